From an optimization exercise on the open Yosys and OpenROAD flow, aimed at small area; shortcuts taken in it are not production practice.
Only simulation tests tie the RTL to the original design; equivalence was not proved.
The runs stand in the order in which they began. Some may have run side by side, so a run need not build on the results above it, and the first need not be the original design.
Some runs may be left out. An edit can pass the tests and still lose a function that they never use.
Power figures rest on the tool's default switching activity, not on a simulated workload.

==> design.v <==
module codec_echo (
    input  wire        clk,
    input  wire        rst,           
    output reg         ctl_cs_n,
    output wire        ctl_valid,
    output wire [7:0]  ctl_byte,
    input  wire        ctl_ready,
    input  wire        ctl_err,
    input  wire        rx_ready,
    input  wire        rx_ovr,
    input  wire [15:0] rx_data,
    output wire        rx_pop,
    input  wire        tx_ready,
    input  wire        tx_udr,
    output wire        tx_valid,
    output wire [15:0] tx_data,
    output reg  [1:0]  mode,
    output reg  [1:0]  halt_cause,
    output reg  [1:0]  codec_state
);
    localparam BUF_LEN   = 96;
    localparam DELAY     = 80;
    localparam N_BRINGUP = 10;
    localparam ACT_IDX   = 8;
    localparam CS_HOLD   = 100;    
    localparam NTAP      = 12;     
    localparam M_BOOT = 2'd0, M_RUN = 2'd1, M_HALT = 2'd2;
    localparam H_NONE = 2'd0, H_BUS = 2'd1, H_OVR = 2'd2, H_UDR = 2'd3;
    localparam C_RESET = 2'd0, C_CONF = 2'd1, C_ACTIVE = 2'd2;
    localparam B_CS = 2'd0, B_B0 = 2'd1, B_B1 = 2'd2, B_HOLD = 2'd3;
    localparam S_RX_POLL = 2'd0, S_RX_SERV = 2'd1, S_TX_POLL = 2'd2, S_TX_SERV = 2'd3;
    localparam P_LT = 2'd0, P_LB = 2'd1;    
    reg [1:0]  bstate;
    reg [3:0]  boot_idx;
    reg [6:0]  hold_cnt;
    reg [1:0]  sched_pc;
    reg [1:0]  rx_phase;
    reg [1:0]  tx_phase;
    reg [6:0]  wp;         
    reg [6:0]  rp;         
    reg [15:0] seq_word;
    always @(*) begin
        case (boot_idx)
            4'd0: seq_word = {7'h0F, 9'h000};    
            4'd1: seq_word = {7'h06, 9'h07F};    
            4'd2: seq_word = {7'h00, 9'h017};    
            4'd3: seq_word = {7'h01, 9'h017};    
            4'd4: seq_word = {7'h04, 9'h012};    
            4'd5: seq_word = {7'h05, 9'h006};    
            4'd6: seq_word = {7'h07, 9'h042};    
            4'd7: seq_word = {7'h08, 9'h000};    
            4'd8: seq_word = {7'h09, 9'h001};    
            4'd9: seq_word = {7'h06, 9'h062};    
            default: seq_word = 16'h0000;
        endcase
    end
    wire [7:0] byte0 = {seq_word[15:9], seq_word[8]};
    wire [7:0] byte1 = seq_word[7:0];
    wire in_boot = (mode == M_BOOT);
    wire in_run  = (mode == M_RUN);
    assign ctl_valid = in_boot && (bstate == B_B0 || bstate == B_B1);
    assign ctl_byte  = (bstate == B_B0) ? byte0 : byte1;
    assign rx_pop   = in_run && (sched_pc == S_RX_SERV);
    assign tx_valid = in_run && (sched_pc == S_TX_SERV);
    wire wr_top = rx_pop && (rx_phase == P_LT);
    wire wr_bot = rx_pop && (rx_phase == P_LB);
    wire rd_adv = tx_valid && (tx_phase == P_LB);
    function [6:0] pos_inc;
        input [6:0] p;
        input       two;
        begin
            if (two)
                pos_inc = (p >= 7'd94) ? p - 7'd94 : p + 7'd2;
            else
                pos_inc = (p == 7'd95) ? 7'd0 : p + 7'd1;
        end
    endfunction
    always @(posedge clk) begin
        if (rst) begin
            mode        <= M_BOOT;
            halt_cause  <= H_NONE;
            codec_state <= C_RESET;
            ctl_cs_n    <= 1'b1;
            bstate      <= B_CS;
            boot_idx    <= 4'd0;
            hold_cnt    <= 7'd0;
            sched_pc    <= S_RX_POLL;
            rx_phase    <= P_LT;
            tx_phase    <= P_LT;
            wp          <= 7'd0;
            rp          <= BUF_LEN - DELAY;
        end else begin
            wp <= pos_inc(wp, wr_bot);
            rp <= pos_inc(rp, rd_adv);
            case (mode)
                M_BOOT: begin
                    case (bstate)
                        B_CS: begin
                            ctl_cs_n <= 1'b0;
                            bstate   <= B_B0;
                        end
                        B_B0: begin
                            if (ctl_ready) begin
                                if (ctl_err) begin
                                    mode       <= M_HALT;
                                    halt_cause <= H_BUS;
                                    ctl_cs_n   <= 1'b1;
                                end else begin
                                    bstate <= B_B1;
                                end
                            end
                        end
                        B_B1: begin
                            if (ctl_ready) begin
                                ctl_cs_n <= 1'b1;
                                if (ctl_err) begin
                                    mode       <= M_HALT;
                                    halt_cause <= H_BUS;
                                end else begin
                                    boot_idx <= boot_idx + 1'b1;
                                    if (boot_idx + 1'b1 == ACT_IDX)
                                        codec_state <= C_CONF;
                                    if (boot_idx + 1'b1 == N_BRINGUP)
                                        codec_state <= C_ACTIVE;
                                    hold_cnt <= 7'd0;
                                    bstate   <= B_HOLD;
                                end
                            end
                        end
                        B_HOLD: begin
                            if (hold_cnt == CS_HOLD - 1) begin
                                if (boot_idx == N_BRINGUP) begin
                                    mode     <= M_RUN;
                                    sched_pc <= S_RX_POLL;
                                end else begin
                                    bstate <= B_CS;
                                end
                            end else begin
                                hold_cnt <= hold_cnt + 1'b1;
                            end
                        end
                    endcase
                end
                M_RUN: begin
                    case (sched_pc)
                        S_RX_POLL: begin
                            if (rx_ovr) begin
                                mode       <= M_HALT;
                                halt_cause <= H_OVR;
                            end else if (rx_ready) begin
                                sched_pc <= S_RX_SERV;
                            end else begin
                                sched_pc <= S_TX_POLL;
                            end
                        end
                        S_RX_SERV: begin
                            rx_phase <= rx_phase + 1'b1;
                            sched_pc <= S_TX_POLL;
                        end
                        S_TX_POLL: begin
                            if (tx_udr) begin
                                mode       <= M_HALT;
                                halt_cause <= H_UDR;
                            end else if (tx_ready) begin
                                sched_pc <= S_TX_SERV;
                            end else begin
                                sched_pc <= S_RX_POLL;
                            end
                        end
                        S_TX_SERV: begin
                            tx_phase <= tx_phase + 1'b1;
                            sched_pc <= S_RX_POLL;
                        end
                    endcase
                end
                default: ;    
            endcase
        end
    end
    reg  [15:0] wbuf_t, wbuf_b;        
    reg         pend;                  
    reg  [15:0] cur_t, cur_b;          
    reg         fv;                    
    wire        commit = pend && (wp[2:0] == 3'd0);
    wire [31:0] wdata  = in_boot ? 32'h0 : {wbuf_t, wbuf_b};
    wire [6:0]  wp_m1 = (wp == 7'd0) ? 7'd95 : wp - 7'd1;
    wire        rc_is_wc   = (rp == wp);
    wire        rc_is_wcm1 = (rp == wp_m1);
    wire [NTAP-1:0] tap_we;
    wire [31:0]     ring_q   [0:BUF_LEN-1];
    wire [31:0]     tap_word [0:NTAP-1];
    genvar p;
    generate
        for (p = 0; p < BUF_LEN; p = p + 1) begin : g_ring
            reg [31:0] q;
            assign ring_q[p] = q;
            if (p % 8 == 0) begin : g_tap
                assign tap_we[p / 8]   = in_boot || (commit && wp[6:3] == p / 8);
                assign tap_word[p / 8] = q;
                always @(posedge clk)
                    q <= tap_we[p / 8] ? wdata : ring_q[(p + BUF_LEN - 1) % BUF_LEN];
            end else begin : g_pass
                always @(posedge clk)
                    q <= ring_q[p - 1];
            end
        end
    endgenerate
    wire        fetch = (in_boot || !fv) && (rp[2:0] == 3'd0);
    reg  [31:0] tap_q;
    integer k;
    always @(*) begin
        tap_q = 32'h0;
        for (k = 0; k < NTAP; k = k + 1)
            tap_q = tap_q | ({32{rp[6:3] == k}} & tap_word[k]);
    end
    wire [15:0] fetch_t = ((pend && rc_is_wcm1) || (rx_phase == P_LB && rc_is_wc)) ? wbuf_t : tap_q[31:16];
    wire [15:0] fetch_b = (pend && rc_is_wcm1) ? wbuf_b : tap_q[15:0];
    always @(posedge clk) begin
        if (wr_top) wbuf_t <= rx_data;
        if (wr_bot) wbuf_b <= rx_data;
        if (wr_top && rc_is_wc)      cur_t <= rx_data;
        else if (fetch)              cur_t <= fetch_t;
        if (wr_bot && rc_is_wc)      cur_b <= rx_data;
        else if (fetch)              cur_b <= fetch_b;
    end
    always @(posedge clk) begin
        if (rst) begin
            pend <= 1'b0;
            fv   <= 1'b0;
        end else begin
            if (wr_bot)      pend <= 1'b1;
            else if (commit) pend <= 1'b0;
            if (rd_adv)      fv <= 1'b0;
            else if (fetch)  fv <= 1'b1;
        end
    end
    assign tx_data = (tx_phase == P_LT) ? cur_t :
                     (tx_phase == P_LB) ? cur_b : 16'h0000;
endmodule
==> run.sh <==
#!/bin/bash
# synth_recipe.tcl (not shown) runs the flow's synth.tcl, then flattens the netlist and writes it again
# the make line also repeats each setting of config.mk as NAME=value (left out here)
make -C /OpenROAD-flow-scripts/flow DESIGN_CONFIG=/design/flow/config.mk WORK_HOME=/design/flow/orfs CLKGATE_MAP_FILE= SYNTH_SCRIPT=/design/flow/synth_recipe.tcl finish
==> config.mk <==
export PLATFORM = sky130hd
export DESIGN_NAME = codec_echo
export DESIGN_NICKNAME = codec_echo
export VERILOG_FILES = /design/flow/design.v
export SDC_FILE = /design/flow/constraint.sdc
export NUM_CORES = 4
export LEC_CHECK = 0
export CAP_MARGIN = 20
export CORE_MARGIN = 2
export CORE_UTILIZATION = 60
export SLEW_MARGIN = 20
==> constraint.sdc <==
create_clock -name core_clock -period 10.0 [get_ports {clk}]
set_input_delay 2.0000 -clock core_clock [delete_from_list [all_inputs] [get_ports {clk}]]
set_output_delay 2.0000 -clock core_clock [all_outputs]
set_load 0.01 [all_outputs]
==> results of run 1 <==
power by group through the flow:
stage                     clock network, mW  registers, mW  logic [mW]
after floorplan                           0           13.1       0.224
after global placement                    0           13.1       0.369
after detailed placement                  0           13.1       0.372
after CTS                              11.2           12.8       0.375
after global routing                   11.7           12.8       0.400
final                                  11.0           12.8       0.375
per-layer routing:
| metal | vias to the layer above | wire (um) | share of wire, % |
|---|---|---|---|
| li1 | 18100 | - | - |
| met1 | 19200 | 86300 | 47 |
| met5 | - | 80 | 0.044 |
| met4 | 12 | 5830 | 3.2 |
| met3 | 365 | 13700 | 7.5 |
| met2 | 1444 | 77200 | 42 |
logic make-up after synthesis:
logic type | synth area share (%)
AOI/OAI and AO/OA | 5.80
other | 0.00493
xor gates and xnor gates | 0.276
muxes | 1.27
adders and majority gates | 0.477
and+or+nand+nor | 6.04
buffers and inverters | 1.43
DFF | 84.7
worst paths after layout:
path,from,endpoint,slack [ns]
hold / removal,g_ring[65].q[21],g_ring[66].q[21],0.30
hold reg to reg,g_ring[65].q[21],g_ring[66].q[21],0.30
setup reg to reg,mode[0],cur_b[2],5.04
setup / recovery,tx_phase[0],tx_data[7],4.67
per-stage QoR:
step / utilization, % / cells / total power [mW] / hold slack (ns) / cell area [um^2]
after floorplan: - / 5418 / 13.3 / 0.310 / 76100
after global placement: 62.4 / 6933 / 13.5 / 0.310 / 78500
after detailed placement: 62.4 / 6933 / 13.5 / 0.312 / 78500
after CTS: 70.1 / 7443 / 24.4 / 0.301 / 88200
after global routing: 70.1 / 7443 / 24.9 / 0.309 / 88200
final: 70.2 / 7444 / 24.2 / 0.304 / 88200
cell usage after synthesis, types with 29 or more instances:
master	n	area share, %
nor2_1	81	0.40
mux2i_1	67	0.88
dfxtp_1	3125	82
a22o_1	40	0.46
ha_1	29	0.48
clkbuf_1	217	1.1
a22oi_1	63	0.62
nor3_1	43	0.28
edfxtp_1	64	2.5
a21oi_1	428	2.8
nand2_1	814	4.0
nand3_1	34	0.22
state kept, by name, summed over array words and instances, names as in the netlist, 4 cells and up:
name / count
hold_cnt: 7
seq_word: 11
rp: 7
wbuf_b: 16
cur_t: 16
g_ring.q: 3072
cur_b: 16
wbuf_t: 16
wp: 7
boot_idx: 4
critical path, stage by stage (launching register included):
cell and delay [ns]:
dfxtp_1 0.37, inv_1 0.06, ha_1 0.40, nor2b_1 0.83, a22o_1 0.26, clkdlybuf4s50_1 0.55
cell type report:
type	count	area, um^2	share of cell area (%)
sequential	3189	64500	73.1
multi-input combinational	1951	10800	12.3
clock buffer	438	8950	10.1
tap	1650	2060	2.34
timing repair buffer	115	1030	1.17
clock inverter	72	753	0.854
inverter	28	105	0.119
antenna	1	2.50	0.00284
==> impl_summary.log, run 1 <==
INFO  metric met1_usage = 42.0%
INFO  metric rsz0062_at_grt = false
INFO  metric grt_antenna_before_repair = 13
INFO  metric count_of_cell_types_in_the_netlist = 78
INFO  metric power.leakage = 33.5 nW
INFO  metric most_common_library_cell_in_the_layout_ignoring_fill_and_taps = dfxtp_1
INFO  metric worst-endpoint-arrival = 3.33 ns
INFO  metric tns = 0 ns
INFO  metric seqPwrFrac = 52.9%
INFO  metric mappedNetlistNets = 5471
INFO  metric top_level_ports = 58
INFO  metric tritoncts_clock_tree = built
INFO  metric placeableCoreArea = 0.126 mm^2
INFO  metric route.detailed.vias_per_inst = 5.25
INFO  metric initial_utilization = 60.5%
INFO  metric hpwlAfterDp = 104000 um
INFO  metric drive_gt1_share = 10.3%
INFO  metric final-hold-violation-count = 0
INFO  metric finalNetCount = 5637
INFO  metric achievable-frequency = 188 MHz
INFO  metric worst_hold_class = flop to flop
INFO  metric slew_viol_final = 0
INFO  metric grt.met3_usage = 5.83%
INFO  metric max_rail_drop_vdd = 0.220 mV
INFO  metric mostFrequentLayoutCells = dfxtp_1, nand2_1, a21oi_1
INFO  metric num_rows = 130
INFO  metric path_class = flop to output pin
INFO  metric clk_pin_slew_worst_paths = 0.07 ns
INFO  metric cts_repair_resize_count = 0
INFO  metric cts.sinks = 3189
INFO  metric clockBufferDepth = 4
INFO  metric dpl_worst_slack = 4.76 ns
INFO  metric routed-via-count = 39.0k
INFO  metric worstSetupEndpointType = output pin
INFO  metric holdPathStages = 0
INFO  metric groute.usage.overall = 28.1%
INFO  metric total_switching_power = 4.81 mW
INFO  metric worstPathRequired = 8.00 ns
INFO  metric path_max_fanout = 18
INFO  metric die_h = 360 um
INFO  metric synth_ff_type = dfxtp_1
INFO  metric power.clock.fraction = 45.5%
INFO  metric tritoncts.num_buffers = 299
INFO  metric synth.avg_cell_area = 14.1 um^2
INFO  metric drc_errors = 0
INFO  metric cts_post_setup_buffers_inserted = 0
INFO  metric drt_wl_total = 183000 um
INFO  metric post_drt_wl_per_cell = 24.6 um
INFO  metric global_route.peak_usage_layer = met1
INFO  metric n_fill_cell = 8669
INFO  metric clock_skew = 0.0631 ns
INFO  metric post_synth_edffs = 64
INFO  metric synthesized_area = 0.0761 mm^2
INFO  metric clkLatencyLatePin = 0.90 ns
INFO  metric die-width = 360 um
INFO  metric area_delta_synth_final = 15.9%
INFO  metric grt_overflow_total = 0
INFO  metric async_flop_share = 0%
INFO  metric postSynthCellCount = 5418
INFO  metric drt_iter0_markers = 3719
INFO  metric grt_max_degree = 159
INFO  metric setup_failing_eps_final = 0
INFO  metric cts_root_buffer = clkbuf_16
INFO  metric placement.io_buffers = 56
INFO  metric synth-seq-area-share = 84.7%
INFO  metric switching_share = 19.8%
INFO  metric first_global_vias = 37.5k
INFO  metric groute.layer.met2.usage = 40.6%
INFO  metric final.setup.worst_slack = 4.67 ns
INFO  metric powerDensity = 275 mW/mm^2
INFO  metric maxCapViolations = 0
INFO  metric cell_internal_pwr = 19.4 mW
INFO  metric worst_pin_slew = 1.23 ns
INFO  metric timing.reg2reg.worst_path_depth = 5
INFO  metric max_slew_margin = 17.5%
INFO  metric final_min_period_over_clock_period = 53.3%
INFO  metric design.die.area = 0.130 mm^2
INFO  metric synth.yosys.warnings = 1
INFO  metric globalplace.congestion = 0.907
INFO  metric global_route_wire_length_before_repair = 261000 um
INFO  metric hold_buffers = 0
INFO  metric critical_path.startpoint_type = flop
INFO  metric route.antenna.remaining_nets = 0
INFO  metric status = complete, no violations
INFO  metric power_frac_comb = 1.5%
INFO  metric fin_crit = 5.33 ns
INFO  metric drt_pre_antenna_iters = 7
INFO  metric number_of_register_bits_inferred_by_synthesis = 3189
INFO  metric cts_htree_levels = 5
==> inputs of run 2 (changes only) <==
--- a/design.v
+++ b/design.v
@@ -23,7 +23,7 @@
     localparam N_BRINGUP = 10;
     localparam ACT_IDX   = 8;
     localparam CS_HOLD   = 100;    
-    localparam NTAP      = 12;     
+    localparam NRT       = 12;     
     localparam M_BOOT = 2'd0, M_RUN = 2'd1, M_HALT = 2'd2;
     localparam H_NONE = 2'd0, H_BUS = 2'd1, H_OVR = 2'd2, H_UDR = 2'd3;
     localparam C_RESET = 2'd0, C_CONF = 2'd1, C_ACTIVE = 2'd2;
@@ -68,11 +68,13 @@
     function [6:0] pos_inc;
         input [6:0] p;
         input       two;
+        reg   [4:0] l;
         begin
-            if (two)
-                pos_inc = (p >= 7'd94) ? p - 7'd94 : p + 7'd2;
+            l = p[3:0] + (two ? 5'd2 : 5'd1);
+            if (l >= 5'd12)
+                pos_inc = {p[6:4] + 3'd1, l[3:0] - 4'd12};
             else
-                pos_inc = (p == 7'd95) ? 7'd0 : p + 7'd1;
+                pos_inc = {p[6:4], l[3:0]};
         end
     endfunction
     always @(posedge clk) begin
@@ -88,7 +90,7 @@
             rx_phase    <= P_LT;
             tx_phase    <= P_LT;
             wp          <= 7'd0;
-            rp          <= BUF_LEN - DELAY;
+            rp          <= {3'd1, 4'd4};    
         end else begin
             wp <= pos_inc(wp, wr_bot);
             rp <= pos_inc(rp, rd_adv);
@@ -178,43 +180,68 @@
         end
     end
     reg  [15:0] wbuf_t, wbuf_b;        
-    reg         pend;                  
+    reg         tp;                    
+    reg         bp;                    
     reg  [15:0] cur_t, cur_b;          
     reg         fv;                    
-    wire        commit = pend && (wp[2:0] == 3'd0);
-    wire [31:0] wdata  = in_boot ? 32'h0 : {wbuf_t, wbuf_b};
-    wire [6:0]  wp_m1 = (wp == 7'd0) ? 7'd95 : wp - 7'd1;
-    wire        rc_is_wc   = (rp == wp);
-    wire        rc_is_wcm1 = (rp == wp_m1);
-    wire [NTAP-1:0] tap_we;
-    wire [31:0]     ring_q   [0:BUF_LEN-1];
-    wire [31:0]     tap_word [0:NTAP-1];
+    wire       t_adv = (rx_phase != P_LB);
+    wire [2:0] w_hi  = wp[6:4];
+    wire [3:0] w_lo  = wp[3:0];
+    wire [6:0] wp_m1 = (w_lo == 4'd0) ? {w_hi - 3'd1, 4'd11} : wp - 7'd1;
+    wire       rc_is_wc   = (rp == wp);
+    wire       rc_is_wcm1 = (rp == wp_m1);
+    wire       tw_now = tp && (t_adv ? (w_lo == 4'd0) : (w_lo == 4'd11));
+    wire [2:0] tw_idx = t_adv ? w_hi : w_hi + 3'd1;
+    wire       bw_now = bp && (w_lo == 4'd0);
+    wire [15:0] wd_t  = in_boot ? 16'h0 : wbuf_t;
+    wire [15:0] wd_b  = in_boot ? 16'h0 : wbuf_b;
+    wire [31:0] ring_q  [0:BUF_LEN-1];    
+    wire [31:0] rd_word [0:NRT-1];
     genvar p;
     generate
         for (p = 0; p < BUF_LEN; p = p + 1) begin : g_ring
             reg [31:0] q;
             assign ring_q[p] = q;
-            if (p % 8 == 0) begin : g_tap
-                assign tap_we[p / 8]   = in_boot || (commit && wp[6:3] == p / 8);
-                assign tap_word[p / 8] = q;
-                always @(posedge clk)
-                    q <= tap_we[p / 8] ? wdata : ring_q[(p + BUF_LEN - 1) % BUF_LEN];
+            if (p % 8 == 0) begin : g_rtap
+                assign rd_word[p / 8] = q;
+            end
+            if (p % 12 == 0) begin : g_wtap
+                wire we_t = in_boot || (tw_now && tw_idx == p / 12);
+                wire we_b = in_boot || (bw_now && w_hi == p / 12);
+                always @(posedge clk) begin
+                    q[31:16] <= we_t ? wd_t : ring_q[(p + BUF_LEN - 1) % BUF_LEN][31:16];
+                    q[15:0]  <= we_b ? wd_b : ring_q[(p + BUF_LEN - 1) % BUF_LEN][15:0];
+                end
             end else begin : g_pass
                 always @(posedge clk)
                     q <= ring_q[p - 1];
             end
         end
     endgenerate
-    wire        fetch = (in_boot || !fv) && (rp[2:0] == 3'd0);
+    function [6:0] rtap_pos;
+        input integer j;
+        reg   [2:0] h;
+        reg   [3:0] l;
+        begin
+            h = j * 8 / 12;
+            l = j * 8 % 12;
+            rtap_pos = {h, l};
+        end
+    endfunction
     reg  [31:0] tap_q;
+    reg         at_rtap;
     integer k;
     always @(*) begin
-        tap_q = 32'h0;
-        for (k = 0; k < NTAP; k = k + 1)
-            tap_q = tap_q | ({32{rp[6:3] == k}} & tap_word[k]);
-    end
-    wire [15:0] fetch_t = ((pend && rc_is_wcm1) || (rx_phase == P_LB && rc_is_wc)) ? wbuf_t : tap_q[31:16];
-    wire [15:0] fetch_b = (pend && rc_is_wcm1) ? wbuf_b : tap_q[15:0];
+        tap_q   = 32'h0;
+        at_rtap = 1'b0;
+        for (k = 0; k < NRT; k = k + 1) begin
+            tap_q   = tap_q | ({32{rp == rtap_pos(k)}} & rd_word[k]);
+            at_rtap = at_rtap | (rp == rtap_pos(k));
+        end
+    end
+    wire        fetch   = (in_boot || !fv) && at_rtap;
+    wire [15:0] fetch_t = (tp && (t_adv ? rc_is_wcm1 : rc_is_wc)) ? wbuf_t : tap_q[31:16];
+    wire [15:0] fetch_b = (bp && rc_is_wcm1) ? wbuf_b : tap_q[15:0];
     always @(posedge clk) begin
         if (wr_top) wbuf_t <= rx_data;
         if (wr_bot) wbuf_b <= rx_data;
@@ -225,11 +252,14 @@
     end
     always @(posedge clk) begin
         if (rst) begin
-            pend <= 1'b0;
-            fv   <= 1'b0;
+            tp <= 1'b0;
+            bp <= 1'b0;
+            fv <= 1'b0;
         end else begin
-            if (wr_bot)      pend <= 1'b1;
-            else if (commit) pend <= 1'b0;
+            if (wr_top)      tp <= 1'b1;
+            else if (tw_now) tp <= 1'b0;
+            if (wr_bot)      bp <= 1'b1;
+            else if (bw_now) bp <= 1'b0;
             if (rd_adv)      fv <= 1'b0;
             else if (fetch)  fv <= 1'b1;
         end
--- a/config.mk
+++ b/config.mk
@@ -7,5 +7,8 @@
 export LEC_CHECK = 0
 export CAP_MARGIN = 20
 export CORE_MARGIN = 2
-export CORE_UTILIZATION = 60
+export CORE_UTILIZATION = 75
+export CTS_BUF_LIST = sky130_fd_sc_hd__clkbuf_16
+export CTS_CLUSTER_DIAMETER = 50
+export CTS_CLUSTER_SIZE = 32
 export SLEW_MARGIN = 20
==> impl_summary.log, run 2 <==
INFO  metric synth_xor_xnor_area_share = 0.273% (-0.0029 points)
INFO  metric power.clock.fraction = 35.4% (-10 points)
INFO  metric top_level_ports = 58 (unchanged)
INFO  metric tritoncts.num_buffers = 146 (-51%)
INFO  metric cts_root_buffer = clkbuf_16
INFO  metric largest_register_ffs = 3072 (unchanged)
INFO  metric grt_antenna_before_repair = 5 (-8)
INFO  metric placement.io_buffers = 56 (unchanged)
INFO  metric post_synth_fa_ha_maj_area_fraction = 0.733% (+0.26 points)
INFO  metric fin_util = 82.8% (+13 points)
INFO  metric power.leakage = 31.6 nW (-5.7%)
INFO  metric max_slew_margin = 21.8% (+4.3 points)
INFO  metric most_common_library_cell_in_the_layout_ignoring_fill_and_taps = dfxtp_1
INFO  metric routed-via-count = 33.3k (-15%)
INFO  metric first_global_vias = 33.6k (-10%)
INFO  metric achievable-frequency = 170 MHz (-9.5%)
INFO  metric cts_htree_levels = 4 (-1)
INFO  metric globalplace.congestion = 0.823 (-9.2%)
INFO  metric drt_iter0_markers = 2769 (-26%)
INFO  metric design_power_total = 21.1 mW (-13%)
INFO  metric clk_pin_slew_worst_paths = 0.10 ns (+0.03 ns)
INFO  metric final-hold-violation-count = 0 (unchanged)
INFO  metric post_synth_edffs = 64 (unchanged)
INFO  metric clkLatencyLatePin = 0.79 ns (-0.11 ns)
INFO  metric powerDensity = 260 mW/mm^2 (-5.4%)
INFO  metric yosys.area.top_type = dfxtp_1
INFO  metric worst_hold_class = flop to flop
INFO  metric mostFrequentLayoutCells = dfxtp_1, nand2_1, nor2_1
INFO  metric synth.avg_cell_area = 15.6 um^2 (+11%)
INFO  metric route.antenna.remaining_nets = 0 (unchanged)
INFO  metric rsz0062_at_grt = false
INFO  metric post_synthesis_compound_gate_area_fraction = 4.35% (-1.5 points)
INFO  metric drive_gt1_share = 6.99% (-3.3 points)
INFO  metric max_rail_drop_vdd = 0.211 mV (-4.1%)
INFO  metric clockBufferDepth = 3 (-1)
INFO  metric drc_errors = 0 (unchanged)
INFO  metric switching_share = 22.3% (+2.5 points)
INFO  metric finalNetCount = 4883 (-13%)
INFO  metric worstSetupEndpointType = output pin
INFO  metric synthTopCellsByCount = dfxtp_1, nand2_1, nor2_1
INFO  metric tritoncts_clock_tree = built
INFO  metric synthTopCellsByArea = dfxtp_1, edfxtp_1, mux2i_1, nand2_1, a21oi_1
INFO  metric design_area_final = 0.0810 mm^2 (-8.1%)
INFO  metric worst-r2r-setup-slack = 5.74 ns (+0.70 ns)
INFO  metric die-width = 318 um (-12%)
INFO  metric area_delta_synth_final = 9.88%
INFO  metric drt_wl_total = 144000 um (-21%)
INFO  metric count_of_cell_types_in_the_netlist = 65 (-17%)
INFO  metric postSynthCellCount = 4738 (-13%)
INFO  metric synth.yosys.warnings = 1 (unchanged)
INFO  metric final_cells = 6222 (-16%)
INFO  metric placement.cell_area = 0.0757 mm^2 (-3.6%)
INFO  metric power_frac_comb = 3.2% (+1.7 points)
INFO  metric final.setup.worst_slack = 4.11 ns (-0.557 ns)
INFO  metric placeableCoreArea = 0.0978 mm^2 (-22%)
INFO  metric hpwlAfterDp = 78700 um (-24%)
INFO  metric cts_repair_resize_count = 0 (unchanged)
INFO  metric path_class = flop to output pin
INFO  metric tns = 0 ns (unchanged)
INFO  metric num_rows = 115 (-12%)
INFO  metric global_route_wire_length_before_repair = 213000 um (-18%)
INFO  metric fin_crit = 5.89 ns (+0.557 ns)
INFO  metric cts_post_setup_buffers_inserted = 0 (unchanged)
INFO  metric synth_simple_gate_area_share = 3.94% (-2.1 points)
INFO  metric clock_skew = 0.0277 ns (-0.0353 ns)
INFO  metric slew_viol_final = 0 (unchanged)
INFO  metric grt_max_degree = 74 (-53%)
INFO  metric initial_utilization = 75.4% (+15 points)
INFO  metric final_min_period_over_clock_period = 58.9% (+5.6 points)
INFO  metric dpl_worst_slack = 4.87 ns (+0.111 ns)
INFO  metric grt_overflow_total = 0 (unchanged)
INFO  metric hold_buffers = 0 (unchanged)
INFO  metric seqPwrFrac = 61.4% (+8.5 points)
INFO  metric synth.area.mux_share = 2.11% (+0.85 points)
INFO  metric n_fill_cell = 4804 (-45%)
INFO  metric drt_pre_antenna_iters = 5 (-2)
INFO  metric critical_path.startpoint_type = flop
INFO  metric placed_cells = 5956 (-14%)
INFO  metric final.hold.worst_slack = 0.311 ns (+0.00679 ns)
INFO  metric worst_pin_slew = 1.17 ns (-0.0618 ns)
INFO  metric worstPathRequired = 8.00 ns (about the same)
INFO  metric die_h = 318 um (-12%)
INFO  metric cts.sinks = 3190 (+0.031%)
INFO  metric synthesized_area = 0.0737 mm^2 (-3.1%)
INFO  metric mappedNetlistNets = 4804 (-12%)
INFO  metric groute.usage.overall = 28.7% (+0.57 points)
INFO  metric design.die.area = 0.101 mm^2 (-22%)
INFO  metric yosys.area.top_type_share = 84.9% (+2.7 points)
INFO  metric maxCapViolations = 0 (unchanged)
INFO  metric dominant_combinational_cell_family_by_area_after_synthesis = compound AO/OA/AOI/OAI gates
INFO  metric synth_ff_type = dfxtp_1
INFO  metric route.detailed.vias_per_inst = 5.36 (+2.2%)
INFO  metric post_drt_wl_per_cell = 23.1 um (-6.0%)
INFO  metric status = complete, no violations
INFO  metric worst-endpoint-arrival = 3.89 ns (+0.56 ns)
INFO  metric cell_internal_pwr = 16.4 mW (-16%)
INFO  metric synth-seq-area-share = 87.5% (+2.8 points)
INFO  metric async_flop_share = 0% (unchanged)
INFO  metric most_frequent_cell_after_synthesis = dfxtp_1
INFO  metric largest_register = g_ring.q
INFO  metric total_switching_power = 4.70 mW (-2.1%)
INFO  metric setup_failing_eps_final = 0 (unchanged)
INFO  metric path_max_fanout = 18 (unchanged)
INFO  metric number_of_register_bits_inferred_by_synthesis = 3190 (+0.031%)
INFO  metric antenna_cells = 0 (-1)
run 2: logic make-up (layout without fill, tap and decap cells):
kind of cell,count (synthesis),after routing
adders and majority gates,42,42
and+or+nand+nor,674,674
AOI/OAI and AO/OA,445,445
other,1,1
muxes,155,155
buffers and inverters,208,405
xor gates and xnor gates,23,23
DFF,3190,3190
run 2: power by group through the flow:
stage          combinational, mW  clock [mW]  sequential, mW
4_1_cts                    0.662        7.52            12.9
5_1_grt                    0.701        7.97            12.9
3_5_place_dp               0.660           0            13.2
6_report                   0.668        7.47            12.9
2_1_floorplan              0.353           0            13.2
3_3_place_gp               0.655           0            13.2
run 2: critical path: stages, from the launching register on:
cell and delay [ns]:
dfxtp_1 0.39, inv_1 0.06, ha_1 0.58, nor2b_2 1.05, a22o_1 0.43, clkdlybuf4s50_1 0.60
run 2: path summary, 6_finish.rpt:
path / startpoint / endpoint / cells after the start
hold reg to reg: g_ring[25].q[3] / g_ring[26].q[3] / 0
setup reg to reg: rx_phase[1] / wp[6] / 15
hold / removal: g_ring[25].q[3] / g_ring[26].q[3] / 0
setup / recovery: tx_phase[0] / tx_data[6] / 5
run 2: per-layer routing:
metal  vias up  wire length [um]  GRT usage (%)
li1      15600                 -              -
met1     16600             65200           41.0
met2       853             67900           46.2
met3       244              7120           4.11
met4         8              3660           8.65
met5         -                54              0
run 2: layout make-up:
| cell class | instances | area [um^2] | share of cell area (%) |
|---|---|---|---|
| clock buffers | 160 | 4000 | 4.94 |
| clock inverters | 106 | 1340 | 1.65 |
| inverters | 36 | 135 | 0.167 |
| multi-input cells | 1340 | 8510 | 10.5 |
| flip-flops and latches | 3190 | 64500 | 79.6 |
| well taps | 1287 | 1610 | 1.99 |
| repair buffers | 103 | 921 | 1.14 |
==> inputs of run 3 (changes only) <==
--- a/config.mk
+++ b/config.mk
@@ -8,7 +8,7 @@
 export CAP_MARGIN = 20
 export CORE_MARGIN = 2
 export CORE_UTILIZATION = 75
-export CTS_BUF_LIST = sky130_fd_sc_hd__clkbuf_16
-export CTS_CLUSTER_DIAMETER = 50
-export CTS_CLUSTER_SIZE = 32
+export CTS_BUF_LIST = sky130_fd_sc_hd__clkbuf_8
+export CTS_CLUSTER_DIAMETER = 40
+export CTS_CLUSTER_SIZE = 18
 export SLEW_MARGIN = 20
==> impl_summary.log, run 3 <==
INFO  metric worst-endpoint-arrival = 4.06 ns (+0.17 ns)
INFO  metric num_rows = 115 (unchanged)
INFO  metric clock_skew = 0.0336 ns (+0.00592 ns)
INFO  metric most_common_library_cell_in_the_layout_ignoring_fill_and_taps = dfxtp_1
INFO  metric placement.cell_area = 0.0757 mm^2 (unchanged)
INFO  metric setup_failing_eps_final = 0 (unchanged)
INFO  metric clkLatencyLatePin = 0.93 ns (+0.14 ns)
INFO  metric design_area_final = 0.0799 mm^2 (-1.4%)
INFO  metric hold_buffers = 0 (unchanged)
INFO  metric global_route_wire_length_before_repair = 203000 um (-4.7%)
INFO  metric post_synth_edffs = 64 (unchanged)
INFO  metric drt_pre_antenna_iters = 6 (+1)
INFO  metric grt_max_degree = 74 (unchanged)
INFO  metric critical_path.n_buffers_inverters = 2 (unchanged)
INFO  metric tritoncts.num_buffers = 214 (+47%)
INFO  metric path_max_fanout = 18 (unchanged)
INFO  metric timing.critical_path.cells = inv_1 -> ha_1 -> nor2b_2 -> a22o_1 -> clkdlybuf4s50_1
INFO  metric cpMaxStageDelayCell = nor2b_2
INFO  metric synthTopCellsByArea = dfxtp_1, edfxtp_1, mux2i_1, nand2_1, a21oi_1
INFO  metric clk_pin_slew_worst_paths = 0.10 ns (about the same)
INFO  metric placeableCoreArea = 0.0978 mm^2 (unchanged)
INFO  metric power.leakage = 31.2 nW (-1.2%)
INFO  metric achievable-frequency = 165 MHz (-2.8%)
INFO  metric max_rail_drop_vdd = 0.191 mV (-9.8%)
INFO  metric route.detailed.vias_per_inst = 5.25 (-1.9%)
INFO  metric hpwlAfterDp = 78700 um (unchanged)
INFO  metric first_global_vias = 33.0k (-1.6%)
INFO  metric grt_overflow_total = 0 (unchanged)
INFO  metric maxCapViolations = 0 (unchanged)
INFO  metric design.die.area = 0.101 mm^2 (unchanged)
INFO  metric drt_iter0_markers = 2449 (-12%)
INFO  metric final-hold-violation-count = 0 (unchanged)
INFO  metric status = complete, no violations
INFO  metric clockBufferDepth = 3 (unchanged)
INFO  metric synthesized_area = 0.0737 mm^2 (unchanged)
INFO  metric most_frequent_cell_after_synthesis = dfxtp_1
INFO  metric grt_antenna_before_repair = 3 (-2)
INFO  metric synth.avg_cell_area = 15.6 um^2 (unchanged)
INFO  metric postSynthCellCount = 4738 (unchanged)
INFO  metric die_h = 318 um (unchanged)
INFO  metric top_level_ports = 58 (unchanged)
INFO  metric largest_register = g_ring.q
INFO  metric mappedNetlistNets = 4804 (unchanged)
INFO  metric cts_htree_levels = 4 (unchanged)
INFO  metric cts_post_setup_buffers_inserted = 0 (unchanged)
INFO  metric routed-via-count = 33.0k (-0.93%)
INFO  metric synth.yosys.warnings = 1 (unchanged)
INFO  metric final_min_period_over_clock_period = 60.6% (+1.7 points)
INFO  metric cpLargestDelayFamily = simple AND/OR/NAND/NOR gates
INFO  metric yosys.area.top_type = dfxtp_1
INFO  metric finalNetCount = 4951 (+1.4%)
INFO  metric placement.io_buffers = 56 (unchanged)
INFO  metric worstSetupEndpointType = output pin
INFO  metric critical_path.startpoint_type = flop
INFO  metric initial_utilization = 75.4% (unchanged)
INFO  metric globalplace.congestion = 0.823 (unchanged)
INFO  metric rsz0062_at_grt = false
INFO  metric area_delta_synth_final = 8.30%
INFO  metric drt_wl_total = 136000 um (-5.5%)
INFO  metric worst_pin_slew = 1.15 ns (-0.0208 ns)
INFO  metric cts_repair_resize_count = 0 (unchanged)
INFO  metric powerDensity = 249 mW/mm^2 (-4.2%)
INFO  metric worstPathRequired = 8.00 ns (about the same)
INFO  metric fin_util = 81.6% (-1.2 points)
INFO  metric mostFrequentLayoutCells = dfxtp_1, nand2_1, clkbuf_8
INFO  metric largest_register_ffs = 3072 (unchanged)
INFO  metric slowest_delay = 1.06 ns (about the same)
INFO  metric count_of_cell_types_in_the_netlist = 65 (unchanged)
INFO  metric drive_gt1_share = 7.82% (+0.83 points)
INFO  metric tns = 0 ns (unchanged)
INFO  metric die-width = 318 um (unchanged)
INFO  metric synth-seq-area-share = 87.5% (unchanged)
INFO  metric yosys.area.top_type_share = 84.9% (unchanged)
INFO  metric number_of_register_bits_inferred_by_synthesis = 3190 (unchanged)
INFO  metric post_drt_wl_per_cell = 21.6 um (-6.4%)
INFO  metric fin_crit = 6.06 ns (+0.171 ns)
INFO  metric max_slew_margin = 23.1% (+1.2 points)
INFO  metric path_class = flop to output pin
INFO  metric worst_hold_class = flop to flop
INFO  metric synthTopCellsByCount = dfxtp_1, nand2_1, nor2_1
INFO  metric slew_viol_final = 0 (unchanged)
INFO  metric async_flop_share = 0% (unchanged)
INFO  metric tritoncts_clock_tree = built
INFO  metric groute.usage.overall = 27.2% (-1.4 points)
INFO  metric worst-r2r-setup-slack = 5.76 ns (+0.02 ns)
INFO  metric route.antenna.remaining_nets = 0 (unchanged)
INFO  metric drc_errors = 0 (unchanged)
INFO  metric cts.sinks = 3190 (unchanged)
INFO  metric cts_root_buffer = clkbuf_8
INFO  metric synth_ff_type = dfxtp_1
-- run 3: cell counts after synthesis --
Identical to the previous run, type by type.
-- run 3: path summary, 6_finish.rpt --
check	end	depth (start not counted)	from
max reg2reg	wp[6]	15	rx_phase[1]
min	g_ring[43].q[25]	0	g_ring[42].q[25]
min reg2reg	g_ring[43].q[25]	0	g_ring[42].q[25]
max	tx_data[10]	5	tx_phase[0]
-- run 3: metrics by stage --
stage	worst slack, ns	hold WS (ns)	std cells	total power [mW]
6_report	3.94	0.316	6286	19.9
5_1_grt	3.83	0.318	6285	20.5
4_1_cts	3.83	0.315	6284	20.0
3_5_place_dp	4.87	0.312	5956	13.9
3_3_place_gp	4.88	0.310	5955	13.9
2_1_floorplan	6.27	0.310	4738	13.5
-- run 3: power by group --
group	total [mW]	internal [mW]	switching, mW
Clock	6.29	2.54	3.76
Combinational	0.664	0.212	0.452
Sequential	12.9	12.8	0.0918
-- run 3: kinds of logic (layout without fill, tap and decap cells) --
logic type	count (synthesis)	after routing	synth area share, %
other	1	3	0.00509
AOI/OAI and AO/OA	445	445	4.35
and+or+nand+nor	674	674	3.94
muxes	155	155	2.11
buffers and inverters	208	467	1.11
adders and majority gates	42	42	0.733
DFF	3190	3190	87.5
xor gates and xnor gates	23	23	0.273
-- run 3: cell type report --
class	count	area (um^2)
Timing Repair Buffer	103	921
Tap cell	1287	1610
Clock buffer	242	3330
Inverter	36	135
Fill cell	5136	18000
Antenna cell	2	5.00
Clock inverter	86	842
Sequential cell	3190	64500
Multi-Input combinational cell	1340	8510
-- run 3: metal layers --
layer / global-route usage, % / vias to the layer above / share of wire (%)
met1: 39.3 / 16200 / 47
li1: - / 15700 / -
met3: 4.64 / 249 / 5.3
met4: 9.15 / 4 / 2.7
met2: 42.4 / 828 / 45
met5: 0 / - / 0.019
==> inputs of run 4 (changes only) <==
--- a/config.mk
+++ b/config.mk
@@ -7,8 +7,8 @@
 export LEC_CHECK = 0
 export CAP_MARGIN = 20
 export CORE_MARGIN = 2
-export CORE_UTILIZATION = 75
+export CORE_UTILIZATION = 85
 export CTS_BUF_LIST = sky130_fd_sc_hd__clkbuf_8
-export CTS_CLUSTER_DIAMETER = 40
-export CTS_CLUSTER_SIZE = 18
+export CTS_CLUSTER_DIAMETER = 35
+export CTS_CLUSTER_SIZE = 20
 export SLEW_MARGIN = 20
==> impl_summary.log, run 4 <==
INFO  metric async_flop_share = 0% (unchanged)
INFO  metric status = did not finish
INFO  metric count_of_cell_types_in_the_netlist = 65 (unchanged)
INFO  metric number_of_register_bits_inferred_by_synthesis = 3190 (unchanged)
INFO  metric yosys.area.top_type = dfxtp_1
INFO  metric globalplace.congestion = 0.834 (+1.3%)
INFO  metric error_message = [ERROR DPL-0033] detailed placement checks failed during check placement.
INFO  metric num_rows = 108 (-6.1%)
INFO  metric failing_step = detailed placement (3_5_place_dp)
INFO  metric top_level_ports = 58 (unchanged)
INFO  metric hpwlAfterDp = 94100 um (+20%)
INFO  metric postSynthCellCount = 4738 (unchanged)
INFO  metric post_synth_edffs = 64 (unchanged)
INFO  metric most_frequent_cell_after_synthesis = dfxtp_1
INFO  metric synth-seq-area-share = 87.5% (unchanged)
INFO  metric mappedNetlistNets = 4804 (unchanged)
INFO  metric synth.yosys.warnings = 1 (unchanged)
INFO  metric initial_utilization = 85.4% (+10 points)
INFO  metric placement.io_buffers = 56 (unchanged)
INFO  metric synthesized_area = 0.0737 mm^2 (unchanged)
INFO  metric die-width = 299 um (-6.0%)
INFO  metric die_h = 299 um (-6.0%)
INFO  metric synthTopCellsByCount = dfxtp_1, nand2_1, nor2_1
INFO  metric yosys.area.top_type_share = 84.9% (unchanged)
INFO  metric synth_ff_type = dfxtp_1
INFO  metric synth.avg_cell_area = 15.6 um^2 (unchanged)
INFO  metric synthTopCellsByArea = dfxtp_1, edfxtp_1, mux2i_1, nand2_1, a21oi_1
run 4: cell counts after synthesis:
No cell type changed its count.
run 4: cell families after synthesis:
family | Yosys count | share of synthesized area (%)
AO/OA/AOI/OAI | 445 | 4.35
AND/OR/NAND/NOR | 674 | 3.94
buffers and inverters | 208 | 1.11
flip-flops | 3190 | 87.5
adder cells (fa/ha/maj) | 42 | 0.733
XOR/XNOR | 23 | 0.273
other | 1 | 0.00509
multiplexers | 155 | 2.11
run 4: through the flow:
step              area (um^2)  hold WS (ns)
floorplan               73700         0.310
global placement        75500         0.310
run 4: worst max-delay path by stage:
stage	end	slack, ns
floorplan	wp[5]	6.27
global placement	tx_data[9]	5.05
run 4: power by group through the flow:
stage / combinational [mW] / clock [mW] / sequential, mW
floorplan: 0.353 / 0 / 13.2
global placement: 0.640 / 0 / 13.2
==> inputs of run 5 (changes only) <==
--- a/design.v
+++ b/design.v
@@ -14,9 +14,9 @@
     input  wire        tx_udr,
     output wire        tx_valid,
     output wire [15:0] tx_data,
-    output reg  [1:0]  mode,
+    output wire [1:0]  mode,
     output reg  [1:0]  halt_cause,
-    output reg  [1:0]  codec_state
+    output wire [1:0]  codec_state
 );
     localparam BUF_LEN   = 96;
     localparam DELAY     = 80;
@@ -32,7 +32,7 @@
     localparam P_LT = 2'd0, P_LB = 2'd1;    
     reg [1:0]  bstate;
     reg [3:0]  boot_idx;
-    reg [6:0]  hold_cnt;
+    reg        hwrap;      
     reg [1:0]  sched_pc;
     reg [1:0]  rx_phase;
     reg [1:0]  tx_phase;
@@ -56,8 +56,11 @@
     end
     wire [7:0] byte0 = {seq_word[15:9], seq_word[8]};
     wire [7:0] byte1 = seq_word[7:0];
-    wire in_boot = (mode == M_BOOT);
-    wire in_run  = (mode == M_RUN);
+    wire halted  = (halt_cause != H_NONE);
+    wire in_run  = !halted && boot_idx[3] && boot_idx[1] && (bstate == B_CS);
+    wire in_boot = !halted && !in_run;
+    assign mode        = halted ? M_HALT : in_run ? M_RUN : M_BOOT;
+    assign codec_state = !boot_idx[3] ? C_RESET : boot_idx[1] ? C_ACTIVE : C_CONF;
     assign ctl_valid = in_boot && (bstate == B_B0 || bstate == B_B1);
     assign ctl_byte  = (bstate == B_B0) ? byte0 : byte1;
     assign rx_pop   = in_run && (sched_pc == S_RX_SERV);
@@ -79,13 +82,11 @@
     endfunction
     always @(posedge clk) begin
         if (rst) begin
-            mode        <= M_BOOT;
             halt_cause  <= H_NONE;
-            codec_state <= C_RESET;
             ctl_cs_n    <= 1'b1;
             bstate      <= B_CS;
             boot_idx    <= 4'd0;
-            hold_cnt    <= 7'd0;
+            hwrap       <= 1'b0;
             sched_pc    <= S_RX_POLL;
             rx_phase    <= P_LT;
             tx_phase    <= P_LT;
@@ -104,7 +105,6 @@
                         B_B0: begin
                             if (ctl_ready) begin
                                 if (ctl_err) begin
-                                    mode       <= M_HALT;
                                     halt_cause <= H_BUS;
                                     ctl_cs_n   <= 1'b1;
                                 end else begin
@@ -116,29 +116,22 @@
                             if (ctl_ready) begin
                                 ctl_cs_n <= 1'b1;
                                 if (ctl_err) begin
-                                    mode       <= M_HALT;
                                     halt_cause <= H_BUS;
                                 end else begin
                                     boot_idx <= boot_idx + 1'b1;
-                                    if (boot_idx + 1'b1 == ACT_IDX)
-                                        codec_state <= C_CONF;
-                                    if (boot_idx + 1'b1 == N_BRINGUP)
-                                        codec_state <= C_ACTIVE;
-                                    hold_cnt <= 7'd0;
+                                    wp       <= 7'd0;
+                                    rp       <= {3'd1, 4'd4};
+                                    hwrap    <= 1'b0;
                                     bstate   <= B_HOLD;
                                 end
                             end
                         end
                         B_HOLD: begin
-                            if (hold_cnt == CS_HOLD - 1) begin
-                                if (boot_idx == N_BRINGUP) begin
-                                    mode     <= M_RUN;
-                                    sched_pc <= S_RX_POLL;
-                                end else begin
-                                    bstate <= B_CS;
-                                end
-                            end else begin
-                                hold_cnt <= hold_cnt + 1'b1;
+                            if (wp == {3'd7, 4'd11})
+                                hwrap <= 1'b1;
+                            if (hwrap && wp == {3'd0, 4'd3}) begin
+                                bstate   <= B_CS;      
+                                sched_pc <= S_RX_POLL;
                             end
                         end
                     endcase
@@ -147,7 +140,6 @@
                     case (sched_pc)
                         S_RX_POLL: begin
                             if (rx_ovr) begin
-                                mode       <= M_HALT;
                                 halt_cause <= H_OVR;
                             end else if (rx_ready) begin
                                 sched_pc <= S_RX_SERV;
@@ -161,7 +153,6 @@
                         end
                         S_TX_POLL: begin
                             if (tx_udr) begin
-                                mode       <= M_HALT;
                                 halt_cause <= H_UDR;
                             end else if (tx_ready) begin
                                 sched_pc <= S_TX_SERV;
--- a/config.mk
+++ b/config.mk
@@ -7,8 +7,9 @@
 export LEC_CHECK = 0
 export CAP_MARGIN = 20
 export CORE_MARGIN = 2
-export CORE_UTILIZATION = 85
-export CTS_BUF_LIST = sky130_fd_sc_hd__clkbuf_8
-export CTS_CLUSTER_DIAMETER = 35
-export CTS_CLUSTER_SIZE = 20
+export CORE_UTILIZATION = 75
+export CTS_BUF_LIST = sky130_fd_sc_hd__clkbuf_16
+export CTS_CLUSTER_DIAMETER = 80
+export CTS_CLUSTER_SIZE = 34
+export GPL_TIMING_DRIVEN = 0
 export SLEW_MARGIN = 20
==> impl_summary.log, run 5 <==
INFO  metric synth.yosys.warnings = 1 (unchanged)
INFO  metric final_min_period_over_clock_period = 60.1%
INFO  metric detail_route.wirelength.met1 = 66900 um
INFO  metric mostFrequentLayoutCells = dfxtp_1, nand2_1, nor2_1
INFO  metric clockBufferDepth = 3
INFO  metric max_rail_drop_vdd = 0.172 mV
INFO  metric synthTopCellsByCount = dfxtp_1, nand2_1, nor2_1
INFO  metric yosys.area.top_type_share = 84.9% (about the same)
INFO  metric max_slew_margin = 18.6%
INFO  metric met2_length = 72000 um
INFO  metric cts_post_setup_buffers_inserted = 0
INFO  metric final-hold-violation-count = 0
INFO  metric number_of_register_bits_inferred_by_synthesis = 3180 (-0.31%)
INFO  metric async_flop_share = 0% (unchanged)
INFO  metric route.detailed.vias_per_inst = 5.39
INFO  metric drc_errors = 0
INFO  metric area_delta_synth_final = 6.99%
INFO  metric synthTopCellsByArea = dfxtp_1, edfxtp_1, mux2i_1, nand2_1, a22o_1
INFO  metric worstSetupEndpointType = output pin
INFO  metric final_cells = 6147
INFO  metric most_common_library_cell_in_the_layout_ignoring_fill_and_taps = dfxtp_1
INFO  metric yosys.area.top_type = dfxtp_1
INFO  metric path_class = flop to output pin
INFO  metric design_power_total = 19.3 mW
INFO  metric first_global_vias = 32.7k
INFO  metric tns = 0 ns
INFO  metric largest_register_ffs = 3072
INFO  metric cts.sinks = 3180
INFO  metric rsz0062_at_grt = false
INFO  metric num_rows = 114 (+5.6%)
INFO  metric postSynthCellCount = 4678 (-1.3%)
INFO  metric cts_repair_resize_count = 0
INFO  metric post_synth_edffs = 64 (unchanged)
INFO  metric cts_root_buffer = clkbuf_16
INFO  metric placeableCoreArea = 0.0969 mm^2
INFO  metric timing.critical_path.cells = inv_1 -> ha_1 -> and3_1 -> nor2_1 -> clkbuf_1 -> and2_1 -> clkdlybuf4s50_1
INFO  metric synth.avg_cell_area = 15.7 um^2 (+0.94%)
INFO  metric placement.io_buffers = 56 (unchanged)
INFO  metric largest_register = g_ring.q
INFO  metric clock_skew = 0.0277 ns
INFO  metric worstPathRequired = 8.00 ns
INFO  metric grt_max_degree = 36
INFO  metric cts_htree_levels = 3
INFO  metric clkLatencyLatePin = 0.73 ns
INFO  metric placed_cells = 6016
INFO  metric achievable-frequency = 166 MHz
INFO  metric drt_pre_antenna_iters = 8
INFO  metric powerDensity = 245 mW/mm^2
INFO  metric die_h = 317 um (+6.2%)
INFO  metric synth_ff_type = dfxtp_1
INFO  metric most_frequent_cell_after_synthesis = dfxtp_1
INFO  metric status = complete, no violations
INFO  metric tritoncts.num_buffers = 104
INFO  metric setup_failing_eps_final = 0
INFO  metric fin_util = 81.2%
INFO  metric fin_crit = 6.01 ns
INFO  metric final.setup.worst_slack = 3.99 ns
INFO  metric path_max_fanout = 10
INFO  metric drive_gt1_share = 4.87%
INFO  metric mappedNetlistNets = 4741 (-1.3%)
INFO  metric finalNetCount = 4909
INFO  metric slew_viol_final = 0
INFO  metric power.leakage = 30.6 nW
INFO  metric hpwlAfterDp = 94200 um (about the same)
INFO  metric route.antenna.remaining_nets = 0
INFO  metric count_of_cell_types_in_the_netlist = 68 (+4.6%)
INFO  metric grt_overflow_total = 0
INFO  metric clk_pin_slew_worst_paths = 0.12 ns
INFO  metric groute.usage.overall = 30.7%
INFO  metric critical_path.startpoint_type = flop
INFO  metric cpMaxStageDelayCell = clkbuf_1
INFO  metric top_level_ports = 58 (unchanged)
INFO  metric drt_iter0_markers = 3205
INFO  metric post_drt_wl_per_cell = 25.0 um
INFO  metric synth-seq-area-share = 87.5% (about the same)
INFO  metric synthesized_area = 0.0735 mm^2 (-0.34%)
INFO  metric met3_routed_wl = 8490 um
INFO  metric worst_pin_slew = 1.22 ns
INFO  metric slowest_delay = 0.80 ns
INFO  metric initial_utilization = 75.9% (-9.5 points)
INFO  metric highest-signal-layer = met4
INFO  metric tritoncts_clock_tree = built
INFO  metric design.die.area = 0.100 mm^2
INFO  metric worst-endpoint-arrival = 4.01 ns
INFO  metric global_route_wire_length_before_repair = 218000 um
INFO  metric globalplace.congestion = 0.874 (+4.8%)
INFO  metric routed-via-count = 33.1k
INFO  metric worst_hold_class = flop to flop
INFO  metric drt_wl_total = 154000 um
INFO  metric dpl_worst_slack = 4.81 ns
INFO  metric die-width = 317 um (+6.2%)
INFO  metric hold_buffers = 0
INFO  metric grt_antenna_before_repair = 7
INFO  metric maxCapViolations = 0
==> run 5: path summary, 6_finish.rpt <==
kind / startpoint / end / slack (ns) / cells past startpoint
worst min register to register: g_ring[86].q[18] / g_ring[87].q[18] / 0.32 / 0
worst max register to register: bstate[0] / wp[3] / 5.36 / 18
worst max-delay path: bstate[0] / ctl_valid / 3.99 / 7
worst min-delay path: g_ring[86].q[18] / g_ring[87].q[18] / 0.32 / 0
==> run 5: cells by family (layout without fill, tap and decap cells) <==
kind of cell	after synthesis	count (layout)	share of synthesized area [%]
adders and majority gates	39	39	0.684
muxes	176	176	2.40
DFF	3180	3180	87.5
buffers and inverters	203	395	1.28
other	1	2	0.00510
AOI/OAI and AO/OA	421	421	4.07
and+or+nand+nor	637	637	3.80
xor gates and xnor gates	21	21	0.250
==> run 5: power breakdown <==
| part | internal, mW | total [mW] | switching, mW |
|---|---|---|---|
| clock network | 1.95 | 5.42 | 3.47 |
| logic | 0.271 | 0.992 | 0.721 |
| registers | 12.8 | 12.9 | 0.0476 |
==> run 5: per-stage QoR <==
step	hold WS [ns]	area (um^2)
5_1_grt	0.317	78600
3_3_place_gp	0.310	75600
4_1_cts	0.324	78600
6_report	0.319	78600
2_1_floorplan	0.310	73500
3_5_place_dp	0.312	75800
==> run 5: critical path, delay by kind of cell, from the launching register on <==
family / cells / cell delay [ns]
adders and majority gates: 1 / 0.24
buffers and inverters: 3 / 1.43
DFF: 1 / 0.39
and+or+nand+nor: 3 / 1.23
==> run 5: layout make-up <==
cell class | instances | area [um^2]
flip-flops and latches | 3180 | 64300
well taps | 1276 | 1600
multi-input cells | 1295 | 8250
inverters | 32 | 120
clock inverters | 24 | 163
plain buffers | 171 | 840
fillers | 4899 | 18200
clock buffers | 106 | 2650
diodes | 1 | 2.50
repair buffers | 62 | 698
==> run 5: routing by layer <==
layer | vias up | GRT usage (%)
met2 | 1054 | 50.0
met5 | - | 0
met3 | 297 | 3.97
li1 | 15400 | -
met4 | 0 | 11.5
met1 | 16300 | 42.7
==> inputs of run 6 (changes only) <==
--- a/config.mk
+++ b/config.mk
@@ -11,5 +11,4 @@
 export CTS_BUF_LIST = sky130_fd_sc_hd__clkbuf_16
 export CTS_CLUSTER_DIAMETER = 80
 export CTS_CLUSTER_SIZE = 34
-export GPL_TIMING_DRIVEN = 0
 export SLEW_MARGIN = 20
==> impl_summary.log, run 6 <==
INFO  metric cts_post_setup_buffers_inserted = 0 (unchanged)
INFO  metric dpl_worst_slack = 5.36 ns (+0.547 ns)
INFO  metric final_cells = 6012 (-2.2%)
INFO  metric synth.yosys.warnings = 1 (unchanged)
INFO  metric initial_utilization = 75.9% (unchanged)
INFO  metric clockBufferDepth = 3 (unchanged)
INFO  metric yosys.area.top_type_share = 84.9% (unchanged)
INFO  metric route.antenna.remaining_nets = 0 (unchanged)
INFO  metric max_slew_margin = 25.2% (+6.6 points)
INFO  metric routed-via-count = 31.9k (-3.8%)
INFO  metric multi_input_comb_area = 0.00831 mm^2 (+0.76%)
INFO  metric critical_path.startpoint_type = flop
INFO  metric global_route_wire_length_before_repair = 199000 um (-8.6%)
INFO  metric fin_util = 80.6% (-0.59 points)
INFO  metric power.leakage = 30.2 nW (-1.2%)
INFO  metric num_rows = 114 (unchanged)
INFO  metric fin_crit = 5.27 ns (-0.736 ns)
INFO  metric status = complete, no violations
INFO  metric drive_gt1_share = 4.16% (-0.71 points)
INFO  metric post_drt_wl_per_cell = 22.7 um (-9.1%)
INFO  metric groute.usage.overall = 27.3% (-3.4 points)
INFO  metric setup_failing_eps_final = 0 (unchanged)
INFO  metric n_fill_cell = 5118 (+4.5%)
INFO  metric async_flop_share = 0% (unchanged)
INFO  metric yosys.area.top_type = dfxtp_1
INFO  metric clk_pin_slew_worst_paths = 0.11 ns (about the same)
INFO  metric placement.cell_area = 0.0752 mm^2 (-0.82%)
INFO  metric tritoncts.num_buffers = 104 (unchanged)
INFO  metric grt_overflow_total = 0 (unchanged)
INFO  metric globalplace.congestion = 0.812 (-7.2%)
INFO  metric die-width = 317 um (unchanged)
INFO  metric largest_register = g_ring.q
INFO  metric worst_pin_slew = 1.12 ns (-0.101 ns)
INFO  metric drc_errors = 0 (unchanged)
INFO  metric design.die.area = 0.100 mm^2 (unchanged)
INFO  metric synth.avg_cell_area = 15.7 um^2 (unchanged)
INFO  metric maxCapViolations = 0 (unchanged)
INFO  metric final.setup.worst_slack = 4.73 ns (+0.736 ns)
INFO  metric tns = 0 ns (unchanged)
INFO  metric most_common_library_cell_in_the_layout_ignoring_fill_and_taps = dfxtp_1
INFO  metric clkLatencyLatePin = 0.73 ns (about the same)
INFO  metric grt_max_degree = 76 (+110%)
INFO  metric tritoncts_clock_tree = built
INFO  metric mostFrequentLayoutCells = dfxtp_1, nand2_1, nor2_1
INFO  metric final-hold-violation-count = 0 (unchanged)
INFO  metric synthTopCellsByArea = dfxtp_1, edfxtp_1, mux2i_1, nand2_1, a22o_1
INFO  metric number_of_register_bits_inferred_by_synthesis = 3180 (unchanged)
INFO  metric first_global_vias = 31.2k (-4.5%)
INFO  metric worst-endpoint-arrival = 3.27 ns (-0.74 ns)
INFO  metric achievable-frequency = 190 MHz (+14%)
INFO  metric drt_wl_total = 137000 um (-11%)
INFO  metric die_h = 317 um (unchanged)
INFO  metric synthesized_area = 0.0735 mm^2 (unchanged)
INFO  metric design_area_final = 0.0780 mm^2 (-0.73%)
INFO  metric mappedNetlistNets = 4741 (unchanged)
INFO  metric hold_buffers = 0 (unchanged)
INFO  metric layout.area.seq = 0.0643 mm^2 (unchanged)
INFO  metric cts_htree_levels = 3 (unchanged)
INFO  metric placed_cells = 5878 (-2.3%)
INFO  metric final_min_period_over_clock_period = 52.7% (-7.4 points)
INFO  metric placement.io_buffers = 56 (unchanged)
INFO  metric antenna_cells = 0 (-1)
INFO  metric synth-seq-area-share = 87.5% (unchanged)
INFO  metric path_max_fanout = 18 (+8)
INFO  metric post_synth_edffs = 64 (unchanged)
INFO  metric cts_repair_resize_count = 0 (unchanged)
INFO  metric route.detailed.vias_per_inst = 5.30 (-1.6%)
INFO  metric synth_ff_type = dfxtp_1
INFO  metric placeableCoreArea = 0.0969 mm^2 (unchanged)
INFO  metric area_delta_synth_final = 6.21%
INFO  metric cts.sinks = 3180 (unchanged)
INFO  metric drt_iter0_markers = 2562 (-20%)
INFO  metric design_power_total = 19.1 mW (-0.81%)
INFO  metric top_level_ports = 58 (unchanged)
INFO  metric finalNetCount = 4771 (-2.8%)
INFO  metric synthTopCellsByCount = dfxtp_1, nand2_1, nor2_1
INFO  metric count_of_cell_types_in_the_netlist = 68 (unchanged)
INFO  metric hpwlAfterDp = 76700 um (-19%)
INFO  metric rsz0062_at_grt = false
INFO  metric postSynthCellCount = 4678 (unchanged)
INFO  metric powerDensity = 245 mW/mm^2 (about the same)
INFO  metric max_rail_drop_vdd = 0.227 mV (+32%)
INFO  metric worstSetupEndpointType = output pin
INFO  metric path_class = flop to output pin
INFO  metric worst_hold_class = flop to flop
INFO  metric worstPathRequired = 8.00 ns (about the same)
INFO  metric largest_register_ffs = 3072 (unchanged)
INFO  metric final.hold.worst_slack = 0.310 ns (-0.00901 ns)
INFO  metric most_frequent_cell_after_synthesis = dfxtp_1
INFO  metric clock_skew = 0.0320 ns (+0.00425 ns)
INFO  metric grt_antenna_before_repair = 2 (-5)
INFO  metric drt_pre_antenna_iters = 5 (-3)
INFO  metric cts_root_buffer = clkbuf_16
INFO  metric slew_viol_final = 0 (unchanged)
[run 6: cell types whose count changed in the layout (fill, tap and decap cells not counted), sizes merged]
| cell | change |
|---|---|
| buf | -49 |
| inv | +2 |
| diode | -1 |
| clkbuf | -87 |
[run 6: per-layer routing]
metal  vias to the layer above  share of wire (%)  global-route usage (%)
met5                         -                  0                       0
met4                         0                3.3                    8.74
met3                       228                5.1                    3.82
met2                       802                 45                    43.0
met1                     15700                 46                    39.8
li1                      15200                  -                       -
[run 6: cell families (layout without fill, tap and decap cells)]
family / Yosys count / in the layout / synth area share (%)
XOR/XNOR: 21 / 21 / 0.250
adder cells (fa/ha/maj): 39 / 39 / 0.684
AND/OR/NAND/NOR: 637 / 637 / 3.80
other: 1 / 1 / 0.00510
multiplexers: 176 / 176 / 2.40
buffers and inverters: 203 / 261 / 1.28
flip-flops: 3180 / 3180 / 87.5
AO/OA/AOI/OAI: 421 / 421 / 4.07
[run 6: cell type report]
cell class	instances	area share (%)
Clock buffer	108	3.46
Clock inverter	26	0.207
Inverter	32	0.154
Multi-Input combinational cell	1295	10.6
Sequential cell	3180	82.4
Tap cell	1276	2.05
Timing Repair Buffer	95	1.09
[run 6: power breakdown]
part	leakage [nW]	switching [mW]	internal, mW
Combinational	3.06	0.572	0.248
Clock	1.48	3.41	1.98
Sequential	25.7	0.0897	12.8
[run 6: worst paths after layout]
kind	startpoint	end	slack, ns	depth (start not counted)
worst max-delay path	tx_phase[0]	tx_data[6]	4.73	7
worst max register to register	bstate[0]	wp[3]	5.31	18
worst min register to register	g_ring[43].q[16]	g_ring[44].q[16]	0.31	0
worst min-delay path	g_ring[43].q[16]	g_ring[44].q[16]	0.31	0
[run 6: critical path, cell delays in order, from the launching register on]
cell and delay, ns:
dfxtp_1 0.40, inv_1 0.06, ha_1 0.19, buf_4 0.21, nor2b_2 0.42, buf_4 0.28, a22o_1 0.36, clkdlybuf4s50_1 0.62
==> inputs of run 7 (changes only) <==
==> flow/run.sh (new file) <==
#!/bin/bash
# The standard layout, with the port buffers made from the smallest buffer
# cell (buf_1) instead of the one buffer_ports picks by default.
set -euo pipefail
export BUFFER_PORTS_ARGS="-buffer_cell sky130_fd_sc_hd__buf_1"
bash standard.sh > standard_flow.log 2>&1
==> standard.sh (new file) <==
#!/bin/bash
# synth_recipe.tcl (not shown) runs the flow's synth.tcl, then flattens the netlist and writes it again
# the make line also repeats each setting of config.mk as NAME=value (left out here)
make -C /OpenROAD-flow-scripts/flow DESIGN_CONFIG=/design/flow/config.mk WORK_HOME=/design/flow/orfs CLKGATE_MAP_FILE= SYNTH_SCRIPT=/design/flow/synth_recipe.tcl "${@:-finish}"
--- a/config.mk
+++ b/config.mk
@@ -5,10 +5,11 @@
 export SDC_FILE = /design/flow/constraint.sdc
 export NUM_CORES = 4
 export LEC_CHECK = 0
+export ABC_AREA = 1
 export CAP_MARGIN = 20
 export CORE_MARGIN = 2
 export CORE_UTILIZATION = 75
 export CTS_BUF_LIST = sky130_fd_sc_hd__clkbuf_16
 export CTS_CLUSTER_DIAMETER = 80
-export CTS_CLUSTER_SIZE = 34
+export CTS_CLUSTER_SIZE = 32
 export SLEW_MARGIN = 20
removed: run.sh
==> impl_summary.log, run 7 <==
INFO  metric cts.sinks = 3180 (unchanged)
INFO  metric first_global_vias = 33.5k (+7.1%)
INFO  metric cts_repair_resize_count = 0 (unchanged)
INFO  metric most_common_library_cell_in_the_layout_ignoring_fill_and_taps = dfxtp_1
INFO  metric drc_errors = 0 (unchanged)
INFO  metric synth_ff_type = dfxtp_1
INFO  metric hpwlAfterDp = 78500 um (+2.4%)
INFO  metric count_of_cell_types_in_the_netlist = 49 (-28%)
INFO  metric n_fill_cell = 5209 (+1.8%)
INFO  metric r2r-end = wp[6]
INFO  metric num_rows = 114 (unchanged)
INFO  metric synthTopCellsByCount = dfxtp_1, nand2_1, o21ai_0
INFO  metric tritoncts.num_buffers = 109 (+4.8%)
INFO  metric largest_register = g_ring.q
INFO  metric timing.reg2reg.worst_path_depth = 18 (unchanged)
INFO  metric yosys.area.top_type_share = 85.2% (+0.32 points)
INFO  metric slew_viol_final = 0 (unchanged)
INFO  metric mappedNetlistNets = 5152 (+8.7%)
INFO  metric powerDensity = 274 mW/mm^2 (+12%)
INFO  metric rsz0062_at_grt = false
INFO  metric worstSetupEndpointType = output pin
INFO  metric grt_antenna_before_repair = 8 (+6)
INFO  metric hold_buffers = 0 (unchanged)
INFO  metric drt_wl_total = 139000 um (+1.6%)
INFO  metric path_max_fanout = 18 (unchanged)
INFO  metric clk_pin_slew_worst_paths = 0.11 ns (about the same)
INFO  metric worst_hold_class = flop to flop
INFO  metric design_power_total = 21.4 mW (+12%)
INFO  metric crit_start = tx_phase[0]
INFO  metric groute.usage.overall = 27.8% (+0.52 points)
INFO  metric final_cells = 6483 (+7.8%)
INFO  metric tritoncts_clock_tree = built
INFO  metric worstHoldStart = g_ring[89].q[24]
INFO  metric synthTopCellsByArea = dfxtp_1, nand2_1, edfxtp_1, o21ai_0, nand3_1
INFO  metric number_of_register_bits_inferred_by_synthesis = 3180 (unchanged)
INFO  metric synth-seq-area-share = 87.8% (+0.33 points)
INFO  metric worst-r2r-setup-slack = 5.84 ns (+0.53 ns)
INFO  metric worst-endpoint-arrival = 3.45 ns (+0.18 ns)
INFO  metric final_min_period_over_clock_period = 54.5% (+1.8 points)
INFO  metric top_level_ports = 58 (unchanged)
INFO  metric timing.hold.worst_endpoint = g_ring[90].q[24]
INFO  metric route.detailed.vias_per_inst = 5.20 (-1.8%)
INFO  metric yosys.area.top_type = dfxtp_1
INFO  metric worst_pin_slew = 1.17 ns (+0.0463 ns)
INFO  metric fin_crit = 5.45 ns (+0.181 ns)
INFO  metric synth.yosys.warnings = 1 (unchanged)
INFO  metric globalplace.congestion = 0.872 (+7.4%)
INFO  metric maxCapViolations = 0 (unchanged)
INFO  metric cts_post_setup_buffers_inserted = 0 (unchanged)
INFO  metric routed-via-count = 33.7k (+5.9%)
INFO  metric placement.io_buffers = 56 (unchanged)
INFO  metric final-hold-violation-count = 0 (unchanged)
INFO  metric die-width = 316 um (-0.19%)
INFO  metric largest_register_ffs = 3072 (unchanged)
INFO  metric clockBufferDepth = 3 (unchanged)
INFO  metric power.leakage = 31.6 nW (+4.4%)
INFO  metric initial_utilization = 75.7% (-0.18 points)
INFO  metric critical_path.startpoint_type = flop
INFO  metric worst_r2r_startpoint = bstate[0]
INFO  metric setup_failing_eps_final = 0 (unchanged)
INFO  metric placeableCoreArea = 0.0967 mm^2 (-0.15%)
INFO  metric drive_gt1_share = 4.36% (+0.20 points)
INFO  metric drt_iter0_markers = 2937 (+15%)
INFO  metric synthesized_area = 0.0732 mm^2 (-0.38%)
INFO  metric post_drt_wl_per_cell = 21.4 um (-5.8%)
INFO  metric async_flop_share = 0% (unchanged)
INFO  metric max_slew_margin = 22.3% (-2.9 points)
INFO  metric tns = 0 ns (unchanged)
INFO  metric cts_htree_levels = 3 (unchanged)
INFO  metric holdPathStages = 0 (unchanged)
INFO  metric worstPathRequired = 8.00 ns (about the same)
INFO  metric finalNetCount = 5240 (+9.8%)
INFO  metric grt_overflow_total = 0 (unchanged)
INFO  metric clkLatencyLatePin = 0.73 ns (about the same)
INFO  metric synth.avg_cell_area = 14.4 um^2 (-8.4%)
INFO  metric most_frequent_cell_after_synthesis = dfxtp_1
INFO  metric area_delta_synth_final = 6.40%
INFO  metric achievable-frequency = 183 MHz (-3.3%)
INFO  metric post_synth_edffs = 64 (unchanged)
INFO  metric global_route_wire_length_before_repair = 204000 um (+2.6%)
INFO  metric die_h = 316 um (-0.19%)
INFO  metric cts_root_buffer = clkbuf_16
INFO  metric status = complete, no violations
INFO  metric grt_max_degree = 42 (-45%)
INFO  metric drt_pre_antenna_iters = 6 (+1)
INFO  metric path_class = flop to output pin
INFO  metric mostFrequentLayoutCells = dfxtp_1, nand2_1, o21ai_0
INFO  metric postSynthCellCount = 5089 (+8.8%)
INFO  metric placed_cells = 6341 (+7.9%)
INFO  metric max_rail_drop_vdd = 0.217 mV (-4.4%)
INFO  metric clock_skew = 0.0211 ns (-0.0109 ns)
INFO  metric route.antenna.remaining_nets = 0 (unchanged)
INFO  metric design.die.area = 0.100 mm^2 (-0.38%)
[run 7: changes by cell type in the layout (fill, tap and decap cells not counted), sizes merged, moves of 51 or more]
cell           change
nand2            +514
o21ai            +249
mux2i            -172
nand3            +143
inv              +139
a21oi            -123
a22o             -104
nor2              -79
a221oi            -66
clkdlybuf4s50     -56
buf               +51
[run 7: area by class of cell]
type	instances	area (um^2)	area share (%)
Antenna cell	4	10.0	0.0129
Inverter	173	653	0.839
Sequential cell	3180	64300	82.6
Multi-Input combinational cell	1623	7850	10.1
Timing Repair Buffer	90	526	0.675
Clock inverter	25	148	0.190
Clock buffer	112	2800	3.60
Tap cell	1276	1600	2.05
[run 7: cells by family (layout without fill, tap and decap cells)]
kind of cell,after synthesis,count (layout),synth area share [%]
and+or+nand+nor,1216,1216,7.02
adders and majority gates,39,39,0.687
buffers and inverters,286,400,1.63
xor gates and xnor gates,9,9,0.108
muxes,16,16,0.246
DFF,3180,3180,87.8
AOI/OAI and AO/OA,342,342,2.47
other,1,5,0.00512
[run 7: layer usage]
metal | vias to the layer above | GRT usage (%) | wire length (um)
met5 | - | 0 | 24
met4 | 4 | 8.54 | 4250
met3 | 241 | 4.26 | 8550
met2 | 961 | 42.9 | 61600
met1 | 16500 | 41.3 | 64400
li1 | 16100 | - | -
[run 7: metrics by stage]
step | utilization, % | cell area (um^2) | hold WS (ns) | worst slack (ns)
final | 80.5 | 77900 | 0.321 | 4.55
after global placement | 77.4 | 74800 | 0.310 | 5.48
after global routing | 80.5 | 77900 | 0.334 | 4.44
after detailed placement | 77.4 | 74900 | 0.312 | 5.40
after floorplan | - | 73200 | 0.310 | 6.43
after CTS | 80.5 | 77800 | 0.329 | 4.59
[run 7: worst max path at each step]
stage / to / slack, ns / depth (start not counted)
after floorplan: seq_word[9] / 6.43 / 10
after CTS: tx_data[10] / 4.59 / 6
after detailed placement: tx_data[10] / 5.40 / 6
after global routing: tx_data[10] / 4.44 / 6
final: tx_data[6] / 4.55 / 6
after global placement: tx_data[10] / 5.48 / 6
[run 7: report_power, final]
group	switching [mW]	internal (mW)	total (mW)
logic	0.907	0.222	1.13
registers	0.527	14.2	14.7
clock network	3.46	2.05	5.51
total	4.89	16.5	21.4
[run 7: worst max-delay path, stage by stage (launching register included)]
cell     delay [ns]
dfxtp_1        0.33
inv_1          0.09
ha_1           0.93
inv_1          0.80
nand3_1        0.23
nand2_1        0.16
buf_1          0.17
==> inputs of run 8 (changes only) <==
==> run.sh (new file) <==
#!/bin/bash
# synth_recipe.tcl (not shown) runs the flow's synth.tcl, then flattens the netlist and writes it again
# the make line also repeats each setting of config.mk as NAME=value (left out here)
make -C /OpenROAD-flow-scripts/flow DESIGN_CONFIG=/design/flow/config.mk WORK_HOME=/design/flow/orfs CLKGATE_MAP_FILE= SYNTH_SCRIPT=/design/flow/synth_recipe.tcl finish
--- a/config.mk
+++ b/config.mk
@@ -11,5 +11,5 @@
 export CORE_UTILIZATION = 75
 export CTS_BUF_LIST = sky130_fd_sc_hd__clkbuf_16
 export CTS_CLUSTER_DIAMETER = 80
-export CTS_CLUSTER_SIZE = 32
+export CTS_CLUSTER_SIZE = 34
 export SLEW_MARGIN = 20
removed: flow/run.sh
removed: standard.sh
==> impl_summary.log, run 8 <==
INFO  metric max_slew_margin = 24.5% (+2.2 points)
INFO  metric fin_util = 80.7% (+0.17 points)
INFO  metric drt_iter0_markers = 3022 (+2.9%)
INFO  metric total_switching_power = 4.84 mW (-1.1%)
INFO  metric yosys.area.top_type_share = 85.2% (unchanged)
INFO  metric tritoncts_clock_tree = built
INFO  metric n_fill_cell = 5219 (+0.19%)
INFO  metric rsz0062_at_grt = false
INFO  metric cts_repair_resize_count = 0 (unchanged)
INFO  metric path_class = flop to output pin
INFO  metric slew_viol_final = 0 (unchanged)
INFO  metric status = complete, no violations
INFO  metric synthesized_area = 0.0732 mm^2 (unchanged)
INFO  metric hpwlAfterDp = 79900 um (+1.7%)
INFO  metric drt_pre_antenna_iters = 6 (unchanged)
INFO  metric final-hold-violation-count = 0 (unchanged)
INFO  metric maxCapViolations = 0 (unchanged)
INFO  metric powerDensity = 273 mW/mm^2 (-0.51%)
INFO  metric synthTopCellsByCount = dfxtp_1, nand2_1, o21ai_0
INFO  metric most_frequent_cell_after_synthesis = dfxtp_1
INFO  metric post_synth_edffs = 64 (unchanged)
INFO  metric globalplace.congestion = 0.818 (-6.2%)
INFO  metric worst_hold_class = flop to flop
INFO  metric fin_crit = 5.80 ns (+0.343 ns)
INFO  metric route.antenna.remaining_nets = 0 (unchanged)
INFO  metric cell_internal_pwr = 16.5 mW (about the same)
INFO  metric cts.sinks = 3180 (unchanged)
INFO  metric design.die.area = 0.100 mm^2 (unchanged)
INFO  metric finalNetCount = 5234 (-0.11%)
INFO  metric drc_errors = 0 (unchanged)
INFO  metric clockBufferDepth = 3 (unchanged)
INFO  metric first_global_vias = 33.1k (-1.3%)
INFO  metric cts_root_buffer = clkbuf_16
INFO  metric power.clock.fraction = 25.4% (-0.4 points)
INFO  metric clock_skew = 0.0264 ns (+0.00526 ns)
INFO  metric synth.yosys.warnings = 1 (unchanged)
INFO  metric routed-via-count = 33.7k (-0.20%)
INFO  metric synth.avg_cell_area = 14.4 um^2 (unchanged)
INFO  metric max_rail_drop_vdd = 0.196 mV (-9.5%)
INFO  metric setup_failing_eps_final = 0 (unchanged)
INFO  metric seqPwrFrac = 69.0% (about the same)
INFO  metric postSynthCellCount = 5089 (unchanged)
INFO  metric largest_register = g_ring.q
INFO  metric placement.cell_area = 0.0752 mm^2 (+0.42%)
INFO  metric grt_max_degree = 42 (unchanged)
INFO  metric tritoncts.num_buffers = 104 (-4.6%)
INFO  metric switching_share = 22.7% (-0.17 points)
INFO  metric number_of_register_bits_inferred_by_synthesis = 3180 (unchanged)
INFO  metric synth-seq-area-share = 87.8% (unchanged)
INFO  metric die-width = 316 um (unchanged)
INFO  metric final_min_period_over_clock_period = 58.0% (+3.4 points)
INFO  metric num_rows = 114 (unchanged)
INFO  metric clk_pin_slew_worst_paths = 0.12 ns (about the same)
INFO  metric worst-endpoint-arrival = 3.80 ns (+0.35 ns)
INFO  metric yosys.area.top_type = dfxtp_1
INFO  metric final.setup.worst_slack = 4.20 ns (-0.343 ns)
INFO  metric clkLatencyLatePin = 0.74 ns (about the same)
INFO  metric count_of_cell_types_in_the_netlist = 49 (unchanged)
INFO  metric grt_antenna_before_repair = 5 (-3)
INFO  metric cpLargestDelayFamily = buffers and inverters
INFO  metric design_area_final = 0.0781 mm^2 (+0.22%)
INFO  metric die_h = 316 um (unchanged)
INFO  metric achievable-frequency = 173 MHz (-5.9%)
INFO  metric cts_htree_levels = 3 (unchanged)
INFO  metric groute.usage.overall = 27.4% (-0.44 points)
INFO  metric post_drt_wl_per_cell = 21.1 um (-1.5%)
INFO  metric path_max_fanout = 17 (-1)
INFO  metric top_level_ports = 58 (unchanged)
INFO  metric synthTopCellsByArea = dfxtp_1, nand2_1, edfxtp_1, o21ai_0, nand3_1
INFO  metric mappedNetlistNets = 5152 (unchanged)
INFO  metric mostFrequentLayoutCells = dfxtp_1, nand2_1, o21ai_0
INFO  metric dpl_worst_slack = 5.10 ns (-0.303 ns)
INFO  metric hold_buffers = 0 (unchanged)
INFO  metric largest_register_ffs = 3072 (unchanged)
INFO  metric critical_path.startpoint_type = flop
INFO  metric timing.critical_path.cells = inv_1 -> ha_1 -> inv_1 -> nand3_1 -> nand2_1 -> clkdlybuf4s50_1
INFO  metric critical_path.n_buffers_inverters = 3 (unchanged)
INFO  metric worst-r2r-setup-slack = 5.73 ns (-0.11 ns)
INFO  metric async_flop_share = 0% (unchanged)
INFO  metric worstPathRequired = 8.00 ns (about the same)
INFO  metric grt_overflow_total = 0 (unchanged)
INFO  metric power.leakage = 31.6 nW (+0.16%)
INFO  metric cts_post_setup_buffers_inserted = 0 (unchanged)
INFO  metric drt_wl_total = 137000 um (-1.6%)
INFO  metric most_common_library_cell_in_the_layout_ignoring_fill_and_taps = dfxtp_1
INFO  metric cpMaxStageDelayCell = ha_1
INFO  metric drive_gt1_share = 4.27% (-0.090 points)
INFO  metric synth_ff_type = dfxtp_1
INFO  metric route.detailed.vias_per_inst = 5.20 (about the same)
INFO  metric slowest_delay = 0.88 ns (-0.05 ns)
INFO  metric worst_pin_slew = 1.13 ns (-0.0355 ns)
INFO  metric global_route_wire_length_before_repair = 201000 um (-1.5%)
INFO  metric tns = 0 ns (unchanged)
INFO  metric placeableCoreArea = 0.0967 mm^2 (unchanged)
INFO  metric initial_utilization = 75.7% (unchanged)
INFO  metric power_frac_comb = 5.6% (+0.3 points)
INFO  metric crit_top_cell = inv_1
INFO  metric area_delta_synth_final = 6.63%
INFO  metric placement.io_buffers = 56 (unchanged)
INFO  metric worstSetupEndpointType = output pin
[run 8: kinds of logic (layout without fill, tap and decap cells)]
kind of cell / Yosys count / count (layout) / synth area share [%]
compound gates: 342 / 342 / 2.47
xor+xnor: 9 / 9 / 0.108
fa+ha+maj: 39 / 39 / 0.687
buf+inv: 286 / 393 / 1.63
flops: 3180 / 3180 / 87.8
mux: 16 / 16 / 0.246
other cells: 1 / 4 / 0.00512
simple gates: 1216 / 1216 / 7.02
[run 8: path summary, 6_finish.rpt]
| check | cells past startpoint | startpoint | endpoint |
|---|---|---|---|
| worst min register to register | 0 | g_ring[3].q[7] | g_ring[4].q[7] |
| worst max register to register | 18 | bstate[0] | wp[6] |
| worst max-delay path | 6 | tx_phase[0] | tx_data[9] |
| worst min-delay path | 0 | g_ring[3].q[7] | g_ring[4].q[7] |
[run 8: final cells by class]
cell class              instances  area, um^2  area share (%)
diodes                          3        7.51         0.00962
clock buffers                 107        2680            3.43
clock inverters                24         153           0.196
inverters                     173         653           0.837
multi-input cells            1623        7850            10.1
flip-flops and latches       3180       64300            82.4
well taps                    1276        1600            2.05
repair buffers                 89         816            1.05
[run 8: stage by stage]
stage | hold WS (ns) | power, mW | cells
after floorplan | 0.310 | 15.3 | 5089
after global placement | 0.310 | 16.0 | 6340
after detailed placement | 0.312 | 16.1 | 6341
after CTS | 0.325 | 21.3 | 6472
after global routing | 0.326 | 21.9 | 6474
final | 0.318 | 21.3 | 6475
[run 8: power by group through the flow]
| stage | registers [mW] | logic (mW) | clock network (mW) |
|---|---|---|---|
| 6_report | 14.7 | 1.19 | 5.41 |
| 5_1_grt | 14.8 | 1.25 | 5.87 |
| 4_1_cts | 14.7 | 1.17 | 5.47 |
| 3_5_place_dp | 15.0 | 1.16 | 0 |
| 3_3_place_gp | 14.9 | 1.13 | 0 |
| 2_1_floorplan | 14.7 | 0.553 | 0 |
[run 8: routing by layer]
metal / GRT usage (%) / vias up / wire (um)
met5: 0 / - / 13
met4: 8.69 / 2 / 4560
met3: 3.96 / 260 / 7900
met2: 41.6 / 921 / 59900
met1: 41.3 / 16400 / 64300
li1: - / 16100 / -
==> inputs of run 9 (changes only) <==
==> flow/run.sh (new file) <==
#!/bin/bash
# The standard layout, with the port buffers made from the smallest buffer
# cell (buf_1) instead of the one buffer_ports picks by default.
set -euo pipefail
export BUFFER_PORTS_ARGS="-buffer_cell sky130_fd_sc_hd__buf_1"
bash standard.sh > standard_flow.log 2>&1
==> standard.sh (new file) <==
#!/bin/bash
# synth_recipe.tcl (not shown) runs the flow's synth.tcl, then flattens the netlist and writes it again
# the make line also repeats each setting of config.mk as NAME=value (left out here)
make -C /OpenROAD-flow-scripts/flow DESIGN_CONFIG=/design/flow/config.mk WORK_HOME=/design/flow/orfs CLKGATE_MAP_FILE= SYNTH_SCRIPT=/design/flow/synth_recipe.tcl "${@:-finish}"
--- a/config.mk
+++ b/config.mk
@@ -6,10 +6,10 @@
 export NUM_CORES = 4
 export LEC_CHECK = 0
 export ABC_AREA = 1
-export CAP_MARGIN = 20
+export CAP_MARGIN = 0
 export CORE_MARGIN = 2
 export CORE_UTILIZATION = 75
 export CTS_BUF_LIST = sky130_fd_sc_hd__clkbuf_16
 export CTS_CLUSTER_DIAMETER = 80
-export CTS_CLUSTER_SIZE = 34
-export SLEW_MARGIN = 20
+export CTS_CLUSTER_SIZE = 32
+export SLEW_MARGIN = 0
removed: run.sh
==> impl_summary.log, run 9 <==
INFO  metric num_rows = 114 (unchanged)
INFO  metric layout.area.seq = 0.0643 mm^2 (unchanged)
INFO  metric mappedNetlistNets = 5152 (unchanged)
INFO  metric groute.usage.overall = 28.0% (+0.56 points)
INFO  metric routed-via-count = 33.7k (unchanged)
INFO  metric final-hold-violation-count = 0 (unchanged)
INFO  metric synthesized_area = 0.0732 mm^2 (unchanged)
INFO  metric cts.sinks = 3180 (unchanged)
INFO  metric crit_top_cell = inv_1
INFO  metric post_drt_wl_per_cell = 21.5 um (+1.8%)
INFO  metric cpMaxStageDelayCell = ha_1
INFO  metric powerDensity = 274 mW/mm^2 (+0.61%)
INFO  metric area_delta_synth_final = 6.26%
INFO  metric critical_path.startpoint_type = flop
INFO  metric clkLatencyLatePin = 0.74 ns (about the same)
INFO  metric design.die.area = 0.100 mm^2 (unchanged)
INFO  metric async_flop_share = 0% (unchanged)
INFO  metric cts_repair_resize_count = 0 (unchanged)
INFO  metric clockBufferDepth = 3 (unchanged)
INFO  metric count_of_cell_types_in_the_netlist = 49 (unchanged)
INFO  metric fin_crit = 5.53 ns (-0.269 ns)
INFO  metric clk_pin_slew_worst_paths = 0.12 ns (about the same)
INFO  metric tritoncts_clock_tree = built
INFO  metric clock_skew = 0.0301 ns (+0.00373 ns)
INFO  metric number_of_register_bits_inferred_by_synthesis = 3180 (unchanged)
INFO  metric largest_register = g_ring.q
INFO  metric most_frequent_cell_after_synthesis = dfxtp_1
INFO  metric cts_htree_levels = 3 (unchanged)
INFO  metric holdPathStages = 0 (unchanged)
INFO  metric worstSetupEndpointType = output pin
INFO  metric synth_ff_type = dfxtp_1
INFO  metric mostFrequentLayoutCells = dfxtp_1, nand2_1, o21ai_0
INFO  metric slew_viol_final = 0 (unchanged)
INFO  metric finalNetCount = 5237 (+0.057%)
INFO  metric max_rail_drop_vdd = 0.269 mV (+37%)
INFO  metric drt_wl_total = 139000 um (+1.8%)
INFO  metric seqPwrFrac = 69.0% (about the same)
INFO  metric drt_iter0_markers = 3133 (+3.7%)
INFO  metric final_min_period_over_clock_period = 55.3% (-2.7 points)
INFO  metric switching_share = 22.9% (+0.17 points)
INFO  metric hold_buffers = 0 (unchanged)
INFO  metric fin_util = 80.4% (-0.28 points)
INFO  metric die_h = 316 um (unchanged)
INFO  metric cts_root_buffer = clkbuf_16
INFO  metric timing.hold.worst_endpoint = g_ring[50].q[15]
INFO  metric path_class = flop to output pin
INFO  metric first_global_vias = 33.4k (+1.1%)
INFO  metric yosys.area.top_type_share = 85.2% (unchanged)
INFO  metric final_cells = 6476 (+0.015%)
INFO  metric n_fill_cell = 5216 (-0.057%)
INFO  metric worst-r2r-setup-slack = 5.89 ns (+0.16 ns)
INFO  metric cts_post_setup_buffers_inserted = 0 (unchanged)
INFO  metric synth.yosys.warnings = 1 (unchanged)
INFO  metric route.detailed.vias_per_inst = 5.20 (about the same)
INFO  metric placeableCoreArea = 0.0967 mm^2 (unchanged)
INFO  metric path_max_fanout = 18 (+1)
INFO  metric timing.critical_path.cells = inv_1 -> ha_1 -> inv_1 -> nand3_1 -> nand2_1 -> buf_1
INFO  metric grt_antenna_before_repair = 5 (unchanged)
INFO  metric maxCapViolations = 0 (unchanged)
INFO  metric synth-seq-area-share = 87.8% (unchanged)
INFO  metric slowest_delay = 0.93 ns (+0.05 ns)
INFO  metric max_slew_margin = 10.8% (-14 points)
INFO  metric route.antenna.remaining_nets = 0 (unchanged)
INFO  metric tritoncts.num_buffers = 109 (+4.8%)
INFO  metric cpLargestDelayFamily = buffers and inverters
INFO  metric global_route_wire_length_before_repair = 205000 um (+1.8%)
INFO  metric drive_gt1_share = 4.29% (+0.017 points)
INFO  metric worst-endpoint-arrival = 3.53 ns (-0.27 ns)
INFO  metric worst_pin_slew = 1.34 ns (+0.209 ns)
INFO  metric total_switching_power = 4.89 mW (+1.0%)
INFO  metric globalplace.congestion = 0.872 (+6.6%)
INFO  metric drc_errors = 0 (unchanged)
INFO  metric top_level_ports = 58 (unchanged)
INFO  metric drt_pre_antenna_iters = 5 (-1)
INFO  metric achievable-frequency = 181 MHz (+4.9%)
INFO  metric post_synth_edffs = 64 (unchanged)
INFO  metric power.clock.fraction = 25.8% (+0.4 points)
INFO  metric multi_input_comb_area = 0.00785 mm^2 (about the same)
INFO  metric critical_path_depth = 6 (unchanged)
INFO  metric status = complete, no violations
INFO  metric crit_start = tx_phase[0]
INFO  metric placement.io_buffers = 56 (unchanged)
INFO  metric worstHoldStart = g_ring[49].q[15]
INFO  metric hpwlAfterDp = 78300 um (-2.0%)
INFO  metric setup_failing_eps_final = 0 (unchanged)
INFO  metric r2r-end = wp[6]
INFO  metric synthTopCellsByArea = dfxtp_1, nand2_1, edfxtp_1, o21ai_0, nand3_1
INFO  metric initial_utilization = 75.7% (unchanged)
INFO  metric largest_register_ffs = 3072 (unchanged)
INFO  metric timing.reg2reg.worst_path_depth = 18 (unchanged)
INFO  metric worst_r2r_startpoint = bstate[1]
INFO  metric power_frac_comb = 5.3% (-0.3 points)
INFO  metric postSynthCellCount = 5089 (unchanged)
INFO  metric critical_path.n_buffers_inverters = 3 (unchanged)
INFO  metric synth.avg_cell_area = 14.4 um^2 (unchanged)
INFO  metric synthTopCellsByCount = dfxtp_1, nand2_1, o21ai_0
INFO  metric placed_cells = 6339 (-0.032%)
INFO  metric tns = 0 ns (unchanged)
INFO  metric most_common_library_cell_in_the_layout_ignoring_fill_and_taps = dfxtp_1
INFO  metric rsz0062_at_grt = false
INFO  metric yosys.area.top_type = dfxtp_1
INFO  metric worstPathRequired = 8.00 ns (about the same)
INFO  metric worst_hold_class = flop to flop
INFO  metric grt_overflow_total = 0 (unchanged)
INFO  metric grt_max_degree = 42 (unchanged)
INFO  metric cell_internal_pwr = 16.5 mW (about the same)
INFO  metric power.leakage = 31.5 nW (-0.29%)
INFO  metric die-width = 316 um (unchanged)
run 9: area by class of cell:
cell class | count | share of cell area (%)
inverters | 173 | 0.840
flip-flops and latches | 3180 | 82.7
well taps | 1276 | 2.05
clock inverters | 24 | 0.182
clock buffers | 112 | 3.60
diodes | 1 | 0.00322
repair buffers | 87 | 0.569
multi-input cells | 1623 | 10.1
run 9: routing by layer:
metal	GRT usage [%]	vias to the layer above	wire length (um)
met5	0	-	38
met4	8.94	6	4670
met3	4.07	263	8540
met2	43.3	937	62000
met1	41.3	16400	63800
li1	-	16100	-
run 9: stage by stage:
stage	instance area (um^2)	hold WS, ns	power (mW)	setup WS [ns]
floorplan	73200	0.310	15.3	6.43
global placement	74800	0.310	16.0	5.48
detailed placement	74800	0.312	16.1	5.40
CTS	77800	0.319	21.4	4.57
global route	77800	0.325	22.0	4.42
finish	77800	0.316	21.4	4.47
run 9: how the worst max path moves through the flow:
stage                  endpoint  slack [ns]
finish               tx_data[5]        4.47
detailed placement   tx_data[5]        5.40
global placement    tx_data[10]        5.48
global route         tx_data[5]        4.42
floorplan           seq_word[9]        6.43
CTS                  tx_data[5]        4.57
run 9: power by group through the flow:
stage                     clock network [mW]  registers (mW)  logic (mW)
after floorplan                            0            14.7       0.553
after detailed placement                   0            15.0        1.10
after global routing                    5.96            14.8        1.18
after global placement                     0            14.9        1.07
final                                   5.51            14.7        1.12
after CTS                               5.56            14.7        1.11
run 9: kinds of logic (layout without fill, tap and decap cells):
kind of cell	Yosys count	count (layout)	synth area share (%)
flip-flops	3180	3180	87.8
multiplexers	16	16	0.246
other	1	2	0.00512
adder cells (fa/ha/maj)	39	39	0.687
XOR/XNOR	9	9	0.108
AO/OA/AOI/OAI	342	342	2.47
AND/OR/NAND/NOR	1216	1216	7.02
buffers and inverters	286	396	1.63

## afterwards: timing with drivers on the ports
How much do the figures lean on ideal ports? The routed layouts below were timed once more, with nothing changed but the port constraints.
Step 1, drivers: a clkbuf_16 drives clk and a buf_2 each remaining input, both assumed.
Step 2, shift: input delay + t, output delay - t, t = (earliest + latest rising clock arrival at the registers) / 2. This alone moves slack from input paths to output paths.
Three values: no drivers, after step 1, after step 2; two values: the first two.
| run | shift t [ns] | setup WS [ns] | worst hold slack (ns) | latest minus earliest clock arrival (ns) | slew at the worst register clock pin (ns) |
|---|---|---|---|---|---|
| run 1 | 0.939 | 4.670 / 4.597 / 5.041 | 0.304 / 0.304 / 0.304 | 0.064 / 0.064 | 0.07 / 0.07 |
| run 2 | 0.847 | 4.114 / 4.039 / 4.887 | 0.311 / 0.311 / 0.311 | 0.034 / 0.033 | 0.12 / 0.12 |
| run 3 | 0.970 | 3.943 / 3.877 / 4.848 | 0.316 / 0.316 / 0.316 | 0.048 / 0.049 | 0.12 / 0.12 |
| run 5 | 0.796 | 3.992 / 3.919 / 4.715 | 0.319 / 0.319 / 0.319 | 0.034 / 0.034 | 0.12 / 0.12 |
| run 6 | 0.794 | 4.728 / 4.654 / 5.310 | 0.310 / 0.310 / 0.310 | 0.044 / 0.045 | 0.12 / 0.12 |
| run 7 | 0.790 | 4.547 / 4.477 / 5.267 | 0.321 / 0.321 / 0.321 | 0.026 / 0.026 | 0.12 / 0.12 |
| run 8 | 0.798 | 4.203 / 4.131 / 4.929 | 0.318 / 0.318 / 0.318 | 0.030 / 0.030 | 0.12 / 0.12 |
| run 9 | 0.803 | 4.473 / 4.398 / 5.202 | 0.316 / 0.316 / 0.316 | 0.035 / 0.035 | 0.12 / 0.12 |
After both steps setup and hold are still met in every run listed.
